What follows belongs to an exercise in optimizing a design on an open flow for a short achievable clock period and few clock cycles; a production flow would make more cautious choices. Only simulation tests tie the RTL to the original design; equivalence was not proved. The runs stand in the order in which they began. Some may have run side by side, so a run need not build on the results above it, and the first need not be the original design. Some runs may be left out. An edit can pass the tests and still lose a function that they never use.

## design/flow/config.mk

```make
export PLATFORM = sky130hd
export DESIGN_NAME = bmc_core
export DESIGN_NICKNAME = bmc_core
export VERILOG_FILES = /design/flow/design.v
export SDC_FILE = /design/flow/constraint.sdc
export NUM_CORES = 4
export LEC_CHECK = 0
export CAP_MARGIN = 20
export CORE_MARGIN = 2
export CORE_UTILIZATION = 40
export PLACE_DENSITY = 0.6
export SLEW_MARGIN = 20
```

## design/flow/constraint.sdc

```tcl
create_clock -name core_clock -period 10.0 [get_ports {clk}]
set_input_delay 2.0000 -clock core_clock [delete_from_list [all_inputs] [get_ports {clk}]]
set_output_delay 2.0000 -clock core_clock [all_outputs]
set_load 0.01 [all_outputs]
```

## design/flow/design.v

```verilog
module bmc_core (
    input  wire        clk,
    input  wire        rst,
    input  wire        cmd_valid,
    input  wire [1:0]  cmd_op,
    input  wire [15:0] cfg_stride,
    input  wire [15:0] cfg_count,
    input  wire [32:0] cfg_paylen,
    output wire [13:0] status,
    output wire [32:0] payload_len,
    output wire [35:0] payload_bits,
    output wire [32:0] produced,
    output reg         rin_re,
    output reg  [31:0] rin_addr,
    input  wire [7:0]  rin_rdata,
    output reg         pres_re,
    output reg         pres_we,
    output reg  [15:0] pres_addr,
    output reg         pres_wdata,
    input  wire        pres_rdata,
    output reg         pay_re,
    output reg         pay_we,
    output reg  [32:0] pay_addr,
    output reg  [7:0]  pay_wdata,
    input  wire [7:0]  pay_rdata,
    output reg         rout_we,
    output reg  [31:0] rout_addr,
    output reg  [7:0]  rout_wdata
);
    localparam ST_IDLE = 2'd0, ST_BUSY = 2'd1, ST_DONE = 2'd2, ST_ERROR = 2'd3;
    localparam OP_ENCODE = 2'd1, OP_DECODE = 2'd2;
    localparam CAUSE_BYTE_COUNT = 4'd2;
    localparam [4:0]
        P_IDLE       = 5'd0,
        P_E_ROW      = 5'd1,
        P_E_SCAN_REQ = 5'd2,
        P_E_SCAN_WT  = 5'd3,
        P_E_PRES     = 5'd4,
        P_E_CHUNK    = 5'd5,
        P_E_RD_REQ   = 5'd6,
        P_E_RD_WT    = 5'd7,
        P_E_EMIT     = 5'd8,
        P_E_FINISH   = 5'd9,
        P_D_ROW      = 5'd10,
        P_D_PRES_WT  = 5'd11,
        P_D_ABSENT   = 5'd12,
        P_D_TAG1     = 5'd13,
        P_D_TAG2     = 5'd14,
        P_D_RUN      = 5'd15,
        P_D_LIT      = 5'd16,
        P_D_FETCH    = 5'd17,
        P_D_ROW_DONE = 5'd18,
        P_D_CHECK    = 5'd19;
    reg [1:0]  state_q;
    reg        err_q;
    reg [3:0]  cause_q;
    reg [1:0]  last_op_q;
    reg [32:0] paylen_q;
    reg [35:0] wn_q;
    reg [32:0] total_q;
    assign status       = {last_op_q, cause_q, 3'b000, err_q, 2'b00, state_q};
    assign payload_len  = paylen_q;
    assign payload_bits = wn_q;
    assign produced     = total_q;
    reg [15:0] s_q;
    reg [15:0] n_q;
    reg [31:0] sn_q;
    reg [4:0]  phase;
    reg [15:0] row_q;
    reg [31:0] base_q;       
    reg [15:0] col_q;
    reg [15:0] scan_q;       
    reg        present_q;
    reg [7:0]  chunk_q [0:3];
    reg [2:0]  clen_q;       
    reg [2:0]  cidx_q;       
    reg [33:0] emit_sr;      
    reg [5:0]  emit_cnt;     
    reg [7:0]  wr_byte;      
    reg [32:0] ridx_q;       
    reg [2:0]  rbit_q;       
    reg [7:0]  rbuf_q;       
    reg        rbuf_ok;
    reg [4:0]  ret_phase;    
    reg [16:0] rb_q;         
    reg [2:0]  litleft_q;
    reg [6:0]  lit_acc;
    reg [2:0]  lit_k;        
    reg [1:0]  run_cnt;
    reg [7:0]  run_val;
    wire [16:0] s_ext      = {1'b0, s_q};
    wire [15:0] col_left   = s_q - col_q;
    wire [2:0]  enc_n      = (col_left >= 16'd4) ? 3'd4 : col_left[2:0];
    wire [16:0] rb_left    = s_ext - rb_q;
    wire [2:0]  dec_n      = (rb_left >= 17'd4) ? 3'd4 : rb_left[2:0];
    wire [32:0] out_idx    = total_q + {16'd0, rb_q};
    wire        out_in     = out_idx < {1'b0, sn_q};
    wire        at_end     = ridx_q >= paylen_q;
    wire        cur_bit    = rbuf_q[3'd7 - rbit_q];
    wire        emit_bit   = emit_sr[33];
    wire [7:0]  wr_next    = wr_byte | ({7'd0, emit_bit} << (3'd7 - wn_q[2:0]));
    wire        cmd_accept = cmd_valid && (state_q != ST_BUSY) &&
                             (cmd_op == OP_ENCODE || cmd_op == OP_DECODE);
    wire [2:0]  rbit_inc   = rbit_q + 3'd1;
    wire        rbyte_done = (rbit_q == 3'd7);
    always @(*) begin
        rin_re     = 1'b0;
        rin_addr   = base_q + {16'd0, scan_q};
        pres_re    = 1'b0;
        pres_we    = 1'b0;
        pres_addr  = row_q;
        pres_wdata = present_q;
        pay_re     = 1'b0;
        pay_we     = 1'b0;
        pay_addr   = ridx_q;
        pay_wdata  = wr_next;
        rout_we    = 1'b0;
        rout_addr  = out_idx[31:0];
        rout_wdata = run_val;
        case (phase)
        P_E_SCAN_REQ: rin_re = (scan_q != s_q);
        P_E_RD_REQ: begin
            rin_re   = 1'b1;
            rin_addr = base_q + {16'd0, col_q} + {29'd0, cidx_q};
        end
        P_E_PRES: pres_we = 1'b1;
        P_E_EMIT: begin
            pay_we   = (wn_q[2:0] == 3'd7);
            pay_addr = wn_q[35:3];
        end
        P_E_FINISH: begin
            pay_we    = (wn_q[2:0] != 3'd0);
            pay_addr  = wn_q[35:3];
            pay_wdata = wr_byte;
        end
        P_D_ROW: pres_re = (row_q != n_q);
        P_D_ABSENT: begin
            rout_we    = (scan_q != s_q) && (total_q + {17'd0, scan_q} < {1'b0, sn_q});
            rout_addr  = total_q[31:0] + {16'd0, scan_q};
            rout_wdata = 8'hFF;
        end
        P_D_TAG1: pay_re = (rb_q < s_ext) && !at_end && !rbuf_ok;
        P_D_TAG2: pay_re = !at_end && !rbuf_ok;
        P_D_RUN:  rout_we = out_in;
        P_D_LIT: begin
            pay_re     = (litleft_q != 3'd0) && !at_end && !rbuf_ok;
            rout_we    = (litleft_q != 3'd0) && !at_end && rbuf_ok && (lit_k == 3'd7) && out_in;
            rout_wdata = {lit_acc, cur_bit};
        end
        default: ;
        endcase
    end
    always @(posedge clk) begin
        if (rst) begin
            state_q   <= ST_IDLE;
            err_q     <= 1'b0;
            cause_q   <= 4'd0;
            last_op_q <= 2'd0;
            paylen_q  <= 33'd0;
            wn_q      <= 36'd0;
            total_q   <= 33'd0;
            phase     <= P_IDLE;
            s_q       <= 16'd0;
            n_q       <= 16'd0;
            sn_q      <= 32'd0;
            row_q     <= 16'd0;
            col_q     <= 16'd0;
            rb_q      <= 17'd0;
            litleft_q <= 3'd0;
            ridx_q    <= 33'd0;
            rbit_q    <= 3'd0;
            rbuf_ok   <= 1'b0;
        end else begin
            case (phase)
            P_IDLE: begin
                if (cmd_accept) begin
                    state_q   <= ST_BUSY;
                    err_q     <= 1'b0;
                    cause_q   <= 4'd0;
                    last_op_q <= cmd_op;
                    s_q       <= cfg_stride;
                    n_q       <= cfg_count;
                    sn_q      <= cfg_stride * cfg_count;
                    row_q     <= 16'd0;
                    base_q    <= 32'd0;
                    if (cmd_op == OP_ENCODE) begin
                        wn_q    <= 36'd0;
                        wr_byte <= 8'd0;
                        col_q   <= 16'd0;
                        phase   <= P_E_ROW;
                    end else begin
                        paylen_q  <= cfg_paylen;
                        ridx_q    <= 33'd0;
                        rbit_q    <= 3'd0;
                        rbuf_ok   <= 1'b0;
                        total_q   <= 33'd0;
                        rb_q      <= 17'd0;
                        litleft_q <= 3'd0;
                        phase     <= P_D_ROW;
                    end
                end
            end
            P_E_ROW: begin
                if (row_q == n_q) begin
                    phase <= P_E_FINISH;
                end else begin
                    scan_q <= 16'd0;
                    phase  <= P_E_SCAN_REQ;
                end
            end
            P_E_SCAN_REQ: begin
                if (scan_q == s_q) begin
                    present_q <= 1'b0;         
                    phase     <= P_E_PRES;
                end else begin
                    phase    <= P_E_SCAN_WT;
                end
            end
            P_E_SCAN_WT: begin
                if (rin_rdata != 8'hFF) begin
                    present_q <= 1'b1;
                    phase     <= P_E_PRES;
                end else begin
                    scan_q <= scan_q + 16'd1;
                    phase  <= P_E_SCAN_REQ;
                end
            end
            P_E_PRES: begin
                if (present_q) begin
                    col_q <= 16'd0;
                    phase <= P_E_CHUNK;
                end else begin
                    row_q  <= row_q + 16'd1;
                    base_q <= base_q + {16'd0, s_q};
                    phase  <= P_E_ROW;
                end
            end
            P_E_CHUNK: begin
                if (col_q == s_q) begin
                    row_q  <= row_q + 16'd1;
                    base_q <= base_q + {16'd0, s_q};
                    phase  <= P_E_ROW;
                end else begin
                    clen_q <= enc_n;
                    cidx_q <= 3'd0;
                    phase  <= P_E_RD_REQ;
                end
            end
            P_E_RD_REQ: begin
                phase    <= P_E_RD_WT;
            end
            P_E_RD_WT: begin
                chunk_q[cidx_q[1:0]] <= rin_rdata;
                cidx_q <= cidx_q + 3'd1;
                if (cidx_q + 3'd1 == clen_q) begin
                    if (clen_q == 3'd4 && chunk_q[0] == 8'h00 && chunk_q[1] == 8'h00 &&
                        chunk_q[2] == 8'h00 && rin_rdata == 8'h00) begin
                        emit_sr  <= {2'b10, 32'd0};
                        emit_cnt <= 6'd2;
                    end else if (clen_q == 3'd4 && chunk_q[0] == 8'hFF && chunk_q[1] == 8'hFF &&
                                 chunk_q[2] == 8'hFF && rin_rdata == 8'hFF) begin
                        emit_sr  <= {1'b0, 33'd0};
                        emit_cnt <= 6'd1;
                    end else begin
                        case (clen_q)
                        3'd1:    emit_sr <= {2'b11, rin_rdata, 24'd0};
                        3'd2:    emit_sr <= {2'b11, chunk_q[0], rin_rdata, 16'd0};
                        3'd3:    emit_sr <= {2'b11, chunk_q[0], chunk_q[1], rin_rdata, 8'd0};
                        default: emit_sr <= {2'b11, chunk_q[0], chunk_q[1], chunk_q[2], rin_rdata};
                        endcase
                        emit_cnt <= 6'd2 + {clen_q, 3'd0};
                    end
                    phase <= P_E_EMIT;
                end else begin
                    phase <= P_E_RD_REQ;
                end
            end
            P_E_EMIT: begin
                wn_q    <= wn_q + 36'd1;
                emit_sr <= {emit_sr[32:0], 1'b0};
                if (wn_q[2:0] == 3'd7) begin
                    wr_byte   <= 8'd0;
                end else begin
                    wr_byte <= wr_next;
                end
                emit_cnt <= emit_cnt - 6'd1;
                if (emit_cnt == 6'd1) begin
                    col_q <= col_q + {13'd0, clen_q};
                    phase <= P_E_CHUNK;
                end
            end
            P_E_FINISH: begin
                if (wn_q[2:0] != 3'd0) begin
                end
                paylen_q <= wn_q[35:3] + {32'd0, (wn_q[2:0] != 3'd0)};
                state_q  <= ST_DONE;
                phase    <= P_IDLE;
            end
            P_D_ROW: begin
                if (row_q == n_q) begin
                    phase <= P_D_CHECK;
                end else begin
                    phase     <= P_D_PRES_WT;
                end
            end
            P_D_PRES_WT: begin
                scan_q <= 16'd0;
                rb_q   <= 17'd0;
                if (pres_rdata) phase <= P_D_TAG1;
                else            phase <= P_D_ABSENT;
            end
            P_D_ABSENT: begin
                if (scan_q == s_q) begin
                    total_q <= total_q + {17'd0, s_q};
                    row_q   <= row_q + 16'd1;
                    phase   <= P_D_ROW;
                end else begin
                    if (total_q + {17'd0, scan_q} < {1'b0, sn_q}) begin
                    end
                    scan_q <= scan_q + 16'd1;
                end
            end
            P_D_TAG1: begin
                if (rb_q >= s_ext) begin
                    phase <= P_D_ROW_DONE;
                end else if (at_end) begin
                    phase <= P_D_ROW_DONE;
                end else if (!rbuf_ok) begin
                    ret_phase <= P_D_TAG1;
                    phase     <= P_D_FETCH;
                end else begin
                    rbit_q <= rbit_inc;
                    if (rbyte_done) begin ridx_q <= ridx_q + 33'd1; rbuf_ok <= 1'b0; end
                    if (cur_bit == 1'b0) begin
                        run_val <= 8'hFF;      
                        run_cnt <= 2'd0;
                        phase   <= P_D_RUN;
                    end else begin
                        phase <= P_D_TAG2;
                    end
                end
            end
            P_D_TAG2: begin
                if (at_end) begin
                    phase <= P_D_ROW_DONE;
                end else if (!rbuf_ok) begin
                    ret_phase <= P_D_TAG2;
                    phase     <= P_D_FETCH;
                end else begin
                    rbit_q <= rbit_inc;
                    if (rbyte_done) begin ridx_q <= ridx_q + 33'd1; rbuf_ok <= 1'b0; end
                    if (cur_bit == 1'b0) begin
                        run_val <= 8'h00;      
                        run_cnt <= 2'd0;
                        phase   <= P_D_RUN;
                    end else begin
                        litleft_q <= dec_n;    
                        lit_k     <= 3'd0;
                        phase     <= P_D_LIT;
                    end
                end
            end
            P_D_RUN: begin
                if (out_in) begin
                end
                rb_q    <= rb_q + 17'd1;
                run_cnt <= run_cnt + 2'd1;
                if (run_cnt == 2'd3) phase <= P_D_TAG1;
            end
            P_D_LIT: begin
                if (litleft_q == 3'd0) begin
                    phase <= P_D_TAG1;
                end else if (at_end) begin
                    litleft_q <= 3'd0;         
                    phase     <= P_D_TAG1;
                end else if (!rbuf_ok) begin
                    ret_phase <= P_D_LIT;
                    phase     <= P_D_FETCH;
                end else begin
                    rbit_q <= rbit_inc;
                    if (rbyte_done) begin ridx_q <= ridx_q + 33'd1; rbuf_ok <= 1'b0; end
                    lit_acc <= {lit_acc[5:0], cur_bit};
                    lit_k   <= lit_k + 3'd1;
                    if (lit_k == 3'd7) begin
                        if (out_in) begin
                        end
                        rb_q      <= rb_q + 17'd1;
                        litleft_q <= litleft_q - 3'd1;
                    end
                end
            end
            P_D_FETCH: begin
                rbuf_q  <= pay_rdata;
                rbuf_ok <= 1'b1;
                phase   <= ret_phase;
            end
            P_D_ROW_DONE: begin
                total_q <= total_q + {16'd0, rb_q};
                row_q   <= row_q + 16'd1;
                phase   <= P_D_ROW;
            end
            P_D_CHECK: begin
                if (total_q == {1'b0, sn_q}) begin
                    state_q <= ST_DONE;
                end else begin
                    state_q <= ST_ERROR;
                    err_q   <= 1'b1;
                    cause_q <= CAUSE_BYTE_COUNT;
                end
                phase <= P_IDLE;
            end
            default: phase <= P_IDLE;
            endcase
        end
    end
endmodule
```

## design/flow/run.sh

```bash
#!/bin/bash
# synth_recipe.tcl (not shown) runs the flow's synth.tcl, then flattens the netlist and writes it again
# the make line also repeats each setting of config.mk as NAME=value (left out here)
make -C /OpenROAD-flow-scripts/flow DESIGN_CONFIG=/design/flow/config.mk WORK_HOME=/design/flow/orfs CLKGATE_MAP_FILE= SYNTH_SCRIPT=/design/flow/synth_recipe.tcl finish
```

==> results of run 1 <==
-- metal layers --
metal  vias to the layer above  share of wire [%]  track usage (%)
met1                     16824                 44            34.42
met2                      1162                 46            41.53
met5                         -                  0                0
li1                      16735                  -                -
met4                         0                2.8            7.011
met3                       202                7.3            4.578
-- registers in the layout (all words and copies together) (netlist names), 17 cells and up --
register and flops:
wn_q 36, emit_sr 34, paylen_q 33, ridx_q 33, total_q 33, base_q 32, sn_q 32, chunk_q 24
rb_q 17
-- critical path: cells and delay by family (launching register included) --
family / cells / cell delay [ps]
buffers and inverters: 2 / 760
flip-flops: 1 / 580
AO/OA/AOI/OAI: 7 / 2930
XOR/XNOR: 1 / 190
adder cells (fa/ha/maj): 2 / 700
AND/OR/NAND/NOR: 7 / 1540
-- worst max-delay path by stage --
stage,endpoint,start,depth (start not counted)
3_3_place_gp,sn_q[31],cfg_stride[8],21
2_1_floorplan,sn_q[31],cfg_count[9],24
6_report,rout_we,scan_q[8],19
4_1_cts,rout_we,scan_q[8],19
5_1_grt,rout_we,scan_q[7],19
3_5_place_dp,sn_q[31],cfg_stride[8],21
-- layout make-up --
type / count / area, sq um / share of cell area [%]
flip-flops and latches: 417 / 9869 / 21.59
diodes: 1 / 2.502 / 0.005475
clock inverters: 26 / 372.9 / 0.8158
multi-input cells: 3673 / 27010 / 59.09
clock buffers: 76 / 1555 / 3.403
well taps: 1276 / 1597 / 3.493
repair buffers: 393 / 3777 / 8.265
inverters: 406 / 1524 / 3.334
-- synthesized netlist by cell type (all sizes together) (14+ instances only) --
cell / instances / area share (%)
nand4: 67 / 1.1
nand2: 553 / 5.3
o21bai: 15 / 0.29
or3: 47 / 0.75
a21oi: 303 / 3.9
and4: 16 / 0.36
xnor2: 181 / 4.0
a31oi: 44 / 0.74
or4: 19 / 0.37
and3: 56 / 0.89
xor2: 190 / 4.3
and2: 144 / 2.3
o21ai: 177 / 2.3
nor3: 98 / 1.3
o22ai: 20 / 0.32
nand3: 123 / 1.6
nand2b: 37 / 0.59
mux2i: 17 / 0.43
a21o: 65 / 1.2
ha: 366 / 12
a22oi: 27 / 0.52
nor3b: 14 / 0.27
o21a: 40 / 0.79
dfxtp: 265 / 14
mux2: 40 / 1.2
nor2: 413 / 4.0
o211ai: 22 / 0.43
nor2b: 54 / 0.86
edfxtp: 152 / 12
inv: 405 / 3.9
nor4: 50 / 0.85
buf: 37 / 0.50
a211oi: 90 / 1.7
clkbuf: 182 / 1.7
fa: 206 / 11
-- logic make-up (layout without fill, tap and decap cells) --
| family | Yosys count | in the layout |
|---|---|---|
| compound gates | 939 | 939 |
| xor+xnor | 371 | 371 |
| fa+ha+maj | 572 | 572 |
| buf+inv | 625 | 901 |
| flops | 417 | 417 |
| mux | 59 | 59 |
| other cells | 1 | 9 |
| simple gates | 1724 | 1724 |
-- metrics by stage --
stage                     setup slack (ps)  utilization [%]  hold slack [ps]  cells
final                                677.9            47.19            449.3   6268
after global routing                 275.9            47.19            468.9   6268
after CTS                            723.0            47.18            451.9   6267
after detailed placement             890.5            45.19            438.5   6165
after global placement                1004            45.19            435.7   6165
after floorplan                       2037                -            427.2   4715
==> flow_metrics.py, run 1 <==
metrics = {
    "clock_tree": {
        "htreeDepth": 2,
        "cts_hold_buf": 0,
        "cts_resized": 0,
        "cts_root_buf": "clkbuf_16",
        "clk_pin_slew_ps": 60,
        "clk_latency_ps": 650,
        "ctsLongestPathBuffers": 3,
        "cts_tree": "done",
        "cts_setup_buffers": 0,
        "cts_sinks": 417,
        "numCtsBuffers": 54,
    },
    "worst_setup_path": {
        "reg2reg_from": "rb_q[0]",
        "r2r-end": "litleft_q[0]",
        "cp.arrival_ps": 7320,
        "reg2reg_depth": 12,
        "cpMaxStageDelayCell": "o21ai_0",
        "crit_chain": "ha_1 -> nand3_1 -> nor4_1 -> nor4_1 -> nor2_1 -> a41oi_1 -> o21ai_0 -> nand2_1 -> xnor2_1 -> ha_1 -> a21o_1 -> a2111oi_0 -> nor3_1 -> and2_1 -> a211oi_1 -> inv_1 -> o221a_2 -> a22oi_1 -> clkdlybuf4s50_1",
        "criticalPathCategory": "reg2out",
        "critPathCaptureType": "output port",
        "path_max_fanout": 5,
        "cpPeakStageDelay_ps": 830,
        "cp-start-kind": "flip-flop",
        "required_ps": 8000,
        "reg2reg_setup_slack_ps": 5990,
    },
    "run_status": {
        "outcome": "complete, no violations",
    },
    "synthesis": {
        "synth_comb_area_leader": "adder cells",
        "synth_cells": 4708,
        "async_flop_share_pct": 0,
        "synth.area.mux_share_pct": 1.700,
        "synth_simple_gate_area_share_pct": 21.11,
        "yosys_most_used_dff": "dfxtp_1",
        "synth-seq-cells": 417,
        "synth_compound_area_share_pct": 15.30,
        "ys_types": 95,
        "seq_area_frac_synth_pct": 25.21,
        "avgSynthCellArea_sq_um": 8.316,
        "netlist_area_sq_um": 39150,
        "synth_edf_count": 152,
        "synth_xor_xnor_area_share_pct": 8.300,
        "yosysWarnings": 1,
        "synthAdderAreaFrac_pct": 22.23,
    },
    "timing": {
        "slew_headroom_pct": 26.77,
        "period_share_pct": 93.22,
        "period_needed_ps": 9322,
        "fmax_mhz": 107.3,
        "drv_slew": 0,
        "hold_viol": 0,
        "finalClockSkew_ps": 67.28,
        "fin_tns_setup_ps": 0,
        "setup_viol": 0,
        "tightest_slew_ps": 1094,
        "rsz0062_at_grt": "no",
    },
    "finish": {
        "final_nets": 5604,
        "drive_gt1_share_pct": 4.909,
        "design_area_sq_um": 45710,
        "final_cell_mix": "nand2_1, nor2_1, inv_1",
        "final_common_cell": "nand2_1",
        "syn_to_final_growth_pct": 16.74,
        "nFillCells": 9507,
    },
    "grt": {
        "grt_max_degree": 75,
        "grt_remaining_overflow": 0,
        "antenna_found_initial": 3,
        "grt_usage_pct": 25.41,
        "grt_pass1_vias": 33448,
        "grt_pass1_wl_um": 199300,
    },
    "routing": {
        "drt-initial-drc-count": 2511,
        "wire_per_inst_um": 20.84,
        "antenna_left": 0,
        "viasPerCell": 5.572,
        "dr.pass1.iters": 6,
        "vias": 34923,
        "remaining_drc_errors": 0,
        "totalWireLength_um": 130600,
    },
    "floorplan": {
        "start_util_pct": 40.42,
        "num_io_pins": 339,
        "die-area_sq_um": 100400,
        "die_h_um": 316.9,
        "core_area_sq_um": 96850,
        "die_x_um": 316.9,
        "num_rows": 114,
    },
    "placed_design": {
        "io_buffers": 330,
        "dp_hpwl_um": 100500,
        "gp_congestion": 0.9464,
        "postPlaceCellArea_sq_um": 43770,
    },
    "min_path": {
        "min_path_type": "reg2reg",
        "min_to": "lit_acc[2]",
        "holdPathStages": 0,
        "hold_start": "lit_acc[1]",
    },
    "run": {
        "maxCapViolCount": 0,
    },
}
Testbench counts, summed over its fixed seeds: cycles 586,543.
Power of run 1 is not shown: the default activity estimate is doubtful for this run.
==> run 2: changes to the inputs <==
==> design/flow/design.v (replaced) <==
module bmc_core (
    input  wire        clk,
    input  wire        rst,
    input  wire        cmd_valid,
    input  wire [1:0]  cmd_op,
    input  wire [15:0] cfg_stride,
    input  wire [15:0] cfg_count,
    input  wire [32:0] cfg_paylen,
    output wire [13:0] status,
    output wire [32:0] payload_len,
    output wire [35:0] payload_bits,
    output wire [32:0] produced,
    output reg         rin_re,
    output reg  [31:0] rin_addr,
    input  wire [7:0]  rin_rdata,
    output reg         pres_re,
    output reg         pres_we,
    output reg  [15:0] pres_addr,
    output reg         pres_wdata,
    input  wire        pres_rdata,
    output reg         pay_re,
    output reg         pay_we,
    output reg  [32:0] pay_addr,
    output reg  [7:0]  pay_wdata,
    input  wire [7:0]  pay_rdata,
    output reg         rout_we,
    output reg  [31:0] rout_addr,
    output reg  [7:0]  rout_wdata
);
    localparam ST_IDLE = 2'd0, ST_BUSY = 2'd1, ST_DONE = 2'd2, ST_ERROR = 2'd3;
    reg [1:0]  state_q;
    reg        busy_q;
    reg        err_q;
    reg [1:0]  last_op_q;
    reg [32:0] paylen_q;
    reg [35:0] wn_q;
    reg [32:0] total_q;
    assign status       = {last_op_q, 2'b00, err_q, 1'b0, 3'b000, err_q, 2'b00, state_q};
    assign payload_len  = paylen_q;
    assign payload_bits = wn_q;
    assign produced     = total_q;
    wire accept = cmd_valid & (cmd_op[0] ^ cmd_op[1]) & ~busy_q;
    reg [15:0] s_q;
    reg [15:0] n_q;
    reg [32:0] pl_q;
    reg        op_enc_q;
    always @(posedge clk) begin
        if (!busy_q) begin
            s_q      <= cfg_stride;
            n_q      <= cfg_count;
            pl_q     <= cfg_paylen;
            op_enc_q <= cmd_op[0];
        end
    end
    reg start_q;                  
    wire s_nz = |s_q;
    wire n_nz = |n_q;
    wire start_enc = start_q & op_enc_q;
    wire start_dec = start_q & ~op_enc_q;
    reg        e_run;
    reg        e_fin2;
    reg [31:0] e_addr;            
    reg [15:0] e_cl;              
    reg [1:0]  e_cp;              
    reg [15:0] e_rl;              
    reg        e_more;            
    reg        rq_lic, rq_lir;    
    reg        a_v, a_lic, a_lir; 
    reg [7:0]  f_d   [0:3];
    reg        f_lic [0:3];
    reg        f_lir [0:3];
    reg [1:0]  f_wp, f_rp;
    reg [2:0]  f_cnt;
    reg [31:0] cbuf;
    reg [1:0]  cpos;
    reg        c00, cff;
    reg        rpres;
    reg [13:0] zc;                
    reg [15:0] row_idx;
    reg [15:0] arl;               
    reg        adone;
    reg        s0mode;            
    reg        sl_v;
    reg [13:0] sl_nz;             
    reg [33:0] sl_bits;           
    reg [5:0]  sl_nb;
    reg [95:0] acc;
    reg [6:0]  alen;
    reg        drn;               
    reg [6:0]  wl;                
    reg [32:0] wp;                
    wire [2:0] e_occ = f_cnt + {2'b00, a_v} + {2'b00, rin_re};
    wire       e_iss = e_run & e_more & (e_occ < 3'd4);
    wire       e_lir = (e_cl == 16'd0);
    wire       e_lic = e_lir | (e_cp == 2'd3);
    wire       room_ok  = (wl <= 7'd56);
    wire       sl_nz0   = (sl_nz == 14'd0);
    wire       sl_take  = sl_v & sl_nz0 & room_ok;
    wire       sl_zstep = sl_v & ~sl_nz0 & room_ok;
    wire [5:0] zstep    = (|sl_nz[13:5]) ? 6'd32 : {1'b0, sl_nz[4:0]};
    wire [7:0] h_b   = f_d[f_rp];
    wire       h_lic = f_lic[f_rp];
    wire       h_lir = f_lir[f_rp];
    wire       h_v   = (f_cnt != 3'd0);
    wire       stall = h_lic & sl_v & ~sl_take;
    wire       pop   = e_run & h_v & ~stall;
    wire       b00   = (h_b == 8'h00);
    wire       bff   = (h_b == 8'hFF);
    wire       n00   = c00 & b00;
    wire       nff   = cff & bff;
    wire       npres = rpres | ~bff;
    wire       full  = (cpos == 2'd3);
    reg [31:0] chunk;
    always @(*) begin
        case (cpos)
        2'd0:    chunk = {h_b, 24'd0};
        2'd1:    chunk = {cbuf[31:24], h_b, 16'd0};
        2'd2:    chunk = {cbuf[31:16], h_b, 8'd0};
        default: chunk = {cbuf[31:8], h_b};
        endcase
    end
    wire       is_fg = full & n00;
    wire       is_bg = full & nff;
    wire [33:0] u_bits = is_bg ? 34'd0 : is_fg ? {2'b10, 32'd0} : {2'b11, chunk};
    wire [5:0]  u_nb   = is_bg ? 6'd1 : is_fg ? 6'd2 : ({1'b0, cpos, 3'b000} + 6'd10);
    wire        u_emit = pop & h_lic & npres;
    wire [95:0] acc_d  = drn ? {acc[87:0], 8'd0} : acc;
    wire [95:0] ins    = {sl_bits, 62'd0} >> wl[5:0];
    wire [95:0] acc_n  = acc_d | (sl_take ? ins : 96'd0);
    wire [6:0]  alen_n = wl + (sl_take ? {1'b0, sl_nb} : sl_zstep ? {1'b0, zstep} : 7'd0);
    wire e_finish = e_run & adone & ~sl_v & ~drn;
    reg        d_run;
    reg [15:0] pr_next;
    reg        pr_more;
    reg [15:0] pr_left;
    reg        pa_v;
    reg        pf [0:3];
    reg [1:0]  pf_wp, pf_rp;
    reg [2:0]  pf_cnt;
    reg [32:0] y_next;
    reg [32:0] y_left;
    reg        y_more;
    reg        ya_v;
    reg [7:0]  yb_q;
    reg        yb_v;
    reg [63:0] bb;
    reg [6:0]  bcnt;
    reg [15:0] d_rows;
    reg        d_done;
    reg        in_row;
    reg [14:0] tl;
    reg        tlast;
    reg [14:0] d_C;
    reg [2:0]  d_lastL;
    reg        q_lit  [0:3];
    reg [31:0] q_data [0:3];
    reg [15:0] q_cnt_ [0:3];
    reg [1:0]  q_wp, q_rp;
    reg [2:0]  q_cnt;
    reg        w_v, w_lit, w_last;
    reg [31:0] w_data;
    reg [15:0] w_cnt;
    reg [32:0] oidx;
    reg [31:0] rem;
    reg        rem_ok;
    reg        over;
    reg [3:0]  eb;
    reg [31:0] m_acc;
    reg [15:0] m_n;
    reg [3:0]  m_cnt;
    reg        m_busy, m_fin;
    reg [17:0] s3;
    wire [2:0] p_occ = pf_cnt + {2'b00, pa_v} + {2'b00, pres_re};
    wire       p_iss = d_run & pr_more & (p_occ < 3'd4);
    wire [6:0] y_occ = bcnt + {2'b00, ({1'b0, pay_re} + {1'b0, ya_v} + {1'b0, yb_v}), 3'b000};
    wire       y_iss = d_run & y_more & (y_occ <= 7'd56);
    wire       y_fin = ~y_more & ~pay_re & ~ya_v & ~yb_v;
    wire       q_space = (q_cnt != 3'd4);
    wire       ph   = pf[pf_rp];
    wire       pf_v = (pf_cnt != 3'd0);
    wire       g1   = (bcnt != 7'd0);
    wire       g2   = (bcnt >= 7'd2);
    wire       g10  = (bcnt >= 7'd10);
    wire       g18  = (bcnt >= 7'd18);
    wire       g26  = (bcnt >= 7'd26);
    wire       g34  = (bcnt >= 7'd34);
    wire [2:0] tL   = tlast ? d_lastL : 3'd4;
    wire       gL   = (tL == 3'd1) ? g10 : (tL == 3'd2) ? g18 : (tL == 3'd3) ? g26 : g34;
    wire       b0   = bb[63];
    wire       b1   = bb[62];
    wire       d_act   = d_run & ~d_done & q_space;
    wire       act_abs = d_act & ~in_row & pf_v & ~ph;
    wire       act_rs  = d_act & ~in_row & pf_v & ph;
    wire       t_bg    = d_act & in_row & g1 & ~b0;
    wire       t_fg    = d_act & in_row & g2 & b0 & ~b1;
    wire       t_lit   = d_act & in_row & g2 & b0 & b1 & gL;
    wire       t_end   = d_act & in_row & y_fin &
                         (~g1 | (b0 & ~g2) | (b0 & b1 & g2 & ~gL));
    wire [2:0] t_k     = g26 ? 3'd3 : g18 ? 3'd2 : g10 ? 3'd1 : 3'd0;
    wire       t_tok   = t_bg | t_fg | t_lit;
    wire       row_end = act_abs | (t_tok & tlast) | t_end;
    wire       enq     = act_abs | t_tok | (t_end & b0 & b1 & g2 & (t_k != 3'd0));
    wire       e_lit   = t_lit | t_end;
    wire [31:0] e_data = act_abs ? 32'hFFFF_FFFF : t_bg ? 32'hFFFF_FFFF : t_fg ? 32'd0 : bb[61:30];
    wire [15:0] e_cnt  = act_abs ? s_q : (t_bg | t_fg) ? 16'd4 : t_lit ? {13'd0, tL} : {13'd0, t_k};
    wire [63:0] bb_ins = yb_v ? ({yb_q, 56'd0} >> bcnt[5:0]) : 64'd0;
    wire [63:0] bbi    = bb | bb_ins;
    reg  [63:0] bb_n;
    reg  [6:0]  bc_dec;
    always @(*) begin
        bb_n   = bbi;
        bc_dec = 7'd0;
        if (t_end) begin
            bb_n = 64'd0;
        end else if (t_bg) begin
            bb_n = {bbi[62:0], 1'b0};   bc_dec = 7'd1;
        end else if (t_fg) begin
            bb_n = {bbi[61:0], 2'b0};   bc_dec = 7'd2;
        end else if (t_lit) begin
            case (tL)
            3'd1:    begin bb_n = {bbi[53:0], 10'd0}; bc_dec = 7'd10; end
            3'd2:    begin bb_n = {bbi[45:0], 18'd0}; bc_dec = 7'd18; end
            3'd3:    begin bb_n = {bbi[37:0], 26'd0}; bc_dec = 7'd26; end
            default: begin bb_n = {bbi[29:0], 34'd0}; bc_dec = 7'd34; end
            endcase
        end
    end
    wire [6:0] bcnt_n = t_end ? 7'd0 : (bcnt + {yb_v, 3'b000} - bc_dec);
    wire       w_ok    = rem_ok | (~m_fin & (eb != 4'd0));
    wire       prod    = w_v & w_ok;
    wire       w_need  = ~w_v | (prod & w_last);
    wire       q_nemp  = (q_cnt != 3'd0);
    wire       w_load  = w_need & q_nemp;
    wire       rem_nz  = (rem != 32'd0);
    wire       in_rng  = rem_ok ? rem_nz : 1'b1;
    wire d_finish = d_run & d_done & ~q_nemp & ~w_v & rem_ok;
    always @(posedge clk) begin
        if (a_v) begin
            f_d[f_wp]   <= rin_rdata;
            f_lic[f_wp] <= a_lic;
            f_lir[f_wp] <= a_lir;
        end
        if (pa_v) pf[pf_wp] <= pres_rdata;
        yb_q <= pay_rdata;
        if (enq) begin
            q_lit[q_wp]  <= e_lit;
            q_data[q_wp] <= e_data;
            q_cnt_[q_wp] <= e_cnt;
        end
        if (rst) begin
            state_q   <= ST_IDLE;
            busy_q    <= 1'b0;
            err_q     <= 1'b0;
            last_op_q <= 2'd0;
            paylen_q  <= 33'd0;
            wn_q      <= 36'd0;
            total_q   <= 33'd0;
            start_q   <= 1'b0;
            e_run     <= 1'b0;
            e_fin2    <= 1'b0;
            d_run     <= 1'b0;
            rin_re    <= 1'b0;
            pres_re   <= 1'b0;
            pres_we   <= 1'b0;
            pay_re    <= 1'b0;
            pay_we    <= 1'b0;
            rout_we   <= 1'b0;
            a_v       <= 1'b0;
            pa_v      <= 1'b0;
            ya_v      <= 1'b0;
            yb_v      <= 1'b0;
        end else begin
            start_q <= accept;
            if (accept) begin
                state_q   <= ST_BUSY;
                busy_q    <= 1'b1;
                err_q     <= 1'b0;
                last_op_q <= cmd_op;
            end
            rin_re  <= 1'b0;
            pres_re <= 1'b0;
            pres_we <= 1'b0;
            pay_re  <= 1'b0;
            pay_we  <= 1'b0;
            rout_we <= 1'b0;
            a_v     <= rin_re;
            a_lic   <= rq_lic;
            a_lir   <= rq_lir;
            pa_v    <= pres_re;
            ya_v    <= pay_re;
            yb_v    <= ya_v;
            if (start_enc) begin
                e_run   <= 1'b1;
                e_addr  <= 32'd0;
                e_cl    <= s_q - 16'd1;
                e_cp    <= 2'd0;
                e_rl    <= n_q;
                e_more  <= s_nz & n_nz;
                f_wp    <= 2'd0;
                f_rp    <= 2'd0;
                f_cnt   <= 3'd0;
                cbuf    <= 32'd0;
                cpos    <= 2'd0;
                c00     <= 1'b1;
                cff     <= 1'b1;
                rpres   <= 1'b0;
                zc      <= 14'd0;
                row_idx <= 16'd0;
                arl     <= n_q;
                adone   <= ~n_nz;
                s0mode  <= ~s_nz;
                sl_v    <= 1'b0;
                acc     <= 96'd0;
                alen    <= 7'd0;
                drn     <= 1'b0;
                wl      <= 7'd0;
                wp      <= 33'd0;
            end
            if (e_run) begin
                if (e_iss) begin
                    rin_re   <= 1'b1;
                    rin_addr <= e_addr;
                    e_addr   <= e_addr + 32'd1;
                    rq_lic   <= e_lic;
                    rq_lir   <= e_lir;
                    if (e_lir) begin
                        e_cl   <= s_q - 16'd1;
                        e_cp   <= 2'd0;
                        e_rl   <= e_rl - 16'd1;
                        e_more <= (e_rl != 16'd1);
                    end else begin
                        e_cl <= e_cl - 16'd1;
                        e_cp <= e_cp + 2'd1;
                    end
                end
                if (a_v) f_wp <= f_wp + 2'd1;
                if (pop) f_rp <= f_rp + 2'd1;
                f_cnt <= f_cnt + {2'b00, a_v} - {2'b00, pop};
                if (pop) begin
                    if (h_lic) begin
                        cbuf <= 32'd0;
                        cpos <= 2'd0;
                        c00  <= 1'b1;
                        cff  <= 1'b1;
                        if (npres)     zc <= 14'd0;
                        else if (full) zc <= zc + 14'd1;
                    end else begin
                        cbuf <= chunk;
                        cpos <= cpos + 2'd1;
                        c00  <= n00;
                        cff  <= nff;
                    end
                    if (h_lir) begin
                        pres_we    <= 1'b1;
                        pres_addr  <= row_idx;
                        pres_wdata <= npres;
                        row_idx    <= row_idx + 16'd1;
                        rpres      <= 1'b0;
                        zc         <= 14'd0;
                        arl        <= arl - 16'd1;
                        adone      <= (arl == 16'd1);
                    end else begin
                        rpres <= npres;
                    end
                end
                if (s0mode && !adone) begin
                    pres_we    <= 1'b1;
                    pres_addr  <= row_idx;
                    pres_wdata <= 1'b0;
                    row_idx    <= row_idx + 16'd1;
                    arl        <= arl - 16'd1;
                    adone      <= (arl == 16'd1);
                end
                if (u_emit) begin
                    sl_v    <= 1'b1;
                    sl_nz   <= zc;
                    sl_bits <= u_bits;
                    sl_nb   <= u_nb;
                end else if (sl_take) begin
                    sl_v <= 1'b0;
                end else if (sl_zstep) begin
                    sl_nz <= sl_nz - {8'd0, zstep};
                end
                if (drn) begin
                    pay_we    <= 1'b1;
                    pay_addr  <= wp;
                    pay_wdata <= acc[95:88];
                    wp        <= wp + 33'd1;
                end
                acc  <= acc_n;
                alen <= alen_n;
                drn  <= (alen_n >= 7'd8);
                wl   <= (alen_n >= 7'd8) ? (alen_n - 7'd8) : alen_n;
                if (e_finish) begin
                    if (alen != 7'd0) begin
                        pay_we    <= 1'b1;
                        pay_addr  <= wp;
                        pay_wdata <= acc[95:88];
                        wp        <= wp + 33'd1;
                    end
                    acc    <= 96'd0;
                    alen   <= 7'd0;
                    wl     <= 7'd0;
                    wn_q   <= {wp, alen[2:0]};
                    e_run  <= 1'b0;
                    e_fin2 <= 1'b1;
                end
            end
            if (e_fin2) begin
                e_fin2   <= 1'b0;
                paylen_q <= wp;
                state_q  <= ST_DONE;
                busy_q   <= 1'b0;
            end
            if (start_dec) begin
                d_run    <= 1'b1;
                paylen_q <= pl_q;
                pr_next  <= 16'd0;
                pr_left  <= n_q;
                pr_more  <= s_nz & n_nz;
                pf_wp    <= 2'd0;
                pf_rp    <= 2'd0;
                pf_cnt   <= 3'd0;
                y_next   <= 33'd0;
                y_left   <= pl_q;
                y_more   <= s_nz & n_nz & (|pl_q);
                bb       <= 64'd0;
                bcnt     <= 7'd0;
                d_rows   <= n_q;
                d_done   <= ~(s_nz & n_nz);
                in_row   <= 1'b0;
                d_C      <= s_q[15:2] + {14'd0, |s_q[1:0]};
                d_lastL  <= (s_q[1:0] == 2'd0) ? 3'd4 : {1'b0, s_q[1:0]};
                q_wp     <= 2'd0;
                q_rp     <= 2'd0;
                q_cnt    <= 3'd0;
                w_v      <= 1'b0;
                oidx     <= 33'd0;
                rem_ok   <= 1'b0;
                over     <= 1'b0;
                eb       <= ((|s_q[15:3]) & n_nz) ? 4'd8 : 4'd0;
                m_acc    <= 32'd0;
                m_n      <= n_q;
                m_cnt    <= 4'd8;
                m_busy   <= 1'b1;
                m_fin    <= 1'b0;
                s3       <= {2'b00, s_q} + {1'b0, s_q, 1'b0};
            end
            if (d_run) begin
                if (m_busy) begin
                    m_acc <= ({2'b00, m_acc} +
                              {((m_n[1:0] == 2'd0) ? 18'd0 :
                                (m_n[1:0] == 2'd1) ? {2'b00, s_q} :
                                (m_n[1:0] == 2'd2) ? {1'b0, s_q, 1'b0} : s3), 16'd0}) >> 2;
                    m_n   <= m_n >> 2;
                    m_cnt <= m_cnt - 4'd1;
                    if (m_cnt == 4'd1) begin
                        m_busy <= 1'b0;
                        m_fin  <= 1'b1;
                    end
                end
                if (m_fin) begin
                    m_fin  <= 1'b0;
                    rem    <= m_acc - oidx[31:0];
                    rem_ok <= 1'b1;
                end
                if (p_iss) begin
                    pres_re   <= 1'b1;
                    pres_addr <= pr_next;
                    pr_next   <= pr_next + 16'd1;
                    pr_left   <= pr_left - 16'd1;
                    pr_more   <= (pr_left != 16'd1);
                end
                if (pa_v) pf_wp <= pf_wp + 2'd1;
                if (act_abs | act_rs) pf_rp <= pf_rp + 2'd1;
                pf_cnt <= pf_cnt + {2'b00, pa_v} - {2'b00, act_abs | act_rs};
                if (y_iss) begin
                    pay_re   <= 1'b1;
                    pay_addr <= y_next;
                    y_next   <= y_next + 33'd1;
                    y_left   <= y_left - 33'd1;
                    y_more   <= (y_left != 33'd1);
                end
                bb   <= bb_n;
                bcnt <= bcnt_n;
                if (act_rs) begin
                    in_row <= 1'b1;
                    tl     <= d_C;
                    tlast  <= (d_C == 15'd1);
                end
                if (t_tok & ~tlast) begin
                    tl    <= tl - 15'd1;
                    tlast <= (tl == 15'd2);
                end
                if (row_end) begin
                    in_row <= 1'b0;
                    d_rows <= d_rows - 16'd1;
                    d_done <= (d_rows == 16'd1);
                end
                if (enq) q_wp <= q_wp + 2'd1;
                if (w_load) q_rp <= q_rp + 2'd1;
                q_cnt <= q_cnt + {2'b00, enq} - {2'b00, w_load};
                if (prod) begin
                    rout_we    <= in_rng;
                    rout_addr  <= oidx[31:0];
                    rout_wdata <= w_data[31:24];
                    oidx       <= oidx + 33'd1;
                    if (rem_ok) begin
                        if (rem_nz) rem <= rem - 32'd1;
                        else        over <= 1'b1;
                    end else begin
                        eb <= eb - 4'd1;
                    end
                    if (w_lit) w_data <= {w_data[23:0], 8'd0};
                    if (!w_last) begin
                        w_cnt  <= w_cnt - 16'd1;
                        w_last <= (w_cnt == 16'd2);
                    end
                end
                if (w_load) begin
                    w_v    <= 1'b1;
                    w_lit  <= q_lit[q_rp];
                    w_data <= q_data[q_rp];
                    w_cnt  <= q_cnt_[q_rp];
                    w_last <= (q_cnt_[q_rp] == 16'd1);
                end else if (w_need) begin
                    w_v <= 1'b0;
                end
                if (d_finish) begin
                    d_run   <= 1'b0;
                    total_q <= oidx;
                    busy_q  <= 1'b0;
                    if (rem == 32'd0 && !over) begin
                        state_q <= ST_DONE;
                    end else begin
                        state_q <= ST_ERROR;
                        err_q   <= 1'b1;
                    end
                    pres_re <= 1'b0;
                    pay_re  <= 1'b0;
                end
            end
        end
    end
endmodule
==> run 2 against run 1 <==
Still clean on timing, DRC and antenna. Sequential cell count rose by 935. Synthesized area increased by 82%. Count of clock-buffer cells in the layout is 119 higher. Register-to-register slack worse by 1100 ps. Clock skew fell by 30 ps. Global-route usage is 2.2 points lower.
==> flow_metrics.py, run 2 <==
metrics = {
    "clock_tree": {
        "cts_sinks": 1352,
        "htreeDepth": 4,
        "cts_setup_buffers": 0,
        "numCtsBuffers": 154,
        "cts_root_buf": "clkbuf_16",
        "cts_resized": 0,
        "cts_tree": "done",
        "ctsLongestPathBuffers": 3,
        "clk_latency_ps": 820,
        "cts_hold_buf": 0,
        "clk_pin_slew_ps": 60,
    },
    "worst_setup_path": {
        "crit_top_cell": "inv_1",
        "required_ps": 10530,
        "cp.arrival_ps": 5640,
        "cp-startpoint": "bcnt[2]",
        "path_max_fanout": 77,
        "reg2reg_setup_slack_ps": 4890,
        "cp-start-kind": "flip-flop",
        "cp-endpoint": "bcnt[5]",
        "crit_chain": "nor4_4 -> and2_1 -> or4b_2 -> buf_4 -> nand2_1 -> inv_1 -> ha_1 -> ha_1 -> inv_1 -> fa_1 -> inv_1 -> a21o_1 -> a21oi_1 -> xor2_1 -> nor2_1",
        "cpPeakStageDelay_ps": 750,
        "crit_cells": 15,
        "reg2reg_depth": 15,
        "cp_top_family": "simple AND/OR/NAND/NOR gates",
        "cpMaxStageDelayCell": "edfxtp_1",
        "worst-path-buf-inv": 4,
        "r2r-end": "bcnt[5]",
        "reg2reg_from": "bcnt[2]",
        "critPathCaptureType": "flip-flop",
        "criticalPathCategory": "reg2reg",
    },
    "synthesis": {
        "seq_area_frac_synth_pct": 55.18,
        "yosys-top-cells-count": "edfxtp_1, nand2_1, nor2_1",
        "synth_comb_area_leader": "compound AO/OA/AOI/OAI gates",
        "yosysWarnings": 1,
        "yosysMostFrequentCell": "edfxtp_1",
        "synth_xor_xnor_area_share_pct": 1.798,
        "yosys_most_used_dff": "edfxtp_1",
        "synth_compound_area_share_pct": 15.21,
        "synth_simple_gate_area_share_pct": 15.03,
        "synth_area_leaders": "edfxtp_1, nand2_1, dfxtp_1, a21oi_1, o21ai_0",
        "netlist_area_sq_um": 71100,
        "synth.area.mux_share_pct": 6.678,
        "synth_cells": 6631,
        "avgSynthCellArea_sq_um": 10.72,
        "synth_edf_count": 1216,
        "yosys.area.top_type": "edfxtp_1",
        "async_flop_share_pct": 0,
        "ys_types": 105,
        "netlist.area_leader.share_pct": 51.35,
        "synth-seq-cells": 1352,
        "synthAdderAreaFrac_pct": 3.016,
    },
    "routing": {
        "totalWireLength_um": 215200,
        "wire_per_inst_um": 23.09,
        "remaining_drc_errors": 0,
        "dr.pass1.iters": 7,
        "vias": 54778,
        "viasPerCell": 5.877,
        "antenna_left": 0,
        "drt-initial-drc-count": 6004,
    },
    "grt": {
        "grt_remaining_overflow": 0,
        "grt_max_degree": 115,
        "grt_usage_pct": 23.20,
        "antenna_found_initial": 12,
        "grt_pass1_vias": 52539,
        "grt_pass1_wl_um": 326100,
    },
    "timing": {
        "period_share_pct": 51.15,
        "hold_viol": 0,
        "rsz0062_at_grt": "no",
        "period_needed_ps": 5115,
        "slew_headroom_pct": 13.78,
        "fin_tns_setup_ps": 0,
        "finalClockSkew_ps": 37.27,
        "setup_viol": 0,
        "fmax_mhz": 195.5,
        "holdWs_ps": 418.8,
        "tightest_slew_ps": 1293,
        "drv_slew": 0,
    },
    "floorplan": {
        "die_h_um": 425.6,
        "num_rows": 154,
        "num_io_pins": 339,
        "core_area_sq_um": 176300,
        "start_util_pct": 40.33,
        "die-area_sq_um": 181100,
        "die_x_um": 425.6,
    },
    "min_path": {
        "hold_start": "w_data[31]",
        "min_path_type": "reg2reg",
    },
    "finish": {
        "final_cell_mix": "edfxtp_1, nand2_1, nor2_1",
        "largest_reg_flops": 128,
        "final_nets": 7101,
        "final_common_cell": "edfxtp_1",
        "drive_gt1_share_pct": 8.499,
        "syn_to_final_growth_pct": 15.12,
        "nFillCells": 16198,
    },
    "placed_design": {
        "gp_congestion": 0.9554,
        "dp_hpwl_um": 146100,
        "io_buffers": 330,
    },
    "run_status": {
        "outcome": "complete, no violations",
    },
    "run": {
        "maxCapViolCount": 0,
    },
}
## run 2: changes by cell type after synthesis, sizes merged, moves of 197 or more
cell,delta
edfxtp,+1064
nand2,+324
fa,-197
inv,-233
o21ai,+303
ha,-209
## run 2: cell families after synthesis
| logic type | after synthesis |
|---|---|
| other cells | 2 |
| flops | 1352 |
| simple gates | 2320 |
| mux | 363 |
| xor+xnor | 146 |
| compound gates | 1733 |
| buf+inv | 549 |
| fa+ha+maj | 166 |
## run 2: how the worst min path moves through the flow
stage,endpoint,slack [ps],cells past startpoint
after floorplan,a_lic,400,0
after global routing,rout_wdata[7],430,0
after CTS,rout_wdata[5],420,0
final,rout_wdata[7],420,0
after detailed placement,rout_wdata[5],410,0
after global placement,rout_wdata[0],400,0
## run 2: worst reg2reg max path, stage by stage (launching register included)
cell	delay, ps
edfxtp_1	750
nor4_4	540
and2_1	270
or4b_2	150
buf_4	680
nand2_1	520
inv_1	480
ha_1	320
ha_1	190
inv_1	80
fa_1	220
inv_1	50
a21o_1	170
a21oi_1	180
xor2_1	180
nor2_1	60
## run 2: cell type report
cell class / instances / area [sq um] / area share (%)
Sequential cell: 1352 / 39250 / 47.94
Multi-Input combinational cell: 4737 / 29890 / 36.52
Clock buffer: 195 / 4134 / 5.050
Timing Repair Buffer: 428 / 4054 / 4.952
Tap cell: 2340 / 2928 / 3.577
Clock inverter: 90 / 915.9 / 1.119
Inverter: 175 / 674.4 / 0.8239
Antenna cell: 4 / 10.01 / 0.01223
## run 2: metal layers
layer	share of wire [%]	vias to the layer above	GRT usage [%]	wire [um]
met4	3.7	8	8.717	7944
met1	44	26886	32.16	94460
met5	0.024	-	0	52
met2	46	2040	36.45	98390
li1	-	25406	-	-
met3	6.7	438	3.876	14340
## run 2: per-stage QoR
stage | util, % | cells | setup WS (ps) | cell area (sq um)
after floorplan | - | 6638 | 1102 | 71130
after global placement | 43.53 | 9029 | 4589 | 76740
after detailed placement | 43.53 | 9030 | 4562 | 76750
after CTS | 46.40 | 9315 | 4972 | 81800
after global routing | 46.43 | 9320 | 4660 | 81850
final | 46.43 | 9321 | 4885 | 81860
Testbench counts for the RTL of run 2, summed over its fixed seeds: cycles 121,376.
Power of run 2 is not shown: the default activity estimate is doubtful for this run.
==> run 3: changes to the inputs <==
--- a/design/flow/config.mk
+++ b/design/flow/config.mk
@@ -6,7 +6,9 @@
 export NUM_CORES = 4
 export LEC_CHECK = 0
+export ABC_CLOCK_PERIOD_IN_PS = 2500
 export CAP_MARGIN = 20
 export CORE_MARGIN = 2
 export CORE_UTILIZATION = 40
 export PLACE_DENSITY = 0.6
+export SETUP_SLACK_MARGIN = 5
 export SLEW_MARGIN = 20
==> run 3 against run 2 <==
Routed wire length down 0.86%. Critical path depth stayed put. Register-to-register slack improved by 410 ps. Non-clock buffer count rose by 6. Setup slack better by 410 ps. Clock skew up 18 ps. Die area unchanged. Global-route usage decreased by 0.26 points. First-iteration DRC count shrank 5.5%. Synthesized cell count unchanged. Core utilization up 0.19 points. Final area up 0.41%.
==> flow_metrics.py, run 3 <==
metrics = {
    "worst_setup_path": {
        "crit_chain": "nor4_4 -> and2_1 -> or4b_2 -> buf_6 -> nand2_1 -> clkinvlp_4 -> ha_1 -> ha_1 -> inv_1 -> fa_1 -> inv_1 -> a21o_1 -> a21oi_1 -> xor2_1 -> nor2_1",
        "cpPeakStageDelay_ps": 770,
        "required_ps": 10510,
        "criticalPathCategory": "reg2reg",
        "cpMaxStageDelayCell": "edfxtp_1",
        "critPathCaptureType": "flip-flop",
        "cp.arrival_ps": 5210,
        "cp-start-kind": "flip-flop",
        "cp_top_family": "simple AND/OR/NAND/NOR gates",
        "worst-path-buf-inv": 4,
        "path_max_fanout": 77,
    },
    "finish": {
        "final_common_cell": "edfxtp_1",
        "nFillCells": 16214,
        "drive_gt1_share_pct": 8.565,
        "multi_input_area_sq_um": 29910,
        "largest_reg_flops": 128,
        "final_nets": 7109,
        "seq_area_sq_um": 39250,
        "final_cell_mix": "edfxtp_1, nand2_1, nor2_1",
        "syn_to_final_growth_pct": 15.59,
    },
    "synthesis": {
        "synth_edf_count": 1216,
        "netlist_area_sq_um": 71100,
        "async_flop_share_pct": 0,
        "seq_area_frac_synth_pct": 55.18,
        "synth_cells": 6631,
        "ys_types": 105,
        "synth-seq-cells": 1352,
        "netlist.area_leader.share_pct": 51.35,
        "yosys-top-cells-count": "edfxtp_1, nand2_1, nor2_1",
        "avgSynthCellArea_sq_um": 10.72,
        "yosys.area.top_type": "edfxtp_1",
        "yosys_most_used_dff": "edfxtp_1",
        "synth_area_leaders": "edfxtp_1, nand2_1, dfxtp_1, a21oi_1, o21ai_0",
        "yosysMostFrequentCell": "edfxtp_1",
        "yosysWarnings": 1,
    },
    "timing": {
        "finalClockSkew_ps": 55.08,
        "slew_headroom_pct": 23.79,
        "fmax_mhz": 212.4,
        "holdWs_ps": 415.4,
        "tightest_slew_ps": 1131,
        "rsz0062_at_grt": "yes",
        "period_needed_ps": 4708,
        "period_share_pct": 47.08,
        "setup_viol": 0,
        "drv_slew": 0,
        "fin_tns_setup_ps": 0,
        "hold_viol": 0,
    },
    "clock_tree": {
        "ctsLongestPathBuffers": 3,
        "numCtsBuffers": 155,
        "cts_hold_buf": 0,
        "cts_tree": "done",
        "clk_latency_ps": 820,
        "htreeDepth": 4,
        "clk_pin_slew_ps": 60,
        "cts_root_buf": "clkbuf_16",
        "cts_sinks": 1352,
    },
    "routing": {
        "remaining_drc_errors": 0,
        "vias": 54574,
        "antenna_left": 0,
        "drt-initial-drc-count": 5671,
        "viasPerCell": 5.846,
        "totalWireLength_um": 213300,
        "dr.pass1.iters": 6,
        "wire_per_inst_um": 22.85,
    },
    "floorplan": {
        "die_x_um": 425.6,
        "num_rows": 154,
        "die_h_um": 425.6,
        "start_util_pct": 40.33,
        "die-area_sq_um": 181100,
        "core_area_sq_um": 176300,
        "num_io_pins": 339,
    },
    "grt": {
        "grtUsageMet3_pct": 3.883,
        "grt_pass1_vias": 52132,
        "use_met2_pct": 36.20,
        "grt_max_degree": 164,
        "busiest_layer": "met2",
        "grt_remaining_overflow": 0,
        "antenna_found_initial": 19,
        "use_met1_pct": 31.22,
        "grt_pass1_wl_um": 323500,
        "grt_usage_pct": 22.94,
    },
    "placed_design": {
        "dp_hpwl_um": 144400,
        "gp_congestion": 0.9594,
        "io_buffers": 330,
    },
    "run": {
        "maxCapViolCount": 0,
    },
    "min_path": {
        "min_path_type": "reg2reg",
    },
    "run_status": {
        "outcome": "complete, no violations",
    },
}
==> run 3: changes by cell type in the layout (fill, tap and decap cells not counted), moves of 4 or more <==
| cell | previous run | this run |
|---|---|---|
| clkbuf_16 | 156 | 160 |
| inv_6 | 7 | 3 |
| clkinv_1 | 25 | 19 |
| diode_2 | 4 | 14 |
| bufinv_16 | 9 | 14 |
| clkinv_2 | 29 | 20 |
| clkbuf_1 | 30 | 39 |
==> run 3: final timing paths <==
kind,start,to,slack (ps),cells after the start
hold reg to reg,w_data[26],rout_wdata[2],420,0
setup reg to reg,bcnt[1],bcnt[5],5290,15
hold / removal,w_data[26],rout_wdata[2],420,0
setup / recovery,bcnt[1],bcnt[5],5290,15
==> run 3: layer usage <==
layer,vias to the layer above,routed length (um),part of all wire [%]
li1,25398,-,-
met1,26738,91740,43
met2,2023,98820,46
met3,409,14120,6.6
met4,6,8631,4.0
met5,-,34,0.016
==> run 3: kinds of logic (layout without fill, tap and decap cells) <==
kind of cell	after synthesis	count (layout)	synth area share, %
compound gates	1733	1733	15.21
xor+xnor	146	146	1.798
fa+ha+maj	166	166	3.016
buf+inv	549	893	3.074
flops	1352	1352	55.18
mux	363	363	6.678
other cells	2	23	0.01056
simple gates	2320	2320	15.03
==> run 3: layout make-up <==
type | instances | share of cell area [%]
diodes | 14 | 0.04262
inverters | 175 | 0.8464
repair inverters | 1 | 0.006089
multi-input cells | 4737 | 36.40
clock buffers | 209 | 5.217
repair buffers | 434 | 5.030
well taps | 2340 | 3.562
clock inverters | 74 | 1.152
flip-flops and latches | 1352 | 47.75
==> run 3: worst reg2reg max path: stages, from the launching register on <==
cell and delay (ps):
edfxtp_1 770, nor4_4 100, and2_1 240, or4b_2 640, buf_6 300, nand2_1 470, clkinvlp_4 430, ha_1 410
ha_1 160, inv_1 60, fa_1 420, inv_1 70, a21o_1 110, a21oi_1 70, xor2_1 130, nor2_1 60
==> run 3: timing repair <==
| action | CTS | global route |
|---|---|---|
| endpoints found under the setup margin | 0 | 18 |
| setup buffers | 0 | 6 |
| gates resized for setup | 0 | 4 |
==> run 3: per-stage QoR <==
step	utilization [%]	std cells	setup WS, ps	instance area (sq um)
2_1_floorplan	-	6638	4957	71220
3_3_place_gp	43.56	9030	4467	76790
3_5_place_dp	43.56	9030	4391	76800
4_1_cts	46.53	9313	5045	82040
5_1_grt	46.62	9336	4984	82190
6_report	46.62	9336	5292	82190
Power of run 3 is not shown: the default activity estimate is doubtful for this run.
==> run 4: changes to the inputs <==
==> design/flow/flow/run.sh (new file) <==
#!/bin/bash
# Standard ORFS layout, with timing repair aimed well below the clock period
# (repair margin on top of the design's SDC, which is left unchanged).
set -uo pipefail
bash standard.sh SETUP_SLACK_MARGIN=7 finish > standard_flow.log 2>&1
==> design/flow/standard.sh (new file) <==
#!/bin/bash
# synth_recipe.tcl (not shown) runs the flow's synth.tcl, then flattens the netlist and writes it again
# the make line also repeats each setting of config.mk as NAME=value (left out here)
make -C /OpenROAD-flow-scripts/flow DESIGN_CONFIG=/design/flow/config.mk WORK_HOME=/design/flow/orfs CLKGATE_MAP_FILE= SYNTH_SCRIPT=/design/flow/synth_recipe.tcl "${@:-finish}"
--- a/design/flow/config.mk
+++ b/design/flow/config.mk
@@ -11,4 +11,3 @@
 export CORE_UTILIZATION = 40
 export PLACE_DENSITY = 0.6
-export SETUP_SLACK_MARGIN = 5
 export SLEW_MARGIN = 20
removed: design/flow/run.sh
==> run 4 against run 3 <==
Still clean on timing, DRC and antenna. Register-to-register slack better by 1000 ps. Clock skew shrank 24 ps. Non-clock buffer count rose by 453. Final area increased by 10%. Count of clock-buffer cells in the layout up 13. Routed wire length is 14% higher. Sequential share of layout area shrank 4.3 points. Core utilization is 4.8 points higher. Via count increased by 7.3%. Critical endpoint is now bb[37].
==> flow_metrics.py, run 4 <==
metrics = {
    "worst_setup_path": {
        "crit_chain": "buf_4 -> nand4b_1 -> o31ai_2 -> a211o_1 -> nand4_1 -> buf_4 -> buf_6 -> nand2_8 -> clkinvlp_4 -> buf_4 -> buf_6 -> buf_4 -> buf_4 -> buf_4 -> buf_8 -> a22oi_2 -> nand2_1 -> o32ai_2",
        "cpPeakStageDelay_ps": 420,
        "worst-path-buf-inv": 10,
        "reg2reg_setup_slack_ps": 6340,
        "path_max_fanout": 7,
        "critPathCaptureType": "flip-flop",
        "cp.arrival_ps": 4270,
        "cp_top_family": "buffers and inverters",
        "required_ps": 10610,
        "cp-start-kind": "flip-flop",
        "crit_top_cell": "buf_4",
        "criticalPathCategory": "reg2reg",
        "cpMaxStageDelayCell": "o31ai_2",
    },
    "synthesis": {
        "seq_area_frac_synth_pct": 55.18,
        "synth_simple_gate_area_share_pct": 15.03,
        "async_flop_share_pct": 0,
        "synth_area_leaders": "edfxtp_1, nand2_1, dfxtp_1, a21oi_1, o21ai_0",
        "synth_compound_area_share_pct": 15.21,
        "synth-seq-cells": 1352,
        "yosysMostFrequentCell": "edfxtp_1",
        "synth_cells": 6631,
        "ys_types": 105,
        "netlist.area_leader.share_pct": 51.35,
        "yosys-top-cells-count": "edfxtp_1, nand2_1, nor2_1",
        "yosysWarnings": 1,
        "avgSynthCellArea_sq_um": 10.72,
        "synth_xor_xnor_area_share_pct": 1.798,
        "netlist_area_sq_um": 71100,
        "yosys_most_used_dff": "edfxtp_1",
        "synth_edf_count": 1216,
        "synthAdderAreaFrac_pct": 3.016,
        "synth.area.mux_share_pct": 6.678,
        "yosys.area.top_type": "edfxtp_1",
        "synth_comb_area_leader": "compound AO/OA/AOI/OAI gates",
    },
    "routing": {
        "vias": 58546,
        "totalWireLength_um": 243000,
        "wire_per_inst_um": 24.80,
        "drt-initial-drc-count": 6458,
        "viasPerCell": 5.975,
        "dr.pass1.iters": 7,
        "remaining_drc_errors": 0,
        "antenna_left": 0,
    },
    "timing": {
        "setup_viol": 0,
        "fmax_mhz": 272.9,
        "drv_slew": 0,
        "period_share_pct": 36.65,
        "fin_tns_setup_ps": 0,
        "finalClockSkew_ps": 31.08,
        "slew_headroom_pct": 32.26,
        "rsz0062_at_grt": "yes",
        "hold_viol": 0,
        "tightest_slew_ps": 1015,
        "period_needed_ps": 3665,
    },
    "floorplan": {
        "num_rows": 154,
        "die_x_um": 425.6,
        "die-area_sq_um": 181100,
        "start_util_pct": 40.33,
        "num_io_pins": 339,
        "die_h_um": 425.6,
        "core_area_sq_um": 176300,
    },
    "clock_tree": {
        "ctsLongestPathBuffers": 3,
        "clk_latency_ps": 810,
        "cts_tree": "done",
        "cts_sinks": 1352,
        "numCtsBuffers": 153,
        "htreeDepth": 4,
        "cts_root_buf": "clkbuf_16",
        "clk_pin_slew_ps": 60,
    },
    "run": {
        "maxCapViolCount": 0,
    },
    "finish": {
        "final_nets": 7575,
        "syn_to_final_growth_pct": 27.55,
        "final_cell_mix": "edfxtp_1, nand2_1, nor2_1",
        "drive_gt1_share_pct": 25.45,
        "final_common_cell": "edfxtp_1",
        "largest_reg_flops": 128,
    },
    "placed_design": {
        "dp_hpwl_um": 145300,
        "gp_congestion": 0.9520,
        "io_buffers": 330,
    },
    "grt": {
        "grt_usage_pct": 25.20,
        "grt_pass1_wl_um": 350700,
        "grt_max_degree": 86,
        "grt_pass1_vias": 55552,
        "antenna_found_initial": 9,
        "grt_remaining_overflow": 0,
    },
    "run_status": {
        "outcome": "complete, no violations",
    },
    "min_path": {
        "min_path_type": "reg2reg",
    },
}
-- run 4: cell count changes in the layout (fill, tap and decap cells not counted), moves of 45 or more --
cell / change
buf_4: +249
clkdlybuf4s50_1: -245
buf_6: +209
dfxtp_1: -118
buf_2: +109
dfxtp_2: +106
o21ai_0: -73
nor2_1: -69
a21oi_1: -65
a21oi_2: +52
buf_12: +52
nor2_4: +46
nand2_1: -45
-- run 4: repair_timing --
item | 4_1_cts | 5_1_grt
gates cloned | 46 | 40
hold buffers | 0 | 0
endpoints found under the setup margin | 1969 | 1168
gates resized for setup | 1900 | 360
pin swaps | 160 | 136
setup buffers | 251 | 139
-- run 4: layer usage --
metal	GRT usage (%)	part of all wire, %
met1	33.16	40
met2	40.21	47
met3	4.400	7.8
met4	12.27	5.1
met5	0	0.0066
-- run 4: kinds of logic (layout without fill, tap and decap cells) --
kind of cell / after synthesis / in the layout
XOR/XNOR: 146 / 146
other: 2 / 18
AO/OA/AOI/OAI: 1733 / 1737
flip-flops: 1352 / 1352
multiplexers: 363 / 363
buffers and inverters: 549 / 1348
adder cells (fa/ha/maj): 166 / 166
AND/OR/NAND/NOR: 2320 / 2328
-- run 4: final timing paths --
kind / endpoint / startpoint / cells past startpoint
max: bb[37] / tlast / 18
min: rout_wdata[4] / w_data[28] / 0
max reg2reg: bb[37] / tlast / 18
min reg2reg: rout_wdata[4] / w_data[28] / 0
-- run 4: stage by stage --
stage	area (sq um)	utilization (%)	hold slack, ps	instances	setup WS (ps)
final	90690	51.44	417.6	9798	6335
after floorplan	71270	-	400.3	6638	5001
after global routing	90680	51.43	428.2	9795	6254
after global placement	76820	43.57	405.1	9031	4270
after detailed placement	76820	43.57	407.1	9031	4224
after CTS	87260	49.50	419.7	9610	6445
-- run 4: worst reg2reg max path, cell delays in order (launching register included) --
cell        delay [ps]
edfxtp_1           340
buf_4              210
nand4b_1           310
o31ai_2            420
a211o_1            230
nand4_1            120
buf_4              190
buf_6              130
nand2_8             80
clkinvlp_4         140
buf_4              170
buf_6              100
buf_4              120
buf_4              120
buf_4              130
buf_8              140
a22oi_2            190
nand2_1            110
o32ai_2            240
-- run 4: area by class of cell --
type,instances,area [sq um]
Fill cell,15329,85620
Multi-Input combinational cell,4749,33000
Timing Repair inverter,4,51.30
Sequential cell,1352,39420
Inverter,175,718.2
Timing Repair Buffer,887,9483
Clock inverter,60,661.9
Clock buffer,222,4405
Tap cell,2340,2928
Antenna cell,9,22.52
Power of run 4 is not shown: the default activity estimate is doubtful for this run.
==> run 5: changes to the inputs <==
==> design/flow/design.v (replaced) <==
module bmc_core (
    input  wire        clk,
    input  wire        rst,
    input  wire        cmd_valid,
    input  wire [1:0]  cmd_op,
    input  wire [15:0] cfg_stride,
    input  wire [15:0] cfg_count,
    input  wire [32:0] cfg_paylen,
    output wire [13:0] status,
    output wire [32:0] payload_len,
    output wire [35:0] payload_bits,
    output wire [32:0] produced,
    output reg         rin_re,
    output reg  [31:0] rin_addr,
    input  wire [7:0]  rin_rdata,
    output reg         pres_re,
    output reg         pres_we,
    output reg  [15:0] pres_addr,
    output reg         pres_wdata,
    input  wire        pres_rdata,
    output reg         pay_re,
    output reg         pay_we,
    output reg  [32:0] pay_addr,
    output reg  [7:0]  pay_wdata,
    input  wire [7:0]  pay_rdata,
    output reg         rout_we,
    output reg  [31:0] rout_addr,
    output reg  [7:0]  rout_wdata
);
    localparam ST_IDLE = 2'd0, ST_BUSY = 2'd1, ST_DONE = 2'd2, ST_ERROR = 2'd3;
    reg [1:0]  state_q;
    reg        busy_q;
    reg        err_q;
    reg [1:0]  last_op_q;
    reg [32:0] paylen_q;
    reg [35:0] wn_q;
    reg [32:0] total_q;
    assign status       = {last_op_q, 2'b00, err_q, 1'b0, 3'b000, err_q, 2'b00, state_q};
    assign payload_len  = paylen_q;
    assign payload_bits = wn_q;
    assign produced     = total_q;
    wire accept = cmd_valid & (cmd_op[0] ^ cmd_op[1]) & ~busy_q;
    reg [15:0] s_q;
    reg [15:0] n_q;
    reg [32:0] pl_q;
    reg        op_enc_q;
    always @(posedge clk) begin
        if (!busy_q) begin
            s_q      <= cfg_stride;
            n_q      <= cfg_count;
            pl_q     <= cfg_paylen;
            op_enc_q <= cmd_op[0];
        end
    end
    reg start_q;                  
    wire s_nz = |s_q;
    wire n_nz = |n_q;
    wire start_enc = start_q & op_enc_q;
    wire start_dec = start_q & ~op_enc_q;
    reg        e_run;
    reg        e_fin2;
    reg [31:0] ra;                
    reg [15:0] e_cl;              
    reg [1:0]  e_cp;              
    reg [15:0] e_rl;              
    reg        e_more;            
    reg [2:0]  e_occ;             
    reg        rq_lic, rq_lir;    
    reg        a_v, a_lic, a_lir; 
    reg [7:0]  f_d   [0:3];
    reg        f_lic [0:3];
    reg        f_lir [0:3];
    reg        f_00  [0:3];
    reg        f_ff  [0:3];
    reg [2:0]  f_wp, f_rp;        
    reg [15:0] pw;                
    reg [23:0] cbuf;
    reg [1:0]  cpos;
    reg        c00, cff;
    reg        rpres;
    reg [13:0] zc;                
    reg        zc0;
    reg [15:0] arl;               
    reg        adone;
    reg        s0mode;            
    reg        sl_v;
    reg [8:0]  sl_zh;             
    reg [4:0]  sl_zl;             
    reg        sl_zhnz;           
    reg        sl_nz0;            
    reg [33:0] sl_bits;           
    reg [5:0]  sl_nb;
    reg [32:0] paw;               
    reg [95:0] acc;
    reg        drn;               
    reg [6:0]  wl;                
    wire       e_iss = e_run & e_more & ~e_occ[2];
    wire       e_lir = (e_cl == 16'd0);
    wire       e_lic = e_lir | (e_cp == 2'd3);
    wire       r_00  = (rin_rdata == 8'h00);
    wire       r_ff  = (rin_rdata == 8'hFF);
    wire       room_ok  = ~wl[6] & ~(wl[5] & wl[4]);       
    wire       sl_take  = sl_v & sl_nz0 & room_ok;
    wire       sl_zstep = sl_v & ~sl_nz0 & room_ok;
    wire [7:0] h_b   = f_d[f_rp[1:0]];
    wire       h_lic = f_lic[f_rp[1:0]];
    wire       h_lir = f_lir[f_rp[1:0]];
    wire       b00   = f_00[f_rp[1:0]];
    wire       bff   = f_ff[f_rp[1:0]];
    wire       f_nemp = (f_wp != f_rp);
    wire       stall = h_lic & sl_v & ~sl_take;
    wire       pop   = e_run & f_nemp & ~stall;
    wire       n00   = c00 & b00;
    wire       nff   = cff & bff;
    wire       npres = rpres | ~bff;
    wire       full  = (cpos == 2'd3);
    reg [31:0] chunk;
    always @(*) begin
        case (cpos)
        2'd0:    chunk = {h_b, 24'd0};
        2'd1:    chunk = {cbuf[23:16], h_b, 16'd0};
        2'd2:    chunk = {cbuf[23:8], h_b, 8'd0};
        default: chunk = {cbuf, h_b};
        endcase
    end
    wire       is_fg = full & n00;
    wire       is_bg = full & nff;
    wire [33:0] u_bits = is_bg ? 34'd0 : is_fg ? {2'b10, 32'd0} : {2'b11, chunk};
    wire [5:0]  u_nb   = is_bg ? 6'd1 : is_fg ? 6'd2 : ({1'b0, cpos, 3'b000} + 6'd10);
    wire        u_emit = pop & h_lic & npres;
    wire [95:0] acc_d  = drn ? {acc[87:0], 8'd0} : acc;
    wire [95:0] ins    = {sl_bits, 62'd0} >> wl[5:0];
    wire [95:0] acc_n  = acc_d | (sl_take ? ins : 96'd0);
    wire [6:0]  wa_t   = wl + {1'b0, sl_nb};
    wire [6:0]  wa_z   = sl_zhnz ? (wl + 7'd32) : (wl + {2'b00, sl_zl});
    wire        da_t   = |wa_t[6:3];
    wire        da_z   = |wa_z[6:3];
    wire        da_0   = |wl[6:3];
    wire [6:0]  wl_t   = da_t ? {wa_t[6:3] - 4'd1, wa_t[2:0]} : wa_t;
    wire [6:0]  wl_z   = da_z ? {wa_z[6:3] - 4'd1, wa_z[2:0]} : wa_z;
    wire [6:0]  wl_0   = da_0 ? {wl[6:3] - 4'd1, wl[2:0]} : wl;
    wire        drn_n  = sl_take ? da_t : sl_zstep ? da_z : da_0;
    wire [6:0]  wl_n   = sl_take ? wl_t : sl_zstep ? wl_z : wl_0;
    wire e_finish = e_run & adone & ~sl_v & ~drn;
    reg        d_run;
    reg [15:0] pr;                
    reg        pr_more;
    reg [15:0] pr_left;
    reg [2:0]  p_occ;             
    reg        pa_v;
    reg        pf [0:3];
    reg [2:0]  pf_wp, pf_rp;      
    reg [32:0] par;               
    reg [32:0] y_left;
    reg        y_more;
    reg        ya_v;
    reg [7:0]  yb_q;
    reg        yb_v;
    reg [79:0] bb;
    reg [6:0]  bcnt;
    reg [15:0] d_rows;            
    reg        rowq;              
    reg        d_eq1, d_eq2;      
    reg        d_done;
    reg [6:0]  gf;                
    reg        in_row;
    reg [14:0] tl;                
    reg        tokq, rsq;         
    reg        tl_eq1, tl_eq2;    
    reg [14:0] d_C;
    reg        d_C1, d_C2;
    reg [2:0]  d_lastL;
    reg        s_is1;
    reg        q_abs  [0:3];
    reg        q_lit  [0:3];
    reg [2:0]  q_n    [0:3];
    reg [31:0] q_data [0:3];
    reg [2:0]  q_wp, q_rp;        
    reg [32:0] oi;                
    reg        w_v, w_lit, w_last;
    reg [31:0] w_data;
    reg [15:0] w_cnt;
    reg        wgo;               
    reg        rem_ok;            
    reg        rem_nz;
    reg        over;
    reg [3:0]  eb;                
    reg [3:0]  ec;                
    reg [31:0] m_acc;
    reg [15:0] m_n;
    reg [3:0]  m_cnt;
    reg        m_busy, m_fin;
    reg [17:0] s3;
    wire       p_iss = d_run & pr_more & ~p_occ[2];
    wire       y_iss = d_run & y_more & gf[6];    
    wire       y_fin = ~y_more & ~pay_re & ~ya_v & ~yb_v;
    wire       q_space = ~((q_wp[1:0] == q_rp[1:0]) & (q_wp[2] ^ q_rp[2]));
    wire       ph   = pf[pf_rp[1:0]];
    wire       pf_v = (pf_wp != pf_rp);
    wire       g1   = gf[0];
    wire       g2   = gf[1];
    wire       g10  = gf[2];
    wire       g18  = gf[3];
    wire       g26  = gf[4];
    wire       g34  = gf[5];
    wire       tlast = rsq ? d_C1 : tokq ? tl_eq2 : tl_eq1;
    wire       d_last = rowq ? d_eq2 : d_eq1;
    wire [2:0] tL   = tlast ? d_lastL : 3'd4;
    wire       gLs  = (d_lastL == 3'd1) ? g10 : (d_lastL == 3'd2) ? g18 : (d_lastL == 3'd3) ? g26 : g34;
    wire       gL   = tlast ? gLs : g34;
    wire       b0   = bb[79];
    wire       b1   = bb[78];
    wire       d_act   = d_run & ~d_done & q_space;
    wire       act_abs = d_act & ~in_row & pf_v & ~ph;
    wire       act_rs  = d_act & ~in_row & pf_v & ph;
    wire       t_bg    = d_act & in_row & g1 & ~b0;
    wire       t_fg    = d_act & in_row & g2 & b0 & ~b1;
    wire       t_lit   = d_act & in_row & g2 & b0 & b1 & gL;
    wire       t_end   = d_act & in_row & y_fin &
                         (~g1 | (b0 & ~g2) | (b0 & b1 & g2 & ~gL));
    wire [2:0] t_k     = g26 ? 3'd3 : g18 ? 3'd2 : g10 ? 3'd1 : 3'd0;
    wire       t_tok   = t_bg | t_fg | t_lit;
    wire       row_end = act_abs | (t_tok & tlast) | t_end;
    wire       enq     = act_abs | t_tok | (t_end & b0 & b1 & g10);
    wire       pf_pop  = act_abs | act_rs;
    wire [79:0] bb_ins = yb_v ? ({yb_q, 72'd0} >> bcnt) : 80'd0;
    wire [79:0] bbi    = bb | bb_ins;
    reg  [79:0] bb_n;
    always @(*) begin
        bb_n   = bbi;
        if (t_end) begin
            bb_n = 80'd0;
        end else if (t_bg) begin
            bb_n = {bbi[78:0], 1'b0};
        end else if (t_fg) begin
            bb_n = {bbi[77:0], 2'b0};
        end else if (t_lit) begin
            case (tL)
            3'd1:    begin bb_n = {bbi[69:0], 10'd0}; end
            3'd2:    begin bb_n = {bbi[61:0], 18'd0}; end
            3'd3:    begin bb_n = {bbi[53:0], 26'd0}; end
            default: begin bb_n = {bbi[45:0], 34'd0}; end
            endcase
        end
    end
    wire [6:0] bp   = yb_v ? {bcnt[6:3] + 4'd1, bcnt[2:0]} : bcnt;
    wire [6:0] bp1  = bp - 7'd1;
    wire [6:0] bp2  = bp - 7'd2;
    wire [6:0] bp10 = bp - 7'd10;
    wire [6:0] bp18 = bp - 7'd18;
    wire [6:0] bp26 = bp - 7'd26;
    wire [6:0] bp34 = bp - 7'd34;
    wire [6:0] bpL  = (tL == 3'd1) ? bp10 : (tL == 3'd2) ? bp18 : (tL == 3'd3) ? bp26 : bp34;
    wire [6:0] bcnt_n = t_end ? 7'd0 : t_bg ? bp1 : t_fg ? bp2 : t_lit ? bpL : bp;
    wire [6:0] fl0 = {(bp < 7'd48), (bp >= 7'd34), (bp >= 7'd26), (bp >= 7'd18), (bp >= 7'd10), (bp >= 7'd2), (bp >= 7'd1)};
    wire [6:0] fl1 = {(bp < 7'd49), (bp >= 7'd35), (bp >= 7'd27), (bp >= 7'd19), (bp >= 7'd11), (bp >= 7'd3), (bp >= 7'd2)};
    wire [6:0] fl2 = {(bp < 7'd50), (bp >= 7'd36), (bp >= 7'd28), (bp >= 7'd20), (bp >= 7'd12), (bp >= 7'd4), (bp >= 7'd3)};
    wire [6:0] fl10 = {(bp < 7'd58), (bp >= 7'd44), (bp >= 7'd36), (bp >= 7'd28), (bp >= 7'd20), (bp >= 7'd12), (bp >= 7'd11)};
    wire [6:0] fl18 = {(bp < 7'd66), (bp >= 7'd52), (bp >= 7'd44), (bp >= 7'd36), (bp >= 7'd28), (bp >= 7'd20), (bp >= 7'd19)};
    wire [6:0] fl26 = {(bp < 7'd74), (bp >= 7'd60), (bp >= 7'd52), (bp >= 7'd44), (bp >= 7'd36), (bp >= 7'd28), (bp >= 7'd27)};
    wire [6:0] fl34 = {(bp < 8'd82), (bp >= 8'd68), (bp >= 7'd60), (bp >= 7'd52), (bp >= 7'd44), (bp >= 7'd36), (bp >= 7'd35)};
    wire [6:0] flL  = (tL == 3'd1) ? fl10 : (tL == 3'd2) ? fl18 : (tL == 3'd3) ? fl26 : fl34;
    wire [6:0] gf_n = t_end ? 7'b1000000 : t_bg ? fl1 : t_fg ? fl2 : t_lit ? flL : fl0;
    wire       prod    = w_v & wgo;
    wire       w_need  = ~w_v | (prod & w_last);
    wire       q_nemp  = (q_wp != q_rp);
    wire       w_load  = w_need & q_nemp;
    wire       in_rng  = ~rem_ok | rem_nz;
    wire [3:0] eb_n    = (prod & ~rem_ok) ? eb - 4'd1 : eb;
    wire       m_fin_n = m_busy & (m_cnt == 4'd1);
    wire [31:0] rem_load = m_acc - {28'd0, ec};
    wire d_finish = d_run & d_done & ~q_nemp & ~w_v & rem_ok;
    wire rin_re_n  = e_iss;
    wire pres_re_n = p_iss & ~d_finish;
    wire pres_we_n = (pop & h_lir) | (e_run & s0mode & ~adone);
    wire pay_re_n  = y_iss & ~d_finish;
    wire pay_we_n  = e_run & (drn | (e_finish & (wl != 7'd0)));
    wire rout_we_n = d_run & prod & in_rng;
    reg [1:0]  state_s;
    reg        err_s;
    reg [1:0]  last_op_s;
    reg [32:0] paylen_s;
    reg [35:0] wn_s;
    reg [32:0] total_s;
    wire       d_ok    = ~rem_nz & ~over;
    wire [1:0] state_u = accept ? ST_BUSY : e_fin2 ? ST_DONE : d_finish ? (d_ok ? ST_DONE : ST_ERROR) : 2'd0;
    wire       state_c = accept | e_fin2 | d_finish;
    wire       err_u   = d_finish & ~d_ok;
    wire       err_c   = accept | d_finish;
    wire       pl_c    = start_dec | e_fin2;
    wire [32:0] pl_u   = start_dec ? pl_q : paw;
    always @(posedge clk) begin
        if (rst) begin
            state_q   <= ST_IDLE;
            state_s   <= ST_IDLE;
            err_q     <= 1'b0;
            err_s     <= 1'b0;
            last_op_q <= 2'd0;
            last_op_s <= 2'd0;
            paylen_q  <= 33'd0;
            paylen_s  <= 33'd0;
            wn_q      <= 36'd0;
            wn_s      <= 36'd0;
            total_q   <= 33'd0;
            total_s   <= 33'd0;
        end else begin
            state_q   <= state_c  ? state_u : state_s;
            state_s   <= state_c  ? state_u : state_q;
            err_q     <= err_c    ? err_u   : err_s;
            err_s     <= err_c    ? err_u   : err_q;
            last_op_q <= accept   ? cmd_op  : last_op_s;
            last_op_s <= accept   ? cmd_op  : last_op_q;
            paylen_q  <= pl_c     ? pl_u    : paylen_s;
            paylen_s  <= pl_c     ? pl_u    : paylen_q;
            wn_q      <= e_finish ? {paw, wl[2:0]} : wn_s;
            wn_s      <= e_finish ? {paw, wl[2:0]} : wn_q;
            total_q   <= d_finish ? oi      : total_s;
            total_s   <= d_finish ? oi      : total_q;
        end
    end
    always @(posedge clk) begin
        if (rst) begin
            busy_q    <= 1'b0;
            start_q   <= 1'b0;
            e_run     <= 1'b0;
            e_fin2    <= 1'b0;
            d_run     <= 1'b0;
            rin_re    <= 1'b0;
            pres_re   <= 1'b0;
            pres_we   <= 1'b0;
            pay_re    <= 1'b0;
            pay_we    <= 1'b0;
            rout_we   <= 1'b0;
            a_v       <= 1'b0;
            pa_v      <= 1'b0;
            ya_v      <= 1'b0;
            yb_v      <= 1'b0;
        end else begin
            start_q <= accept;
            if (accept) busy_q <= 1'b1;
            if (e_fin2 | d_finish) busy_q <= 1'b0;
            rin_re  <= rin_re_n;
            pres_re <= pres_re_n;
            pres_we <= pres_we_n;
            pay_re  <= pay_re_n;
            pay_we  <= pay_we_n;
            rout_we <= rout_we_n;
            a_v     <= rin_re;
            pa_v    <= pres_re;
            ya_v    <= pay_re;
            yb_v    <= ya_v;
            if (start_enc) e_run <= 1'b1;
            if (e_finish)  e_run <= 1'b0;
            e_fin2 <= e_finish;
            if (start_dec) d_run <= 1'b1;
            if (d_finish)  d_run <= 1'b0;
        end
    end
    always @(posedge clk) begin
        rin_addr   <= ra;
        pres_addr  <= e_run ? pw : pr;
        pres_wdata <= npres & ~s0mode;
        pay_addr   <= e_run ? paw : par;
        pay_wdata  <= acc[95:88];
        rout_addr  <= oi[31:0];
        rout_wdata <= w_data[31:24];
    end
    always @(posedge clk) begin
        if (a_v) begin
            f_d[f_wp[1:0]]   <= rin_rdata;
            f_lic[f_wp[1:0]] <= a_lic;
            f_lir[f_wp[1:0]] <= a_lir;
            f_00[f_wp[1:0]]  <= r_00;
            f_ff[f_wp[1:0]]  <= r_ff;
        end
        if (pa_v) pf[pf_wp[1:0]] <= pres_rdata;
        yb_q  <= pay_rdata;
        a_lic <= rq_lic;
        a_lir <= rq_lir;
        if (q_space) begin        
            q_abs[q_wp[1:0]]  <= act_abs;
            q_lit[q_wp[1:0]]  <= t_lit | t_end;
            q_n[q_wp[1:0]]    <= (t_bg | t_fg) ? 3'd4 : t_lit ? tL : t_k;
            q_data[q_wp[1:0]] <= (act_abs | t_bg) ? 32'hFFFF_FFFF : t_fg ? 32'd0 : bb[77:46];
        end
        if (start_enc) begin
            ra        <= 32'd0;
            e_cl      <= s_q - 16'd1;
            e_cp      <= 2'd0;
            e_rl      <= n_q;
            e_more    <= s_nz & n_nz;
            e_occ     <= 3'd0;
            f_wp      <= 3'd0;
            f_rp      <= 3'd0;
            cbuf      <= 24'd0;
            cpos      <= 2'd0;
            c00       <= 1'b1;
            cff       <= 1'b1;
            rpres     <= 1'b0;
            zc        <= 14'd0;
            zc0       <= 1'b1;
            pw        <= 16'd0;
            arl       <= n_q;
            adone     <= ~n_nz;
            s0mode    <= ~s_nz;
            sl_v      <= 1'b0;
            acc       <= 96'd0;
            drn       <= 1'b0;
            wl        <= 7'd0;
            paw       <= 33'd0;
        end
        if (e_run) begin
            if (e_iss) begin
                ra       <= ra + 32'd1;
                rq_lic   <= e_lic;
                rq_lir   <= e_lir;
                if (e_lir) begin
                    e_cl   <= s_q - 16'd1;
                    e_cp   <= 2'd0;
                    e_rl   <= e_rl - 16'd1;
                    e_more <= (e_rl != 16'd1);
                end else begin
                    e_cl <= e_cl - 16'd1;
                    e_cp <= e_cp + 2'd1;
                end
            end
            e_occ <= e_occ + {2'b00, e_iss} - {2'b00, pop};
            if (a_v) f_wp <= f_wp + 3'd1;
            if (pop) f_rp <= f_rp + 3'd1;
            if (pop) begin
                if (h_lic) begin
                    cpos <= 2'd0;
                    c00  <= 1'b1;
                    cff  <= 1'b1;
                    if (npres) begin
                        zc  <= 14'd0;
                        zc0 <= 1'b1;
                    end else if (full) begin
                        zc  <= zc + 14'd1;
                        zc0 <= 1'b0;
                    end
                end else begin
                    cbuf <= chunk[31:8];
                    cpos <= cpos + 2'd1;
                    c00  <= n00;
                    cff  <= nff;
                end
                if (h_lir) begin
                    pw         <= pw + 16'd1;
                    rpres      <= 1'b0;
                    zc         <= 14'd0;
                    zc0        <= 1'b1;
                    arl        <= arl - 16'd1;
                    adone      <= (arl == 16'd1);
                end else begin
                    rpres <= npres;
                end
            end
            if (s0mode && !adone) begin
                pw         <= pw + 16'd1;
                arl        <= arl - 16'd1;
                adone      <= (arl == 16'd1);
            end
            if (u_emit) begin
                sl_v    <= 1'b1;
                sl_zh   <= zc[13:5];
                sl_zl   <= zc[4:0];
                sl_zhnz <= |zc[13:5];
                sl_nz0  <= zc0;
                sl_bits <= u_bits;
                sl_nb   <= u_nb;
            end else if (sl_take) begin
                sl_v <= 1'b0;
            end else if (sl_zstep) begin
                if (sl_zhnz) begin
                    sl_zh   <= sl_zh - 9'd1;
                    sl_zhnz <= (sl_zh != 9'd1);
                    sl_nz0  <= (sl_zh == 9'd1) & (sl_zl == 5'd0);
                end else begin
                    sl_zl  <= 5'd0;
                    sl_nz0 <= 1'b1;
                end
            end
            if (pay_we_n) paw <= paw + 33'd1;
            acc <= acc_n;
            drn <= drn_n;
            wl  <= wl_n;
        end
        if (start_dec) begin
            pr        <= 16'd0;
            pr_left   <= n_q;
            pr_more   <= s_nz & n_nz;
            p_occ     <= 3'd0;
            pf_wp     <= 3'd0;
            pf_rp     <= 3'd0;
            par       <= 33'd0;
            y_left    <= pl_q;
            y_more    <= s_nz & n_nz & (|pl_q);
            bb        <= 80'd0;
            bcnt      <= 7'd0;
            gf        <= 7'b1000000;
            d_rows    <= n_q;
            rowq      <= 1'b0;
            d_eq1     <= (n_q == 16'd1);
            d_eq2     <= (n_q == 16'd2);
            d_done    <= ~(s_nz & n_nz);
            tokq      <= 1'b0;
            rsq       <= 1'b0;
            in_row    <= 1'b0;
            d_C       <= s_q[15:2] + {14'd0, |s_q[1:0]};
            d_C1      <= (s_q[15:3] == 13'd0) & (s_q[2:0] != 3'd0) & (s_q[2:0] <= 3'd4);    
            d_C2      <= ((s_q[15:3] == 13'd0) & (s_q[2:0] >= 3'd5)) | (s_q == 16'd8);      
            d_lastL   <= (s_q[1:0] == 2'd0) ? 3'd4 : {1'b0, s_q[1:0]};
            s_is1     <= (s_q == 16'd1);
            q_wp      <= 3'd0;
            q_rp      <= 3'd0;
            w_v       <= 1'b0;
            oi        <= 33'd0;
            rem_ok    <= 1'b0;
            over      <= 1'b0;
            eb        <= ((|s_q[15:3]) & n_nz) ? 4'd8 : 4'd0;
            wgo       <= (|s_q[15:3]) & n_nz;
            ec        <= 4'd0;
            m_acc     <= 32'd0;
            m_n       <= n_q;
            m_cnt     <= 4'd8;
            m_busy    <= 1'b1;
            m_fin     <= 1'b0;
            s3        <= {2'b00, s_q} + {1'b0, s_q, 1'b0};
        end
        if (d_run) begin
            if (m_busy) begin
                m_acc <= ({2'b00, m_acc} +
                          {((m_n[1:0] == 2'd0) ? 18'd0 :
                            (m_n[1:0] == 2'd1) ? {2'b00, s_q} :
                            (m_n[1:0] == 2'd2) ? {1'b0, s_q, 1'b0} : s3), 16'd0}) >> 2;
                m_n    <= m_n >> 2;
                m_cnt  <= m_cnt - 4'd1;
                m_busy <= ~m_fin_n;
                m_fin  <= m_fin_n;
            end
            if (m_fin) begin
                m_fin  <= 1'b0;
                m_acc  <= rem_load;
                rem_nz <= (rem_load != 32'd0);
                rem_ok <= 1'b1;
            end
            wgo <= ~m_fin_n & (m_fin | rem_ok | (eb_n != 4'd0));
            if (p_iss) begin
                pr        <= pr + 16'd1;
                pr_left   <= pr_left - 16'd1;
                pr_more   <= (pr_left != 16'd1);
            end
            p_occ <= p_occ + {2'b00, p_iss} - {2'b00, pf_pop};
            if (pa_v)   pf_wp <= pf_wp + 3'd1;
            if (pf_pop) pf_rp <= pf_rp + 3'd1;
            if (y_iss) begin
                par      <= par + 33'd1;
                y_left   <= y_left - 33'd1;
                y_more   <= (y_left != 33'd1);
            end
            bb   <= bb_n;
            bcnt <= bcnt_n;
            gf   <= gf_n;
            if (act_rs)  in_row <= 1'b1;
            if (row_end) in_row <= 1'b0;
            if (row_end & d_last) d_done <= 1'b1;
            rowq   <= row_end;
            d_rows <= d_rows - {15'd0, rowq};
            d_eq1  <= rowq ? (d_rows == 16'd2) : (d_rows == 16'd1);
            d_eq2  <= rowq ? (d_rows == 16'd3) : (d_rows == 16'd2);
            tokq   <= t_tok;
            rsq    <= act_rs;
            tl     <= rsq ? d_C : (tl - {14'd0, tokq});
            tl_eq1 <= rsq ? d_C1 : tokq ? (tl == 15'd2) : (tl == 15'd1);
            tl_eq2 <= rsq ? d_C2 : tokq ? (tl == 15'd3) : (tl == 15'd2);
            if (enq)    q_wp <= q_wp + 3'd1;
            if (w_load) q_rp <= q_rp + 3'd1;
            if (prod) begin
                oi <= oi + 33'd1;
                if (rem_ok) begin
                    if (rem_nz) begin
                        m_acc  <= m_acc - 32'd1;
                        rem_nz <= (m_acc != 32'd1);
                    end else begin
                        over <= 1'b1;
                    end
                end else begin
                    eb <= eb_n;
                    ec <= ec + 4'd1;
                end
                if (w_lit) w_data <= {w_data[23:0], 8'd0};
                if (!w_last) begin
                    w_cnt  <= w_cnt - 16'd1;
                    w_last <= (w_cnt == 16'd2);
                end
            end
            if (w_load) begin
                w_v    <= 1'b1;
                w_lit  <= q_lit[q_rp[1:0]];
                w_data <= q_data[q_rp[1:0]];
                w_cnt  <= q_abs[q_rp[1:0]] ? s_q : {13'd0, q_n[q_rp[1:0]]};
                w_last <= q_abs[q_rp[1:0]] ? s_is1 : (q_n[q_rp[1:0]] == 3'd1);
            end else if (w_need) begin
                w_v <= 1'b0;
            end
        end
    end
endmodule
==> design/flow/flow/run.sh (replaced) <==
#!/bin/bash
# Standard ORFS layout, with timing repair aimed well below the clock period
# (repair margin on top of the design's SDC, which is left unchanged).
set -uo pipefail
bash standard.sh SETUP_SLACK_MARGIN=7.2 finish > standard_flow.log 2>&1
--- a/design/flow/config.mk
+++ b/design/flow/config.mk
@@ -9,5 +9,5 @@
 export CAP_MARGIN = 20
 export CORE_MARGIN = 2
-export CORE_UTILIZATION = 40
-export PLACE_DENSITY = 0.6
+export CORE_UTILIZATION = 65
+export PLACE_DENSITY = 0.75
 export SLEW_MARGIN = 20
==> run 5 against run 4 <==
Routed wire length down 8.1%. Core utilization up 30 points. Synthesized area down 3.0%. Via count grew 4.5%. Global-route usage grew 12 points. Die area decreased by 40%.
==> flow_metrics.py, run 5 <==
metrics = {
    "grt": {
        "grt_usage_pct": 37.37,
        "grt_pass1_wl_um": 319400,
        "grt_pass1_vias": 55662,
        "grt_remaining_overflow": 0,
        "grt_max_degree": 104,
        "antenna_found_initial": 12,
    },
    "clock_tree": {
        "clk_pin_slew_ps": 60,
        "htreeDepth": 4,
        "cts_sinks": 1421,
        "clk_latency_ps": 770,
        "numCtsBuffers": 147,
        "cts_tree": "done",
        "ctsLongestPathBuffers": 3,
        "cts_root_buf": "clkbuf_16",
    },
    "synthesis": {
        "async_flop_share_pct": 0,
        "synth.area.mux_share_pct": 7.458,
        "synth_comb_area_leader": "compound AO/OA/AOI/OAI gates",
        "yosys_most_used_dff": "dfxtp_1",
        "yosys-top-cells-count": "nand2_1, dfxtp_1, edfxtp_1",
        "synth_compound_area_share_pct": 18.11,
        "seq_area_frac_synth_pct": 50.79,
        "netlist_area_sq_um": 68940,
        "synth-seq-cells": 1421,
        "synth_simple_gate_area_share_pct": 15.32,
        "synth_edf_count": 656,
        "synth_xor_xnor_area_share_pct": 2.274,
        "yosysWarnings": 1,
        "ys_types": 89,
        "avgSynthCellArea_sq_um": 9.853,
        "synthAdderAreaFrac_pct": 2.722,
        "synth_area_leaders": "edfxtp_1, dfxtp_1, a21oi_1, nand2_1, o21ai_0",
        "yosys.area.top_type": "edfxtp_1",
        "netlist.area_leader.share_pct": 28.57,
        "yosysMostFrequentCell": "nand2_1",
        "synth_cells": 6997,
    },
    "timing": {
        "fmax_mhz": 307.3,
        "fin_tns_setup_ps": 0,
        "finalClockSkew_ps": 32.26,
        "period_needed_ps": 3254,
        "hold_viol": 0,
        "drv_slew": 0,
        "setup_viol": 0,
        "tightest_slew_ps": 1089,
        "slew_headroom_pct": 27.40,
        "period_share_pct": 32.54,
        "rsz0062_at_grt": "yes",
    },
    "worst_setup_path": {
        "cpMaxStageDelayCell": "dfxtp_4",
        "reg2reg_from": "m_acc[2]",
        "cpPeakStageDelay_ps": 400,
        "reg2reg_setup_slack_ps": 6790,
        "cp.arrival_ps": 1250,
        "reg2reg_depth": 9,
        "worst-path-buf-inv": 1,
        "cp_top_family": "flip-flops",
        "crit_chain": "buf_6",
        "r2r-end": "rem_nz",
        "path_max_fanout": 2,
        "required_ps": 8000,
        "criticalPathCategory": "reg2out",
        "cp-start-kind": "flip-flop",
        "critPathCaptureType": "output port",
    },
    "routing": {
        "dr.pass1.iters": 10,
        "antenna_left": 0,
        "remaining_drc_errors": 0,
        "totalWireLength_um": 223200,
        "vias": 61206,
        "drt-initial-drc-count": 8988,
        "viasPerCell": 6.799,
        "wire_per_inst_um": 24.79,
    },
    "finish": {
        "seq_area_sq_um": 35340,
        "drive_gt1_share_pct": 24.74,
        "syn_to_final_growth_pct": 24.42,
        "final_cell_mix": "nand2_1, edfxtp_1, a21oi_1",
        "final_common_cell": "nand2_1",
        "largest_reg_flops": 128,
        "final_nets": 7717,
        "nFillCells": 6283,
        "multi_input_area_sq_um": 35160,
    },
    "run": {
        "maxCapViolCount": 0,
    },
    "floorplan": {
        "num_rows": 119,
        "core_area_sq_um": 105300,
        "die_h_um": 329.7,
        "start_util_pct": 65.49,
        "num_io_pins": 339,
        "die-area_sq_um": 108700,
        "die_x_um": 329.7,
    },
    "placed_design": {
        "dp_hpwl_um": 133300,
        "gp_congestion": 0.9917,
        "io_buffers": 330,
    },
    "min_path": {
        "min_path_type": "reg2reg",
        "holdPathStages": 0,
        "hold_start": "w_data[28]",
        "min_to": "rout_wdata[4]",
    },
    "run_status": {
        "outcome": "complete, no violations",
    },
}
-- run 5: through the flow --
step / cells / util (%) / setup WS, ps / cell area, sq um / hold slack [ps]
2_1_floorplan: 7004 / - / 6804 / 69230 / 323.3
3_3_place_gp: 8359 / 69.49 / 5636 / 73150 / 326.2
3_5_place_dp: 8361 / 69.51 / 5589 / 73180 / 329.1
4_1_cts: 8827 / 77.43 / 6730 / 81510 / 340.1
5_1_grt: 9000 / 81.48 / 6733 / 85770 / 350.9
6_report: 9002 / 81.48 / 6746 / 85770 / 342.9
-- run 5: per-layer routing --
layer	vias up	global-route usage, %	share of wire [%]
li1	26933	-	-
met4	10	16.38	5.8
met1	29236	50.49	38
met5	-	0	0.036
met3	1032	7.897	11
met2	3995	58.44	45
-- run 5: worst max path at each step --
| stage | from | endpoint | slack [ps] | cells past startpoint |
|---|---|---|---|---|
| 3_5_place_dp | f_rp[0] | arl[4] | 5590 | 6 |
| 4_1_cts | pres_re | pres_re | 6730 | 1 |
| 2_1_floorplan | m_acc[14] | rem_nz | 6800 | 10 |
| 5_1_grt | pres_re | pres_re | 6730 | 1 |
| 3_3_place_gp | f_rp[0] | arl[4] | 5640 | 6 |
| 6_report | pres_re | pres_re | 6750 | 1 |
-- run 5: layout make-up --
class,count,area share (%)
diodes,8,0.02334
well taps,1391,2.029
clock buffers,208,4.941
flip-flops and latches,1421,41.21
repair buffers,778,9.352
inverters,143,0.7090
clock inverters,59,0.7498
multi-input cells,4994,40.99
-- run 5: cells by family after synthesis --
kind of cell	count (synthesis)
simple gates	2248
mux	404
other cells	1
compound gates	2006
xor+xnor	179
flops	1421
fa+ha+maj	146
buf+inv	592
-- run 5: timing repair --
item | 4_1_cts | 5_1_grt
hold buffers | 0 | 0
endpoints found under the setup margin | 1188 | 708
pin swaps | 89 | 277
setup buffers | 184 | 151
endpoints found under the hold margin | 0 | 0
gates resized for setup | 1751 | 597
cloned | 15 | 16
Testbench counts for the RTL of run 5, summed over its fixed seeds: cycles 121,259.
Power of run 5 is not shown: the default activity estimate is doubtful for this run.
==> run 6: changes to the inputs <==
--- a/design/flow/design.v
+++ b/design/flow/design.v
@@ -31,10 +31,11 @@
     reg [1:0]  state_q;
     reg        busy_q;
-    reg        err_q;
+    reg        err_q;             
+    reg        err9_q;            
     reg [1:0]  last_op_q;
     reg [32:0] paylen_q;
     reg [35:0] wn_q;
     reg [32:0] total_q;
-    assign status       = {last_op_q, 2'b00, err_q, 1'b0, 3'b000, err_q, 2'b00, state_q};
+    assign status       = {last_op_q, 2'b00, err9_q, 1'b0, 3'b000, err_q, 2'b00, state_q};
     assign payload_len  = paylen_q;
     assign payload_bits = wn_q;
@@ -65,13 +66,15 @@
     reg [15:0] e_rl;              
     reg        e_more;            
-    reg [2:0]  e_occ;             
+    reg [3:0]  e_occ;             
     reg        rq_lic, rq_lir;    
     reg        a_v, a_lic, a_lir; 
-    reg [7:0]  f_d   [0:3];
-    reg        f_lic [0:3];
-    reg        f_lir [0:3];
-    reg        f_00  [0:3];
-    reg        f_ff  [0:3];
-    reg [2:0]  f_wp, f_rp;        
+    reg [7:0]  r_q;               
+    reg        r_v, r_lic, r_lir;
+    reg [7:0]  f_d   [0:7];
+    reg        f_lic [0:7];
+    reg        f_lir [0:7];
+    reg        f_00  [0:7];
+    reg        f_ff  [0:7];
+    reg [3:0]  f_wp, f_rp;        
     reg [15:0] pw;                
     reg [23:0] cbuf;
@@ -95,17 +98,17 @@
     reg        drn;               
     reg [6:0]  wl;                
-    wire       e_iss = e_run & e_more & ~e_occ[2];
+    wire       e_iss = e_run & e_more & ~e_occ[3];
     wire       e_lir = (e_cl == 16'd0);
     wire       e_lic = e_lir | (e_cp == 2'd3);
-    wire       r_00  = (rin_rdata == 8'h00);
-    wire       r_ff  = (rin_rdata == 8'hFF);
+    wire       r_00  = (r_q == 8'h00);
+    wire       r_ff  = (r_q == 8'hFF);
     wire       room_ok  = ~wl[6] & ~(wl[5] & wl[4]);       
     wire       sl_take  = sl_v & sl_nz0 & room_ok;
     wire       sl_zstep = sl_v & ~sl_nz0 & room_ok;
-    wire [7:0] h_b   = f_d[f_rp[1:0]];
-    wire       h_lic = f_lic[f_rp[1:0]];
-    wire       h_lir = f_lir[f_rp[1:0]];
-    wire       b00   = f_00[f_rp[1:0]];
-    wire       bff   = f_ff[f_rp[1:0]];
+    wire [7:0] h_b   = f_d[f_rp[2:0]];
+    wire       h_lic = f_lic[f_rp[2:0]];
+    wire       h_lir = f_lir[f_rp[2:0]];
+    wire       b00   = f_00[f_rp[2:0]];
+    wire       bff   = f_ff[f_rp[2:0]];
     wire       f_nemp = (f_wp != f_rp);
     wire       stall = h_lic & sl_v & ~sl_take;
@@ -278,5 +281,5 @@
     wire rout_we_n = d_run & prod & in_rng;
     reg [1:0]  state_s;
-    reg        err_s;
+    reg        err_s, err9_s;
     reg [1:0]  last_op_s;
     reg [32:0] paylen_s;
@@ -290,34 +293,42 @@
     wire       pl_c    = start_dec | e_fin2;
     wire [32:0] pl_u   = start_dec ? pl_q : paw;
+    reg rst_q;
+    always @(posedge clk) rst_q <= rst;
+    wire [1:0]  state_h  = rst_q ? 2'd0  : state_s;
+    wire        err_h    = ~rst_q & err_s;
+    wire        err9_h   = ~rst_q & err9_s;
+    wire [1:0]  last_op_h = rst_q ? 2'd0 : last_op_s;
+    wire [32:0] paylen_h = rst_q ? 33'd0 : paylen_s;
+    wire [35:0] wn_h     = rst_q ? 36'd0 : wn_s;
+    wire [32:0] total_h  = rst_q ? 33'd0 : total_s;
     always @(posedge clk) begin
         if (rst) begin
             state_q   <= ST_IDLE;
-            state_s   <= ST_IDLE;
             err_q     <= 1'b0;
-            err_s     <= 1'b0;
+            err9_q    <= 1'b0;
             last_op_q <= 2'd0;
-            last_op_s <= 2'd0;
             paylen_q  <= 33'd0;
-            paylen_s  <= 33'd0;
             wn_q      <= 36'd0;
-            wn_s      <= 36'd0;
             total_q   <= 33'd0;
-            total_s   <= 33'd0;
         end else begin
-            state_q   <= state_c  ? state_u : state_s;
-            state_s   <= state_c  ? state_u : state_q;
-            err_q     <= err_c    ? err_u   : err_s;
-            err_s     <= err_c    ? err_u   : err_q;
-            last_op_q <= accept   ? cmd_op  : last_op_s;
-            last_op_s <= accept   ? cmd_op  : last_op_q;
-            paylen_q  <= pl_c     ? pl_u    : paylen_s;
-            paylen_s  <= pl_c     ? pl_u    : paylen_q;
-            wn_q      <= e_finish ? {paw, wl[2:0]} : wn_s;
-            wn_s      <= e_finish ? {paw, wl[2:0]} : wn_q;
-            total_q   <= d_finish ? oi      : total_s;
-            total_s   <= d_finish ? oi      : total_q;
+            state_q   <= state_c  ? state_u : state_h;
+            err_q     <= err_c    ? err_u   : err_h;
+            err9_q    <= err_c    ? err_u   : err9_h;
+            last_op_q <= accept   ? cmd_op  : last_op_h;
+            paylen_q  <= pl_c     ? pl_u    : paylen_h;
+            wn_q      <= e_finish ? {paw, wl[2:0]} : wn_h;
+            total_q   <= d_finish ? oi      : total_h;
         end
     end
     always @(posedge clk) begin
+        state_s   <= state_c  ? state_u : state_q;
+        err_s     <= err_c    ? err_u   : err_q;
+        err9_s    <= err_c    ? err_u   : err9_q;
+        last_op_s <= accept   ? cmd_op  : last_op_q;
+        paylen_s  <= pl_c     ? pl_u    : paylen_q;
+        wn_s      <= e_finish ? {paw, wl[2:0]} : wn_q;
+        total_s   <= d_finish ? oi      : total_q;
+    end
+    always @(posedge clk) begin
         if (rst) begin
             busy_q    <= 1'b0;
@@ -333,4 +344,5 @@
             rout_we   <= 1'b0;
             a_v       <= 1'b0;
+            r_v       <= 1'b0;
             pa_v      <= 1'b0;
             ya_v      <= 1'b0;
@@ -347,4 +359,5 @@
             rout_we <= rout_we_n;
             a_v     <= rin_re;
+            r_v     <= a_v;
             pa_v    <= pres_re;
             ya_v    <= pay_re;
@@ -367,10 +380,21 @@
     end
     always @(posedge clk) begin
-        if (a_v) begin
-            f_d[f_wp[1:0]]   <= rin_rdata;
-            f_lic[f_wp[1:0]] <= a_lic;
-            f_lir[f_wp[1:0]] <= a_lir;
-            f_00[f_wp[1:0]]  <= r_00;
-            f_ff[f_wp[1:0]]  <= r_ff;
+        acc  <= e_run ? acc_n  : 96'd0;
+        wl   <= e_run ? wl_n   : 7'd0;
+        drn  <= e_run & drn_n;
+        bb   <= d_run ? bb_n   : 80'd0;
+        bcnt <= d_run ? bcnt_n : 7'd0;
+        gf   <= d_run ? gf_n   : 7'b1000000;
+    end
+    always @(posedge clk) begin
+        r_q   <= rin_rdata;
+        r_lic <= a_lic;
+        r_lir <= a_lir;
+        if (r_v) begin
+            f_d[f_wp[2:0]]   <= r_q;
+            f_lic[f_wp[2:0]] <= r_lic;
+            f_lir[f_wp[2:0]] <= r_lir;
+            f_00[f_wp[2:0]]  <= r_00;
+            f_ff[f_wp[2:0]]  <= r_ff;
         end
         if (pa_v) pf[pf_wp[1:0]] <= pres_rdata;
@@ -390,7 +414,7 @@
             e_rl      <= n_q;
             e_more    <= s_nz & n_nz;
-            e_occ     <= 3'd0;
-            f_wp      <= 3'd0;
-            f_rp      <= 3'd0;
+            e_occ     <= 4'd0;
+            f_wp      <= 4'd0;
+            f_rp      <= 4'd0;
             cbuf      <= 24'd0;
             cpos      <= 2'd0;
@@ -405,7 +429,4 @@
             s0mode    <= ~s_nz;
             sl_v      <= 1'b0;
-            acc       <= 96'd0;
-            drn       <= 1'b0;
-            wl        <= 7'd0;
             paw       <= 33'd0;
         end
@@ -425,7 +446,7 @@
                 end
             end
-            e_occ <= e_occ + {2'b00, e_iss} - {2'b00, pop};
-            if (a_v) f_wp <= f_wp + 3'd1;
-            if (pop) f_rp <= f_rp + 3'd1;
+            e_occ <= e_occ + {3'b000, e_iss} - {3'b000, pop};
+            if (r_v) f_wp <= f_wp + 4'd1;
+            if (pop) f_rp <= f_rp + 4'd1;
             if (pop) begin
                 if (h_lic) begin
@@ -483,7 +504,4 @@
             end
             if (pay_we_n) paw <= paw + 33'd1;
-            acc <= acc_n;
-            drn <= drn_n;
-            wl  <= wl_n;
         end
         if (start_dec) begin
@@ -497,7 +515,4 @@
             y_left    <= pl_q;
             y_more    <= s_nz & n_nz & (|pl_q);
-            bb        <= 80'd0;
-            bcnt      <= 7'd0;
-            gf        <= 7'b1000000;
             d_rows    <= n_q;
             rowq      <= 1'b0;
@@ -560,7 +575,4 @@
                 y_more   <= (y_left != 33'd1);
             end
-            bb   <= bb_n;
-            bcnt <= bcnt_n;
-            gf   <= gf_n;
             if (act_rs)  in_row <= 1'b1;
             if (row_end) in_row <= 1'b0;
==> run 6 against run 5 <==
Still clean. Global-route usage decreased by 0.81 points. Register-to-register slack got worse by 60 ps. Die area decreased by 0.29%. Clock skew increased by 7.3 ps. Setup slack got worse by 17 ps. Routed wire length decreased by 3.9%. Largest cell class unchanged. Highest routed layer unchanged.
==> flow_metrics.py, run 6 <==
metrics = {
    "run_status": {
        "outcome": "complete, no violations",
    },
    "timing": {
        "tightest_slew_ps": 1089,
        "rsz0062_at_grt": "yes",
        "fmax_mhz": 305.7,
        "fin_tns_setup_ps": 0,
        "period_needed_ps": 3271,
        "period_share_pct": 32.71,
        "setup_viol": 0,
        "finalClockSkew_ps": 39.58,
        "slew_headroom_pct": 27.37,
        "hold_viol": 0,
        "drv_slew": 0,
    },
    "min_path": {
        "min_to": "r_lir",
        "holdPathStages": 0,
        "hold_start": "a_lir",
        "min_path_type": "reg2reg",
    },
    "routing": {
        "vias": 60182,
        "wl_met2_um": 95580,
        "viasPerCell": 6.690,
        "top_layer": "met5",
        "totalWireLength_um": 214600,
        "drt-initial-drc-count": 8073,
        "met1_length_um": 83240,
        "antenna_left": 0,
        "remaining_drc_errors": 0,
        "dr.pass1.iters": 11,
        "dr_wl_met3_um": 22870,
        "wire_per_inst_um": 23.85,
    },
    "finish": {
        "largest_reg_flops": 128,
        "final_common_cell": "nand2_1",
        "final_nets": 7702,
        "final_cell_mix": "nand2_1, dfxtp_1, nor2_1",
        "syn_to_final_growth_pct": 21.38,
        "drive_gt1_share_pct": 22.03,
    },
    "worst_setup_path": {
        "cp_top_family": "simple AND/OR/NAND/NOR gates",
        "cpPeakStageDelay_ps": 460,
        "cp-start-kind": "flip-flop",
        "cp.arrival_ps": 3780,
        "crit_chain": "or3_4 -> or4_4 -> or3_4 -> or4_4 -> or4_4 -> nor2_4 -> xor2_1 -> nor4_1 -> a21oi_1",
        "cpMaxStageDelayCell": "or4_4",
        "critPathCaptureType": "flip-flop",
        "criticalPathCategory": "reg2reg",
        "required_ps": 10510,
        "path_max_fanout": 3,
        "worst-path-buf-inv": 0,
        "reg2reg_depth": 9,
        "r2r-end": "rem_nz",
        "reg2reg_from": "m_acc[12]",
        "crit_top_cell": "or4_4",
        "reg2reg_setup_slack_ps": 6730,
    },
    "synthesis": {
        "synth_edf_count": 507,
        "yosysMostFrequentCell": "dfxtp_1",
        "synth_area_leaders": "dfxtp_1, edfxtp_1, o21ai_0, nand2_1, a21oi_1",
        "synth-seq-cells": 1486,
        "yosys-top-cells-count": "dfxtp_1, nand2_1, o21ai_0",
        "netlist.area_leader.share_pct": 28.51,
        "seq_area_frac_synth_pct": 50.66,
        "yosys_most_used_dff": "dfxtp_1",
        "ys_types": 84,
        "netlist_area_sq_um": 68740,
        "avgSynthCellArea_sq_um": 9.721,
        "yosysWarnings": 1,
        "async_flop_share_pct": 0,
        "yosys.area.top_type": "dfxtp_1",
        "synth_cells": 7071,
    },
    "floorplan": {
        "num_rows": 119,
        "start_util_pct": 65.39,
        "die_h_um": 329.2,
        "die-area_sq_um": 108400,
        "die_x_um": 329.2,
        "num_io_pins": 339,
        "core_area_sq_um": 105100,
    },
    "clock_tree": {
        "clk_pin_slew_ps": 60,
        "htreeDepth": 4,
        "cts_root_buf": "clkbuf_16",
        "clk_latency_ps": 790,
        "ctsLongestPathBuffers": 3,
        "numCtsBuffers": 152,
        "cts_sinks": 1486,
        "cts_tree": "done",
    },
    "grt": {
        "antenna_found_initial": 9,
        "grt_max_degree": 97,
        "grt_pass1_wl_um": 313900,
        "grt_remaining_overflow": 0,
        "grt_usage_pct": 36.56,
        "grt_pass1_vias": 55448,
    },
    "placed_design": {
        "io_buffers": 330,
        "gp_congestion": 1.025,
        "dp_hpwl_um": 129600,
    },
    "run": {
        "maxCapViolCount": 0,
    },
}
[run 6: cell count changes after synthesis, moves of 28 or more]
cell and change:
mux2_2 +32, edfxtp_1 -149, nor3_1 +28, a21oi_1 -118, o21ai_0 +106, nand2_1 -38
o21bai_1 -29, o21a_1 -33, dfxtp_1 +214, mux2i_1 -29, nor2_1 +119
[run 6: cell families (layout without fill, tap and decap cells)]
group | Yosys count | in the layout | synth area share [%]
DFF | 1486 | 1486 | 50.66
buffers and inverters | 563 | 1082 | 3.151
adders and majority gates | 143 | 143 | 2.679
other | 1 | 13 | 0.005456
AOI/OAI and AO/OA | 1906 | 1906 | 17.20
and+or+nand+nor | 2382 | 2385 | 16.13
muxes | 420 | 420 | 8.008
xor gates and xnor gates | 170 | 170 | 2.166
[run 6: metrics by stage]
stage | instances | cell area (sq um) | util [%] | hold slack (ps) | setup slack [ps]
6_report | 8996 | 83430 | 79.37 | 342.3 | 6729
2_1_floorplan | 7078 | 69010 | - | 309.6 | 6756
3_5_place_dp | 8469 | 73160 | 69.60 | 326.9 | 5297
3_3_place_gp | 8469 | 73160 | 69.60 | 314.4 | 5441
4_1_cts | 8867 | 80660 | 76.74 | 342.7 | 6712
5_1_grt | 8993 | 83420 | 79.36 | 348.5 | 6672
[run 6: per-layer routing]
| layer | track usage [%] | vias to the layer above |
|---|---|---|
| met5 | 0 | - |
| met4 | 18.25 | 6 |
| met3 | 6.245 | 935 |
| met2 | 57.24 | 3652 |
| met1 | 49.37 | 28793 |
| li1 | - | 26796 |
[run 6: worst max-delay path by stage]
stage | start | to | slack (ps) | cells after the start
4_1_cts | state_q[1] | status[1] | 6710 | 1
6_report | m_acc[12] | rem_nz | 6730 | 9
5_1_grt | m_acc[12] | rem_nz | 6670 | 9
2_1_floorplan | m_acc[11] | rem_nz | 6760 | 11
3_5_place_dp | rsq | bb[13] | 5300 | 9
3_3_place_gp | rsq | bb[13] | 5440 | 9
[run 6: cell type report]
type / instances / area, sq um
repair buffers: 667 / 6714
repair inverters: 1 / 11.26
flip-flops and latches: 1486 / 35150
well taps: 1391 / 1740
clock buffers: 218 / 4496
multi-input cells: 5032 / 33970
clock inverters: 64 / 775.7
diodes: 5 / 12.51
fillers: 6753 / 21690
inverters: 132 / 560.5
[run 6: what timing repair did]
item | 4_1_cts | 5_1_grt
endpoints found under the hold margin | 0 | 0
pin swaps | 59 | 114
endpoints found under the setup margin | 1089 | 588
setup buffers | 109 | 100
resized for setup | 1618 | 349
gates cloned | 7 | 24
hold buffers | 0 | 0
Testbench counts for the RTL of run 6, summed over its fixed seeds: cycles 121,355.
Power of run 6 is not shown: the default activity estimate is doubtful for this run.
==> run 7: changes to the inputs <==
--- a/design/flow/design.v
+++ b/design/flow/design.v
@@ -274,8 +274,12 @@
     wire [31:0] rem_load = m_acc - {28'd0, ec};
     wire d_finish = d_run & d_done & ~q_nemp & ~w_v & rem_ok;
-    wire rin_re_n  = e_iss;
-    wire pres_re_n = p_iss & ~d_finish;
+    wire s_is1q    = (s_q == 16'd1);
+    wire e_iss0    = start_enc & s_nz & n_nz;
+    wire p_iss0    = start_dec & s_nz & n_nz;
+    wire y_iss0    = p_iss0 & (|pl_q);
+    wire rin_re_n  = e_iss | e_iss0;
+    wire pres_re_n = (p_iss & ~d_finish) | p_iss0;
     wire pres_we_n = (pop & h_lir) | (e_run & s0mode & ~adone);
-    wire pay_re_n  = y_iss & ~d_finish;
+    wire pay_re_n  = (y_iss & ~d_finish) | y_iss0;
     wire pay_we_n  = e_run & (drn | (e_finish & (wl != 7'd0)));
     wire rout_we_n = d_run & prod & in_rng;
@@ -371,8 +375,8 @@
     end
     always @(posedge clk) begin
-        rin_addr   <= ra;
-        pres_addr  <= e_run ? pw : pr;
+        rin_addr   <= start_enc ? 32'd0 : ra;
+        pres_addr  <= start_dec ? 16'd0 : e_run ? pw : pr;
         pres_wdata <= npres & ~s0mode;
-        pay_addr   <= e_run ? paw : par;
+        pay_addr   <= start_dec ? 33'd0 : e_run ? paw : par;
         pay_wdata  <= acc[95:88];
         rout_addr  <= oi[31:0];
@@ -409,10 +413,12 @@
         end
         if (start_enc) begin
-            ra        <= 32'd0;
-            e_cl      <= s_q - 16'd1;
-            e_cp      <= 2'd0;
-            e_rl      <= n_q;
-            e_more    <= s_nz & n_nz;
-            e_occ     <= 4'd0;
+            ra        <= 32'd1;
+            rq_lic    <= s_is1q;
+            rq_lir    <= s_is1q;
+            e_cl      <= s_is1q ? 16'd0 : (s_q - 16'd2);
+            e_cp      <= s_is1q ? 2'd0 : 2'd1;
+            e_rl      <= s_is1q ? (n_q - 16'd1) : n_q;
+            e_more    <= e_iss0 & (~s_is1q | (n_q != 16'd1));
+            e_occ     <= {3'b000, e_iss0};
             f_wp      <= 4'd0;
             f_rp      <= 4'd0;
@@ -506,13 +512,13 @@
         end
         if (start_dec) begin
-            pr        <= 16'd0;
-            pr_left   <= n_q;
-            pr_more   <= s_nz & n_nz;
-            p_occ     <= 3'd0;
+            pr        <= 16'd1;
+            pr_left   <= n_q - 16'd1;
+            pr_more   <= p_iss0 & (n_q != 16'd1);
+            p_occ     <= {2'b00, p_iss0};
             pf_wp     <= 3'd0;
             pf_rp     <= 3'd0;
-            par       <= 33'd0;
-            y_left    <= pl_q;
-            y_more    <= s_nz & n_nz & (|pl_q);
+            par       <= 33'd1;
+            y_left    <= pl_q - 33'd1;
+            y_more    <= y_iss0 & (pl_q != 33'd1);
             d_rows    <= n_q;
             rowq      <= 1'b0;
==> run 7 against run 6 <==
Still clean. Sequential share of layout area decreased by 0.91 points. Setup slack got worse by 41 ps. Core utilization shrank 0.99 points. Non-clock buffer count is 5 higher. Die area up 3.7%. Hold slack worse by 10 ps. Global-route usage increased by 0.75 points. Synthesized cell count up 6.1%. Largest cell class is now multi-input combinational cells.
==> flow_metrics.py, run 7 <==
metrics = {
    "clock_tree": {
        "cts_root_buf": "clkbuf_16",
        "htreeDepth": 4,
        "clk_pin_slew_ps": 70,
        "ctsLongestPathBuffers": 3,
        "cts_tree": "done",
        "cts_hold_buf": 0,
        "clk_latency_ps": 780,
        "numCtsBuffers": 152,
        "cts_sinks": 1486,
    },
    "routing": {
        "vias": 63028,
        "wire_per_inst_um": 23.77,
        "dr.pass1.iters": 17,
        "remaining_drc_errors": 0,
        "totalWireLength_um": 223400,
        "viasPerCell": 6.706,
        "antenna_left": 0,
        "drt-initial-drc-count": 8343,
    },
    "synthesis": {
        "synth_edf_count": 505,
        "synth_area_leaders": "dfxtp_1, edfxtp_1, nand2_1, o21ai_0, a21oi_1",
        "yosys.area.top_type": "dfxtp_1",
        "seq_area_frac_synth_pct": 48.80,
        "yosys-top-cells-count": "nand2_1, dfxtp_1, nor2_1",
        "avgSynthCellArea_sq_um": 9.507,
        "yosysMostFrequentCell": "nand2_1",
        "netlist.area_leader.share_pct": 27.53,
        "yosys_most_used_dff": "dfxtp_1",
        "netlist_area_sq_um": 71320,
        "synth_cells": 7502,
        "async_flop_share_pct": 0,
        "synth-seq-cells": 1486,
        "yosysWarnings": 1,
        "ys_types": 113,
    },
    "placed_design": {
        "io_buffers": 330,
        "dp_hpwl_um": 137500,
        "placed_cells": 8871,
        "gp_congestion": 1.029,
    },
    "worst_setup_path": {
        "reg2reg_setup_slack_ps": 6690,
        "cpPeakStageDelay_ps": 600,
        "cp-start-kind": "flip-flop",
        "criticalPathCategory": "reg2reg",
        "critPathCaptureType": "flip-flop",
        "required_ps": 10630,
        "crit_chain": "inv_4 -> o21ai_0 -> a22o_1 -> ha_4 -> o21ai_1 -> o21ai_2 -> buf_4 -> buf_4 -> a31oi_4 -> xnor2_1 -> a221oi_1 -> a21oi_1 -> a21oi_1 -> o21ai_1",
        "cpMaxStageDelayCell": "o21ai_0",
        "reg2reg_depth": 14,
        "path_max_fanout": 7,
        "cp.arrival_ps": 3940,
        "cp-startpoint": "s_q[2]",
        "r2r-end": "m_acc[22]",
        "reg2reg_from": "s_q[2]",
    },
    "timing": {
        "hold_viol": 0,
        "rsz0062_at_grt": "yes",
        "setup_viol": 0,
        "holdWs_ps": 332.2,
        "fmax_mhz": 301.9,
        "period_needed_ps": 3312,
        "finalClockSkew_ps": 27.53,
        "period_share_pct": 33.12,
        "slew_headroom_pct": 24.13,
        "drv_slew": 0,
        "tightest_slew_ps": 1138,
        "fin_tns_setup_ps": 0,
    },
    "grt": {
        "grt_remaining_overflow": 0,
        "grt_usage_pct": 37.32,
        "antenna_found_initial": 0,
        "grt_max_degree": 95,
        "grt_pass1_vias": 58755,
        "grt_pass1_wl_um": 332300,
    },
    "finish": {
        "syn_to_final_growth_pct": 19.61,
        "final_common_cell": "nand2_1",
        "final_cell_mix": "nand2_1, dfxtp_1, nor2_1",
        "stdcell_count": 9399,
        "largest_reg_flops": 128,
        "seq_area_sq_um": 35170,
        "nFillCells": 7186,
        "multi_input_area_sq_um": 35950,
        "drive_gt1_share_pct": 19.98,
        "final_nets": 8096,
    },
    "run": {
        "maxCapViolCount": 0,
    },
    "min_path": {
        "holdPathStages": 0,
        "min_to": "r_lir",
        "hold_start": "a_lir",
        "min_path_type": "reg2reg",
    },
    "floorplan": {
        "die-area_sq_um": 112400,
        "die_x_um": 335.3,
        "core_area_sq_um": 108900,
        "die_h_um": 335.3,
        "start_util_pct": 65.52,
        "num_rows": 121,
        "num_io_pins": 339,
    },
    "run_status": {
        "outcome": "complete, no violations",
    },
}
## run 7: logic make-up (layout without fill, tap and decap cells)
group / after synthesis / after routing / share of synthesized area, %
buffers and inverters: 619 / 1090 / 3.458
AO/OA/AOI/OAI: 1943 / 1944 / 16.99
XOR/XNOR: 245 / 245 / 3.009
AND/OR/NAND/NOR: 2634 / 2637 / 17.16
multiplexers: 423 / 423 / 7.875
flip-flops: 1486 / 1486 / 48.80
adder cells (fa/ha/maj): 151 / 151 / 2.712
other: 1 / 9 / 0.005258
## run 7: cell type report
type / count / area share, %
Multi-Input combinational cell: 5408 / 42.14
Timing Repair Buffer: 672 / 7.849
Sequential cell: 1486 / 41.22
Inverter: 140 / 0.6805
Clock inverter: 69 / 0.9679
Tap cell: 1414 / 2.074
Clock buffer: 208 / 5.052
Antenna cell: 1 / 0.002933
Timing Repair inverter: 1 / 0.01027
## run 7: critical path, delay by kind of cell, from the launching register on
| kind | cells | cell delay (ps) |
|---|---|---|
| DFF | 1 | 470 |
| adders and majority gates | 1 | 240 |
| xor gates and xnor gates | 1 | 80 |
| buffers and inverters | 3 | 370 |
| AOI/OAI and AO/OA | 9 | 1990 |
## run 7: worst max path at each step
stage,slack (ps),endpoint
after floorplan,7140,last_op_q[0]
after global placement,6120,pw[3]
after detailed placement,6100,pw[3]
after CTS,6720,pres_addr[15]
after global routing,6520,m_acc[30]
final,6690,m_acc[22]
## run 7: metrics by stage
| stage | utilization (%) | setup WS [ps] | area [sq um] |
|---|---|---|---|
| floorplan | - | 7138 | 71460 |
| global placement | 69.24 | 6124 | 75370 |
| detailed placement | 69.25 | 6097 | 75380 |
| CTS | 76.06 | 6718 | 82790 |
| global route | 78.37 | 6516 | 85310 |
| finish | 78.38 | 6688 | 85310 |
## run 7: timing repair
item | 4_1_cts | 5_1_grt
endpoints found under the hold margin | 0 | 0
gates resized for setup | 1613 | 305
endpoints found under the setup margin | 1143 | 693
cloned | 10 | 13
setup buffers | 111 | 116
pin swaps | 49 | 99
## run 7: routing by layer
layer	global-route usage, %	vias up	routed length, um
met5	0	-	0
met4	19.80	0	14360
met3	6.739	1040	21500
met2	60.01	3768	103200
met1	48.15	30136	84310
li1	-	28084	-
Testbench counts for the RTL of run 7, summed over its fixed seeds: cycles 121,163.
Power of run 7 is not shown: the default activity estimate is doubtful for this run.
==> run 8: changes to the inputs <==
--- a/design/flow/design.v
+++ b/design/flow/design.v
@@ -564,5 +564,5 @@
                 m_fin  <= 1'b0;
                 m_acc  <= rem_load;
-                rem_nz <= (rem_load != 32'd0);
+                rem_nz <= (m_acc != {28'd0, ec});
                 rem_ok <= 1'b1;
             end
==> run 8 against run 7 <==
Still clean. Register-to-register slack better by 110 ps. Global-route usage increased by 1.1 points. Routed wire length grew 2.5%. Setup slack improved by 52 ps. Synthesized cell count fell by 0.68%. Sequential cell count unchanged. Critical path depth down 13. Via count grew 0.24%. Cell count is 0.26% lower. Maximum frequency up 1.6%. Critical endpoint is now pay_addr[3].
==> flow_metrics.py, run 8 <==
metrics = {
    "run_status": {
        "outcome": "complete, no violations",
    },
    "floorplan": {
        "die_h_um": 335.5,
        "start_util_pct": 65.61,
        "core_area_sq_um": 108900,
        "die_x_um": 335.5,
        "die-area_sq_um": 112500,
        "num_rows": 121,
        "num_io_pins": 339,
    },
    "synthesis": {
        "yosys_most_used_dff": "dfxtp_1",
        "yosysMostFrequentCell": "dfxtp_1",
        "synth_edf_count": 505,
        "synth-seq-cells": 1486,
        "yosysWarnings": 1,
        "yosys.area.top_type": "dfxtp_1",
        "ys_types": 103,
        "yosys-top-cells-count": "dfxtp_1, nand2_1, nor2_1",
        "avgSynthCellArea_sq_um": 9.585,
        "seq_area_frac_synth_pct": 48.73,
        "synth_area_leaders": "dfxtp_1, edfxtp_1, nand2_1, mux2i_1, a21oi_1",
        "synth_cells": 7451,
        "netlist.area_leader.share_pct": 27.50,
        "netlist_area_sq_um": 71420,
        "async_flop_share_pct": 0,
    },
    "routing": {
        "antenna_left": 0,
        "wire_per_inst_um": 24.42,
        "drt-initial-drc-count": 8156,
        "dr.pass1.iters": 10,
        "viasPerCell": 6.739,
        "remaining_drc_errors": 0,
        "totalWireLength_um": 228900,
        "vias": 63180,
    },
    "worst_setup_path": {
        "reg2reg_setup_slack_ps": 6800,
        "reg2reg_depth": 12,
        "criticalPathCategory": "reg2out",
        "cp-startpoint": "pay_addr[3]",
        "cp-start-kind": "flip-flop",
        "crit_cells": 1,
        "cp.arrival_ps": 1260,
        "cpMaxStageDelayCell": "dfxtp_2",
        "r2r-end": "m_acc[28]",
        "critPathCaptureType": "output port",
        "cp-endpoint": "pay_addr[3]",
        "cp_top_family": "flip-flops",
        "worst-path-buf-inv": 1,
        "crit_chain": "buf_6",
        "reg2reg_from": "m_n[0]",
        "path_max_fanout": 1,
        "required_ps": 8000,
        "cpPeakStageDelay_ps": 370,
    },
    "min_path": {
        "holdPathStages": 0,
        "min_path_type": "reg2reg",
    },
    "clock_tree": {
        "clk_latency_ps": 780,
        "cts_root_buf": "clkbuf_16",
        "ctsLongestPathBuffers": 3,
        "cts_tree": "done",
        "clk_pin_slew_ps": 60,
        "htreeDepth": 4,
        "cts_hold_buf": 0,
        "cts_sinks": 1486,
        "numCtsBuffers": 153,
    },
    "timing": {
        "fin_tns_setup_ps": 0,
        "period_needed_ps": 3260,
        "finalClockSkew_ps": 25.87,
        "drv_slew": 0,
        "rsz0062_at_grt": "yes",
        "slew_headroom_pct": 20.09,
        "fmax_mhz": 306.7,
        "hold_viol": 0,
        "period_share_pct": 32.60,
        "setup_viol": 0,
        "tightest_slew_ps": 1194,
    },
    "grt": {
        "grt_pass1_vias": 59091,
        "grt_usage_pct": 38.43,
        "grt_remaining_overflow": 0,
        "grt_pass1_wl_um": 339900,
        "antenna_found_initial": 4,
        "grt_max_degree": 77,
    },
    "finish": {
        "nFillCells": 7014,
        "largest_reg_flops": 128,
        "final_common_cell": "nand2_1",
        "final_nets": 8074,
        "final_cell_mix": "nand2_1, dfxtp_1, nor2_1",
        "syn_to_final_growth_pct": 19.95,
        "multi_input_area_sq_um": 36180,
        "seq_area_sq_um": 35150,
        "drive_gt1_share_pct": 19.87,
    },
    "placed_design": {
        "dp_hpwl_um": 139400,
        "io_buffers": 330,
        "gp_congestion": 0.9802,
    },
    "run": {
        "maxCapViolCount": 0,
    },
}
==> run 8: cell types whose count changed after synthesis, moves of 23 or more <==
cell	previous run	this run
a21o_1	32	69
a21oi_1	555	530
buf_2	44	19
clkbuf_1	350	384
mux2i_1	242	266
nand2_1	1025	909
nor2_1	608	643
nor3_1	144	167
o21ai_0	557	463
o22ai_1	122	94
==> run 8: repair_timing <==
action,CTS,global route
setup buffers,124,113
gates resized for setup,1596,265
setup endpoints to repair,1186,552
cloned,13,9
pin swaps,41,84
==> run 8: logic make-up after synthesis <==
family | Yosys count | share of synthesized area (%)
other | 1 | 0.005251
DFF | 1486 | 48.73
muxes | 446 | 8.111
and+or+nand+nor | 2615 | 17.18
xor gates and xnor gates | 238 | 2.919
adders and majority gates | 149 | 2.677
AOI/OAI and AO/OA | 1905 | 17.08
buffers and inverters | 611 | 3.302
==> run 8: per-stage QoR <==
stage / setup WS, ps / hold WS (ps) / instances / utilization [%] / cell area (sq um)
after global placement: 5629 / 313.3 / 8839 / 69.65 / 75810
final: 6740 / 332.6 / 9375 / 78.70 / 85660
after global routing: 6726 / 335.2 / 9375 / 78.70 / 85660
after floorplan: 7138 / 309.6 / 7458 / - / 71700
after CTS: 6720 / 331.6 / 9252 / 76.61 / 83390
after detailed placement: 5506 / 315.4 / 8840 / 69.66 / 75830
==> run 8: per-layer routing <==
metal / routed length, um / part of all wire [%] / track usage [%] / vias up
met5: 13 / 0.0057 / 0 / -
met4: 13480 / 5.9 / 19.28 / 2
met3: 22770 / 9.9 / 6.578 / 947
met2: 105900 / 46 / 62.03 / 3734
met1: 86810 / 38 / 50.07 / 30283
li1: - / - / - / 28214
==> run 8: layout make-up <==
type                    instances  area share (%)
multi-input cells            5366           42.23
flip-flops and latches       1486           41.03
repair buffers                695           8.035
clock buffers                 203           5.049
well taps                    1414           2.065
clock inverters                72          0.9333
inverters                     137          0.6456
repair inverters                1        0.008764
diodes                          1        0.002921
==> run 8: how the worst min path moves through the flow <==
| stage | slack [ps] | endpoint | from |
|---|---|---|---|
| after floorplan | 310 | r_lic | a_lic |
| after global placement | 310 | r_lic | a_lic |
| after detailed placement | 320 | r_lic | a_lic |
| after CTS | 330 | r_lic | a_lic |
| after global routing | 340 | r_lic | a_lic |
| final | 330 | r_lic | a_lic |
Testbench counts for the RTL of run 8, summed over its fixed seeds: cycles 121,163.
Power of run 8 is not shown: the default activity estimate is doubtful for this run.

[separate check: timing with driven ports]
Ports are ideal in the flow. The routed layouts listed here were re-timed in OpenROAD. Step 1, drivers: a clkbuf_16 drives clk and a buf_2 each remaining input, both assumed. Step 2 moves the port delays by t, midway between the first and last clock arrival at a register: inputs arrive t later, outputs are due t later. That takes back most of the time a late clock gives input paths. Three values: ideal ports, drivers, drivers and shift; two values: the first two.
| run | t (ns) | setup slack, ns | pins driven straight from the clock port |
|---|---|---|---|
| run 1 | 0.684 | 0.678 / 0.608 / 0.830 | 1 |
| run 2 | 0.884 | 4.885 / 4.885 / 4.522 | 1 |
| run 3 | 0.884 | 5.292 / 5.292 / 4.536 | 1 |
| run 4 | 0.885 | 6.335 / 6.335 / 5.963 | 1 |
| run 5 | 0.823 | 6.746 / 6.669 / 6.488 | 1 |
| run 6 | 0.848 | 6.729 / 6.659 / 6.374 | 1 |
| run 7 | 0.853 | 6.688 / 6.659 / 6.429 | 1 |
| run 8 | 0.853 | 6.740 / 6.652 / 6.458 | 1 |
After both steps setup and hold are still met in every run listed. For run 3, which loses most, drivers alone change the setup slack by 0.000 ns; drivers and shift together by -0.756 ns.
